What follows belongs to an exercise in optimizing a design on an open flow for small area and a short achievable clock period; a production flow would make more cautious choices.
At most, simulation tests tie the RTL to the original design; equivalence was not proved.
Runs are listed by start time; runs that overlapped did not see each other's results, and the first one shown may already differ from the original design.
Some runs may be left out. An edit can pass the tests and still lose a function that they never use.
The RTL of run 2 was laid out without a check of its function.
No activity file was given, so power comes from the tool's default toggle rates.

===== flow/design.v =====
module rival_core #(
    parameter C  = 192,
    parameter AW = 8,    
    parameter CW = 8     
) (
    input  wire          clk,
    input  wire          rst,
    input  wire          wr_valid,
    input  wire [7:0]    wr_data,
    input  wire          cmd_valid,
    input  wire [2:0]    cmd_op,
    input  wire [15:0]   cmd_arg,
    output reg  [AW-1:0] head,
    output reg  [AW-1:0] tail,
    output reg           full,
    output wire          empty,
    output wire [CW-1:0] avail,
    output wire          cmd_ready,
    output reg           rsp_valid,
    output reg  [2:0]    rsp_status,
    output reg  [15:0]   rsp_data,
    output reg  [119:0]  frame_q,
    output reg           frame_valid,
    output reg           wr_ovf,
    output reg  [15:0]   ovf_cnt,
    output reg           ovf_sticky,
    output reg           udf_sticky
);
    localparam L        = 15;
    localparam HDR      = 8'hBB;
    localparam MRK      = 8'h12;
    localparam TYPE_OFF = 13;
    localparam OP_NOP     = 3'd0;
    localparam OP_AVAIL   = 3'd1;
    localparam OP_PEEK    = 3'd2;
    localparam OP_CONSUME = 3'd3;
    localparam OP_PARSE   = 3'd4;
    localparam ST_OK        = 3'd0;
    localparam ST_FOUND     = 3'd1;
    localparam ST_NOTREADY  = 3'd2;
    localparam ST_NOTFOUND  = 3'd3;
    localparam ST_UNDERFLOW = 3'd4;
    localparam ST_ILLEGAL   = 3'd5;
    localparam S_IDLE   = 3'd0;
    localparam S_SCAN   = 3'd1;
    localparam S_CHECK  = 3'd2;
    localparam S_COPY   = 3'd3;
    localparam S_COMMIT = 3'd4;
    reg [7:0]    mem [0:C-1];
    reg [2:0]    state;
    reg [AW-1:0] scan_i;
    reg [AW-1:0] ptr;
    reg [3:0]    k;
    assign avail     = full ? C[CW-1:0] :
                       (head >= tail) ? (head - tail) : (head + C[AW-1:0] - tail);
    assign empty     = (head == tail) && !full;
    assign cmd_ready = (state == S_IDLE);
    function [AW-1:0] inc_c(input [AW-1:0] p);
        inc_c = (p == C - 1) ? {AW{1'b0}} : p + 1'b1;
    endfunction
    wire [16:0]   peek_sum = {{(17-AW){1'b0}}, tail} + {1'b0, cmd_arg};
    wire [16:0]   peek_mod = peek_sum % C;
    wire [AW-1:0] peek_idx = peek_mod[AW-1:0];
    wire [AW-1:0] ptr_p2   = (ptr >= C - 2) ? ptr + 2 - C : ptr + 2;
    wire [AW-1:0] rd_a_idx = (state == S_IDLE) ? peek_idx : ptr;
    wire [7:0]    rd_a     = mem[rd_a_idx];
    wire [7:0]    rd_b     = mem[ptr_p2];
    wire w_acc  = wr_valid && !full;
    wire w_drop = wr_valid &&  full;
    always @(posedge clk) begin
        if (!rst && w_acc)
            mem[head] <= wr_data;
    end
    wire       idle_cmd     = (state == S_IDLE) && cmd_valid;
    wire       consume_ok   = idle_cmd && (cmd_op == OP_CONSUME) && ({1'b0, cmd_arg} <= {{(17-CW){1'b0}}, avail});
    wire [AW:0] needed       = {1'b0, scan_i} + L;
    reg [CW-1:0] n_commit;
    always @(*) begin
        n_commit = {CW{1'b0}};
        if (consume_ok)
            n_commit = cmd_arg[CW-1:0];
        else if (state == S_COMMIT)
            n_commit = scan_i + L;
    end
    wire [AW:0]   tail_sum  = {1'b0, tail} + n_commit;
    wire [AW:0]   tail_wrap = tail_sum - C[AW:0];
    wire [AW-1:0] tail_next = (tail_sum >= C) ? tail_wrap[AW-1:0] : tail_sum[AW-1:0];
    wire [CW:0]   avail_next = {1'b0, avail} + w_acc - n_commit;
    always @(posedge clk) begin
        if (rst) begin
            head        <= {AW{1'b0}};
            tail        <= {AW{1'b0}};
            full        <= 1'b0;
            state       <= S_IDLE;
            scan_i      <= {AW{1'b0}};
            ptr         <= {AW{1'b0}};
            k           <= 4'd0;
            frame_q     <= 120'd0;
            frame_valid <= 1'b0;
            rsp_valid   <= 1'b0;
            rsp_status  <= 3'd0;
            rsp_data    <= 16'd0;
            wr_ovf      <= 1'b0;
            ovf_cnt     <= 16'd0;
            ovf_sticky  <= 1'b0;
            udf_sticky  <= 1'b0;
        end else begin
            if (w_acc)
                head <= inc_c(head);
            wr_ovf <= w_drop;
            if (w_drop) begin
                if (ovf_cnt != 16'hFFFF)
                    ovf_cnt <= ovf_cnt + 1'b1;
                ovf_sticky <= 1'b1;
            end
            rsp_valid <= 1'b0;
            case (state)
                S_IDLE: begin
                    if (cmd_valid) begin
                        case (cmd_op)
                            OP_NOP: begin
                                rsp_valid  <= 1'b1;
                                rsp_status <= ST_OK;
                                rsp_data   <= 16'd0;
                            end
                            OP_AVAIL: begin
                                rsp_valid  <= 1'b1;
                                rsp_status <= ST_OK;
                                rsp_data   <= {{(16-CW){1'b0}}, avail};
                            end
                            OP_PEEK: begin
                                rsp_valid  <= 1'b1;
                                rsp_status <= ST_OK;
                                rsp_data   <= {8'd0, rd_a};
                            end
                            OP_CONSUME: begin
                                rsp_valid  <= 1'b1;
                                rsp_data   <= 16'd0;
                                if (consume_ok) begin
                                    rsp_status <= ST_OK;
                                end else begin
                                    rsp_status <= ST_UNDERFLOW;
                                    udf_sticky <= 1'b1;
                                end
                            end
                            OP_PARSE: begin
                                state  <= S_SCAN;
                                scan_i <= {AW{1'b0}};
                                ptr    <= tail;
                            end
                            default: begin
                                rsp_valid  <= 1'b1;
                                rsp_status <= ST_ILLEGAL;
                                rsp_data   <= 16'd0;
                            end
                        endcase
                    end
                end
                S_SCAN: begin
                    if (rd_a == HDR && rd_b == MRK) begin
                        state <= S_CHECK;
                    end else if (scan_i == C - 1) begin
                        rsp_valid  <= 1'b1;
                        rsp_status <= ST_NOTFOUND;
                        rsp_data   <= 16'd0;
                        state      <= S_IDLE;
                    end else begin
                        scan_i <= scan_i + 1'b1;
                        ptr    <= inc_c(ptr);
                    end
                end
                S_CHECK: begin
                    if ({1'b0, avail} < needed) begin
                        rsp_valid  <= 1'b1;
                        rsp_status <= ST_NOTREADY;
                        rsp_data   <= 16'd0;
                        state      <= S_IDLE;
                    end else begin
                        state       <= S_COPY;
                        k           <= 4'd0;
                        frame_valid <= 1'b0;
                    end
                end
                S_COPY: begin
                    frame_q[k*8 +: 8] <= rd_a;
                    ptr               <= inc_c(ptr);
                    if (k == L - 1)
                        state <= S_COMMIT;
                    else
                        k <= k + 1'b1;
                end
                S_COMMIT: begin
                    rsp_valid   <= 1'b1;
                    rsp_status  <= ST_FOUND;
                    rsp_data    <= {8'd0, frame_q[TYPE_OFF*8 +: 8]};
                    frame_valid <= 1'b1;
                    state       <= S_IDLE;
                end
                default: begin
                    state <= S_IDLE;
                end
            endcase
            tail <= tail_next;
            full <= (avail_next == C);
        end
    end
endmodule
module rival_framer (
    input  wire         clk,
    input  wire         rst,
    input  wire         wr_valid,
    input  wire [7:0]   wr_data,
    input  wire         cmd_valid,
    input  wire [2:0]   cmd_op,
    input  wire [15:0]  cmd_arg,
    output wire [7:0]   head,
    output wire [7:0]   tail,
    output wire         full,
    output wire         empty,
    output wire [7:0]   avail,
    output wire         cmd_ready,
    output wire         rsp_valid,
    output wire [2:0]   rsp_status,
    output wire [15:0]  rsp_data,
    output wire [119:0] frame_q,
    output wire         frame_valid,
    output wire         wr_ovf,
    output wire [15:0]  ovf_cnt,
    output wire         ovf_sticky,
    output wire         udf_sticky
);
    rival_core #(.C(192), .AW(8), .CW(8)) u_core (
        .clk         (clk),
        .rst         (rst),
        .wr_valid    (wr_valid),
        .wr_data     (wr_data),
        .cmd_valid   (cmd_valid),
        .cmd_op      (cmd_op),
        .cmd_arg     (cmd_arg),
        .head        (head),
        .tail        (tail),
        .full        (full),
        .empty       (empty),
        .avail       (avail),
        .cmd_ready   (cmd_ready),
        .rsp_valid   (rsp_valid),
        .rsp_status  (rsp_status),
        .rsp_data    (rsp_data),
        .frame_q     (frame_q),
        .frame_valid (frame_valid),
        .wr_ovf      (wr_ovf),
        .ovf_cnt     (ovf_cnt),
        .ovf_sticky  (ovf_sticky),
        .udf_sticky  (udf_sticky)
    );
endmodule

===== flow/run.sh =====
#!/bin/bash
# synth_recipe.tcl (not shown) runs the flow's synth.tcl, then flattens the netlist and writes it again
# the make line also repeats each setting of config.mk as NAME=value (left out here)
make -C /OpenROAD-flow-scripts/flow DESIGN_CONFIG=/design/flow/config.mk WORK_HOME=/design/flow/orfs CLKGATE_MAP_FILE= SYNTH_SCRIPT=/design/flow/synth_recipe.tcl finish

===== flow/config.mk =====
export PLATFORM = sky130hd
export DESIGN_NAME = rival_framer
export DESIGN_NICKNAME = rival_framer
export VERILOG_FILES = /design/flow/design.v
export SDC_FILE = /design/flow/constraint.sdc
export NUM_CORES = 4
export LEC_CHECK = 0
export CAP_MARGIN = 20
export CORE_MARGIN = 2
export CORE_UTILIZATION = 40
export PLACE_DENSITY = 0.6
export SLEW_MARGIN = 20

===== flow/constraint.sdc =====
create_clock -name core_clock -period 9.0 [get_ports {clk}]
set_input_delay 1.8000 -clock core_clock [delete_from_list [all_inputs] [get_ports {clk}]]
set_output_delay 1.8000 -clock core_clock [all_outputs]
set_load 0.01 [all_outputs]

==> impl_metrics.toml, run 1 <==
[synthesis]
async_flop_share_pct = 0
ys.flop_type = "edfxtp_1"
synth_top_cell_by_area = "edfxtp_1"
synth_adder_area_share_pct = 1.44
synth_area_leaders = "edfxtp_1, nand2_1, dfxtp_1, nand3_1, a311oi_1"
netlist_area_sq_um = 80700
synth_edf_count = 1536
ys_warn_count = 1
synthMuxAreaShare_pct = 3.00
synth_comb_area_leader = "simple AND/OR/NAND/NOR gates"
synth_xor_area_share_pct = 0.759
synth_seq_cells = 1728
ys_seq_area_share_pct = 61.9
synth-simple-area-share_pct = 20.0
synth-compound-area-share_pct = 9.66
synth_cell_types = 99
netlist_instances = 7362
syn_area_per_cell_sq_um = 11.0
synth_top_area_share_pct = 57.1

[critical_path]
cp.arrival_ns = 8.63
worstSetupPathType = "in2reg"
reg2reg_depth = 40
worst-path-stages = 23
critPathSlowestCell = "o311ai_0"
rr_endpoint = "u_core.tail[7]"
path_buf_inv = 7
max_stage_delay_ns = 0.72
startpoint_type = "primary input"
crit_chain = "clkdlybuf4s50_1, ha_1, inv_1, fa_1, nor4_1, buf_4, a21oi_4, buf_12, buf_12, and3_1, a311oi_1, a311oi_1, a311oi_1, o311ai_0, buf_4, o22ai_1, a2111o_1, nand4_1, nand4b_4, o311ai_4, buf_12, or4_1, a21oi_1"
r2r_start = "u_core.tail[0]"
setup.worst_path.end_class = "register"
worst-r2r-setup-slack_ns = 1.39
cp_max_fo = 65
cp.required_ns = 9.77
path_delay_family = "compound AO/OA/AOI/OAI gates"

[power_and_ir_drop]
power_frac_seq_pct = 49.4
internal_power_mw = 13.3
pwr_density_cell_nw_per_um2 = 192
p_sw_share_pct = 24.8
pwr-share-comb_pct = 9.1
power_frac_clock_pct = 41.4
leakagePower_nw = 30.7
power_switching_mw = 4.38
power_mw = 17.7
ir_drop_v = 0.000140

[grt]
grt_pass1_vias = 59200
grt_max_degree = 142
grt_pass1_wl_um = 384000
track_usage_pct = 24.8
grt_remaining_overflow = 0
antenna_found_initial = 5

[hold_path]
hold_end = "u_core.rsp_status[1]"
hold_start = "u_core.rsp_status[1]"
worstHoldPathType = "reg2reg"
holdPathStages = 2

[sta]
fin_crit_ns = 7.86
slew_viol_final = 0
fmax_mhz = 127
setup_viol = 0
timing.final.hold_violations = 0
rsz0062_at_grt = "false"
min_period_over_period_pct = 87.3
skew_ns = 0.0533
hold_slack_ns = 0.464
fin_setup_tns_ns = 0
maxSlewHeadroom_pct = 13.5
tightest_slew_ns = 1.29
finalWorstSetupSlack_ns = 1.14

[layout]
final_cell_mix = "nand2_1, edfxtp_1, nand3_1, nor2_1, a311oi_1"
final_area_sq_um = 92000
final_common_cell = "nand2_1"
nFillCells = 18100
syn2layout_area_growth_pct = 14.0
instances_no_fill = 10200
drive_gt1_share_pct = 7.50
fin_nets = 7536
final_util_pct = 46.0

[clock_network]
cts-resized-gates = 0
clock-sinks = 1728
clockBufferDepth = 3
cts_setup_buffers = 0
clk_latency_ns = 0.86
clkTransAtPathRegs_ns = 0.06
tritoncts = "done"
cts_buffers = 179
clock-root-buffer = "clkbuf_16"
htreeDepth = 4
holdBufCountCts = 0

[job]
drv_cap = 0

[routing]
first_iter_violations = 7788
vias_per_cell = 6.01
dr.pass1.iters = 8
drt.antenna.violating_nets = 0
wl_per_cell_um = 25.5
wl_um = 261000
route.vias.total = 61400
drc = 0

[floorplanning]
die_x_um = 453
io_pins = 218
start_util_pct = 40.4
coreArea_sq_um = 200000
chipHeight_um = 453
rows = 164
dieArea_sq_um = 205000

[placed_design]
place_area_sq_um = 86200
dp_slack_ns = 0.486
gp_congestion = 0.899
port_buffers = 209
place_hpwl_um = 167000
placed_cells = 9893

[status]
status = "complete, no violations"
metal layers:
| metal | wire (um) | track usage [%] | vias up |
|---|---|---|---|
| met5 | 13 | 0 | - |
| met4 | 11500 | 10.6 | 2 |
| met3 | 24200 | 4.27 | 517 |
| met2 | 118000 | 39.2 | 3242 |
| met1 | 107000 | 33.7 | 30200 |
| li1 | - | - | 27400 |
worst max path at each step:
| stage | slack [ns] | start | to |
|---|---|---|---|
| 2_1_floorplan | 1.86 | cmd_arg[0] | u_core.rsp_data[1] |
| 3_3_place_gp | 0.43 | cmd_arg[0] | u_core.rsp_status[2] |
| 3_5_place_dp | 0.49 | cmd_arg[0] | u_core.scan_i[5] |
| 4_1_cts | 1.37 | cmd_arg[0] | u_core.rsp_status[2] |
| 5_1_grt | 0.76 | u_core.tail[1] | u_core.tail[7] |
| 6_report | 1.14 | cmd_arg[0] | u_core.rsp_status[2] |
worst min-delay path, delay by kind of cell (launching register included):
kind,cells,cell delay (ns)
flip-flops,1,0.31
AO/OA/AOI/OAI,1,0.05
buffers and inverters,1,0.06
logic make-up after synthesis:
kind of cell,Yosys count
compound gates,1046
mux,175
fa+ha+maj,87
flops,1728
other cells,1
simple gates,3570
xor+xnor,70
buf+inv,685
synth_stat cells, drive strengths merged (53+ instances only):
library cell  instances
a211oi               75
a21oi               206
a311oi              277
a31oi                71
and3                124
buf                 169
clkbuf              362
dfxtp               192
edfxtp             1536
ha                   77
inv                 151
mux2i               120
nand2              1661
nand3               669
nor2                606
nor3                151
nor4                 82
nor4b               107
o211ai               58
o21ai                94
o32ai                53
final cells by class:
class | count | area, sq um | share of cell area, %
well taps | 2656 | 3320 | 3.61
clock buffers | 228 | 4750 | 5.16
clock inverters | 104 | 982 | 1.07
diodes | 2 | 5.00 | 0.00544
multi-input cells | 4956 | 28400 | 30.8
repair buffers | 399 | 4020 | 4.37
flip-flops and latches | 1728 | 50000 | 54.3
inverters | 154 | 578 | 0.628
flip-flops by register name (all words and copies together) (netlist names):
register and flops:
u_core.rsp_data 8, u_core.rsp_status 3, u_core.udf_sticky 1, u_core.full 1, u_core.mem 1536, u_core.k 4, u_core.ptr 8, u_core.frame_q 120
u_core.frame_valid 1, u_core.head 8, u_core.ovf_cnt 16, u_core.ovf_sticky 1, u_core.scan_i 8, u_core.rsp_valid 1, u_core.state 3, u_core.tail 8
u_core.wr_ovf 1
power groups by stage:
stage / Clock (mW) / Sequential (mW) / Combinational (mW)
2_1_floorplan: 0 / 8.91 / 0.859
5_1_grt: 7.72 / 8.74 / 1.72
3_5_place_dp: 0 / 8.91 / 1.59
3_3_place_gp: 0 / 8.91 / 1.58
4_1_cts: 7.41 / 8.74 / 1.59
6_report: 7.33 / 8.74 / 1.62
==> inputs of run 2 (changes only) <==
==> flow/design.v (replaced) <==
module rival_core #(
    parameter C  = 192,
    parameter AW = 8,
    parameter CW = 8
) (
    input  wire          clk,
    input  wire          rst,
    input  wire          wr_valid,
    input  wire [7:0]    wr_data,
    input  wire          cmd_valid,
    input  wire [2:0]    cmd_op,
    input  wire [15:0]   cmd_arg,
    output reg  [AW-1:0] head,
    output reg  [AW-1:0] tail,
    output reg           full,
    output wire          empty,
    output wire [CW-1:0] avail,
    output wire          cmd_ready,
    output reg           rsp_valid,
    output reg  [2:0]    rsp_status,
    output wire [15:0]   rsp_data,
    output reg  [119:0]  frame_q,
    output reg           frame_valid,
    output reg           wr_ovf,
    output reg  [15:0]   ovf_cnt,
    output reg           ovf_sticky,
    output reg           udf_sticky
);
    localparam L        = 15;
    localparam HDR      = 8'hBB;
    localparam MRK      = 8'h12;
    localparam OP_NOP     = 3'd0;
    localparam OP_AVAIL   = 3'd1;
    localparam OP_PEEK    = 3'd2;
    localparam OP_CONSUME = 3'd3;
    localparam OP_PARSE   = 3'd4;
    localparam ST_OK        = 3'd0;
    localparam ST_FOUND     = 3'd1;
    localparam ST_NOTREADY  = 3'd2;
    localparam ST_NOTFOUND  = 3'd3;
    localparam ST_UNDERFLOW = 3'd4;
    localparam ST_ILLEGAL   = 3'd5;
    localparam S_IDLE   = 3'd0;
    localparam S_SCAN   = 3'd1;
    localparam S_CHECK  = 3'd2;
    localparam S_COPY   = 3'd3;
    localparam S_COMMIT = 3'd4;
    reg [1535:0] m;             
    reg [2:0]    state;
    reg [7:0]    scan_i;
    reg [7:0]    ptr;
    reg [3:0]    k;
    reg [7:0]    avail_q;
    reg [7:0]    rsp_q;
    reg          pk_pend;
    reg          wb_v;
    reg [7:0]    wb_a;
    reg [7:0]    wb_d;
    assign avail     = avail_q;
    assign empty     = (avail_q == 8'd0);
    assign cmd_ready = (state == S_IDLE);
    function [7:0] inc_c(input [7:0] p);
        inc_c = (p == C - 1) ? 8'd0 : p + 1'b1;
    endfunction
    genvar gi;
    generate
        for (gi = 0; gi < C; gi = gi + 1) begin : g_mem
            always @(posedge clk)
                if (wb_v && wb_a == gi)
                    m[8*gi +: 8] <= wb_d;
        end
    endgenerate
    wire [7:0] ra = m[8*ptr +: 8];
    wire [C-1:0] e12;
    generate
        for (gi = 0; gi < C; gi = gi + 1) begin : g_e12
            assign e12[gi] = (m[8*((gi + 2) % C) +: 8] == MRK);
        end
    endgenerate
    wire rb12 = e12[ptr];
    wire [7:0] ptr_p1 = inc_c(ptr);
    wire [7:0] ptr_p2 = (ptr >= C - 2) ? ptr + 8'd2 - C : ptr + 8'd2;
    wire [7:0] rd_a   = (wb_v && wb_a == ptr) ? wb_d : ra;
    wire       mk_b   = (wb_v && wb_a == ptr_p2) ? (wb_d == MRK) : rb12;
    wire [6:0] lo_sum = {1'b0, tail[5:0]} + {1'b0, cmd_arg[5:0]};
    wire [3:0] dsum   = cmd_arg[7:6] + cmd_arg[9:8] + cmd_arg[11:10] +
                        cmd_arg[13:12] + cmd_arg[15:14];
    wire [1:0] ar3    = dsum % 3;
    wire [2:0] hsum   = tail[7:6] + ar3 + lo_sum[6];
    wire [1:0] hi     = hsum % 3;
    wire [7:0] peek_idx = {hi, lo_sum[5:0]};
    wire w_acc  = wr_valid && !full;
    wire w_drop = wr_valid &&  full;
    wire       idle      = (state == S_IDLE);
    wire       is_commit = (state == S_COMMIT);
    wire [8:0] av_sub    = {1'b0, avail_q} - {1'b0, cmd_arg[7:0]};
    wire       arg_le    = (cmd_arg[15:8] == 8'd0) && !av_sub[8];
    wire       consume_ok = idle && cmd_valid && (cmd_op == OP_CONSUME) && arg_le;
    wire [7:0] needed    = scan_i + L;
    reg  [7:0] avail_nx;
    reg  [7:0] tail_nx;
    reg        full_nx;
    always @(*) begin
        if (consume_ok) begin
            avail_nx = av_sub[7:0] + w_acc;
            tail_nx  = peek_idx;
            full_nx  = (cmd_arg[7:0] == 8'd0) && (full || (avail_q == C - 1 && w_acc));
        end else if (is_commit) begin
            avail_nx = avail_q - needed + w_acc;
            tail_nx  = ptr;
            full_nx  = 1'b0;
        end else begin
            avail_nx = avail_q + w_acc;
            tail_nx  = tail;
            full_nx  = full || (avail_q == C - 1 && w_acc);
        end
    end
    always @(posedge clk) begin
        wb_v <= !rst && w_acc;
        wb_a <= head;
        wb_d <= wr_data;
        if (rst) begin
            head        <= 8'd0;
            tail        <= 8'd0;
            full        <= 1'b0;
            avail_q     <= 8'd0;
            state       <= S_IDLE;
            scan_i      <= 8'd0;
            ptr         <= 8'd0;
            k           <= 4'd0;
            frame_q     <= 120'd0;
            frame_valid <= 1'b0;
            rsp_valid   <= 1'b0;
            rsp_status  <= 3'd0;
            rsp_q       <= 8'd0;
            pk_pend     <= 1'b0;
            wr_ovf      <= 1'b0;
            ovf_cnt     <= 16'd0;
            ovf_sticky  <= 1'b0;
            udf_sticky  <= 1'b0;
        end else begin
            if (w_acc)
                head <= inc_c(head);
            wr_ovf <= w_drop;
            if (w_drop) begin
                if (ovf_cnt != 16'hFFFF)
                    ovf_cnt <= ovf_cnt + 1'b1;
                ovf_sticky <= 1'b1;
            end
            rsp_valid <= 1'b0;
            pk_pend   <= 1'b0;
            if (pk_pend)
                rsp_q <= ra;
            case (state)
                S_IDLE: begin
                    ptr <= (cmd_op == OP_PARSE) ? tail : peek_idx;
                    if (cmd_valid) begin
                        case (cmd_op)
                            OP_NOP: begin
                                rsp_valid  <= 1'b1;
                                rsp_status <= ST_OK;
                                rsp_q      <= 8'd0;
                            end
                            OP_AVAIL: begin
                                rsp_valid  <= 1'b1;
                                rsp_status <= ST_OK;
                                rsp_q      <= avail_q;
                            end
                            OP_PEEK: begin
                                rsp_valid  <= 1'b1;
                                rsp_status <= ST_OK;
                                pk_pend    <= 1'b1;
                            end
                            OP_CONSUME: begin
                                rsp_valid  <= 1'b1;
                                rsp_q      <= 8'd0;
                                if (arg_le) begin
                                    rsp_status <= ST_OK;
                                end else begin
                                    rsp_status <= ST_UNDERFLOW;
                                    udf_sticky <= 1'b1;
                                end
                            end
                            OP_PARSE: begin
                                state  <= S_SCAN;
                                scan_i <= 8'd0;
                            end
                            default: begin
                                rsp_valid  <= 1'b1;
                                rsp_status <= ST_ILLEGAL;
                                rsp_q      <= 8'd0;
                            end
                        endcase
                    end
                end
                S_SCAN: begin
                    if (rd_a == HDR && mk_b) begin
                        state <= S_CHECK;
                    end else if (scan_i == C - 1) begin
                        rsp_valid  <= 1'b1;
                        rsp_status <= ST_NOTFOUND;
                        rsp_q      <= 8'd0;
                        state      <= S_IDLE;
                    end else begin
                        scan_i <= scan_i + 1'b1;
                        ptr    <= ptr_p1;
                    end
                end
                S_CHECK: begin
                    if (avail_q < needed) begin
                        rsp_valid  <= 1'b1;
                        rsp_status <= ST_NOTREADY;
                        rsp_q      <= 8'd0;
                        state      <= S_IDLE;
                    end else begin
                        state       <= S_COPY;
                        k           <= 4'd0;
                        frame_valid <= 1'b0;
                    end
                end
                S_COPY: begin
                    frame_q[k*8 +: 8] <= rd_a;
                    ptr               <= ptr_p1;
                    if (k == L - 1)
                        state <= S_COMMIT;
                    else
                        k <= k + 1'b1;
                end
                S_COMMIT: begin
                    rsp_valid   <= 1'b1;
                    rsp_status  <= ST_FOUND;
                    rsp_q       <= frame_q[13*8 +: 8];
                    frame_valid <= 1'b1;
                    state       <= S_IDLE;
                end
                default: begin
                    state <= S_IDLE;
                end
            endcase
            tail    <= tail_nx;
            avail_q <= avail_nx;
            full    <= full_nx;
        end
    end
    assign rsp_data = {8'd0, pk_pend ? ra : rsp_q};
endmodule
module rival_framer (
    input  wire         clk,
    input  wire         rst,
    input  wire         wr_valid,
    input  wire [7:0]   wr_data,
    input  wire         cmd_valid,
    input  wire [2:0]   cmd_op,
    input  wire [15:0]  cmd_arg,
    output wire [7:0]   head,
    output wire [7:0]   tail,
    output wire         full,
    output wire         empty,
    output wire [7:0]   avail,
    output wire         cmd_ready,
    output wire         rsp_valid,
    output wire [2:0]   rsp_status,
    output wire [15:0]  rsp_data,
    output wire [119:0] frame_q,
    output wire         frame_valid,
    output wire         wr_ovf,
    output wire [15:0]  ovf_cnt,
    output wire         ovf_sticky,
    output wire         udf_sticky
);
    rival_core #(.C(192), .AW(8), .CW(8)) u_core (
        .clk         (clk),
        .rst         (rst),
        .wr_valid    (wr_valid),
        .wr_data     (wr_data),
        .cmd_valid   (cmd_valid),
        .cmd_op      (cmd_op),
        .cmd_arg     (cmd_arg),
        .head        (head),
        .tail        (tail),
        .full        (full),
        .empty       (empty),
        .avail       (avail),
        .cmd_ready   (cmd_ready),
        .rsp_valid   (rsp_valid),
        .rsp_status  (rsp_status),
        .rsp_data    (rsp_data),
        .frame_q     (frame_q),
        .frame_valid (frame_valid),
        .wr_ovf      (wr_ovf),
        .ovf_cnt     (ovf_cnt),
        .ovf_sticky  (ovf_sticky),
        .udf_sticky  (udf_sticky)
    );
endmodule
==> run 2 against run 1 <==
  * Worst setup slack worse by 0.45 ns
  * Utilization barely moved
  * Synthesized cell count decreased by 31%
  * Sequential share of layout area rose by 3.6 points
  * Non-clock buffer count is 83 lower
  * Largest cell class unchanged
  * Combinational power grew about 20%
  * Clock power grew 6.1%
  * Cell area fell by 5.2%
  * Cell count is 22% lower
  * Synthesized area is 5.5% lower
  * Critical path depth down 14
  * Total power up 5.5%
==> impl_metrics.toml, run 2 <==
[clock_network]
holdBufCountCts = 0
clock-sinks = 1754
clkTransAtPathRegs_ns = 0.06
htreeDepth = 4
cts_setup_buffers = 0
cts_buffers = 185
tritoncts = "done"
cts-resized-gates = 0
clockBufferDepth = 3
clock-root-buffer = "clkbuf_16"
clk_latency_ns = 0.85

[layout]
drive_gt1_share_pct = 14.0
instances_no_fill = 7986
largest_reg_flops = 1536
fin_nets = 5425
final_common_cell = "edfxtp_1"
top_register = "u_core.m"
largestRegisters = "u_core.m (1536), u_core.frame_q (120), u_core.ovf_cnt (16)"
syn2layout_area_growth_pct = 14.3
final_cell_mix = "edfxtp_1, nor2_1, mux4_2, mux2i_1"
final_area_sq_um = 87200

[critical_path]
cp.required_ns = 7.20
worstSetupPathType = "reg2out"
cp_max_fo = 35
cp.arrival_ns = 6.51
setup.worst_path.end_class = "primary output"
startpoint_type = "register"

[synthesis]
syn_area_per_cell_sq_um = 15.0
netlist_area_sq_um = 76300
synth_comb_area_leader = "multiplexers"
synth_edf_count = 1536
synth.most_common_cell = "edfxtp_1"
ys_warn_count = 1
synth_commonest_cells = "edfxtp_1, nor2_1, mux4_2, mux2i_1, nand2_1"
synth-simple-area-share_pct = 10.1
netlist_instances = 5098
synth_xor_area_share_pct = 0.856
synth_top_cell_by_area = "edfxtp_1"
async_flop_share_pct = 0
synth_top_area_share_pct = 60.5
synth_area_leaders = "edfxtp_1, mux4_2, dfxtp_1, mux2i_1, nor2_1"
ys_seq_area_share_pct = 66.2
synth_cell_types = 95
synth-compound-area-share_pct = 6.92
synth_seq_cells = 1754
synthMuxAreaShare_pct = 12.3
synth_adder_area_share_pct = 1.26
ys.flop_type = "edfxtp_1"

[sta]
tightest_slew_ns = 1.31
fmax_mhz = 120
timing.final.hold_violations = 0
min_period_over_period_pct = 92.4
fin_crit_ns = 8.31
maxSlewHeadroom_pct = 10.6
setup_viol = 0
skew_ns = 0.0362
rsz0062_at_grt = "false"
slew_viol_final = 0
fin_setup_tns_ns = 0
finalWorstSetupSlack_ns = 0.688

[placed_design]
port_buffers = 209
place_area_sq_um = 81000
dp_slack_ns = 0.244
placed_cells = 7648
place_hpwl_um = 175000
gp_congestion = 0.957

[job]
drv_cap = 0

[routing]
vias_per_cell = 6.38
first_iter_violations = 7232
route.vias.total = 51000
wl_per_cell_um = 32.6
drt.antenna.violating_nets = 0
wl_um = 261000
drc = 0
dr.pass1.iters = 7

[floorplanning]
start_util_pct = 40.2
chipHeight_um = 441
rows = 160
dieArea_sq_um = 194000
die_x_um = 441
coreArea_sq_um = 190000
io_pins = 218

[grt]
antenna_found_initial = 17
grt_pass1_wl_um = 368000
track_usage_pct = 26.4
busiest_layer = "met2"
grt_pass1_vias = 49800
grt_remaining_overflow = 0
gr-usage-met2_pct = 40.6
use_met1_pct = 35.3
grt_max_degree = 122
use_met3_pct = 6.46

[power_and_ir_drop]
ir_drop_v = 0.000220
pwr_density_cell_nw_per_um2 = 214
leakagePower_nw = 27.1

[hold_path]
worstHoldPathType = "reg2reg"

[status]
status = "complete, no violations"
## run 2: cell types whose count changed after synthesis, sizes merged, moves of 86 or more
cell and delta:
nor3 -111, mux4 +241, nor4 +117, nor4b -96
mux2i +130, and3 -102, inv -86, nand3 -540
a22oi +134, nand2 -1441, nand4 +91, a311oi -269
clkbuf -231
## run 2: kinds of logic after synthesis
| kind of cell | count (synthesis) |
|---|---|
| muxes | 570 |
| xor gates and xnor gates | 73 |
| other | 1 |
| buffers and inverters | 351 |
| adders and majority gates | 69 |
| DFF | 1754 |
| and+or+nand+nor | 1530 |
| AOI/OAI and AO/OA | 750 |
## run 2: report_power, final
| group | internal, mW | leakage (nW) | switching (mW) |
|---|---|---|---|
| logic | 0.631 | 8.58 | 1.32 |
| clock network | 4.51 | 2.96 | 3.27 |
| registers | 8.85 | 15.6 | 0.0718 |
## run 2: critical path: stages, from the launching register on
cell	delay [ns]
dfxtp_4	0.86
nor2b_4	0.92
a22o_1	0.33
a2111oi_0	0.13
a2111oi_0	1.16
a31oi_1	0.40
o2bb2ai_1	0.75
nor2_1	0.20
nor2_1	0.19
clkdlybuf4s50_1	0.70
## run 2: path summary, 6_finish.rpt
path | endpoint | cells after the start | from | slack [ns]
worst max-delay path | rsp_data[5] | 9 | u_core.ptr[1] | 0.69
worst min-delay path | u_core.wb_a[3] | 0 | u_core.head[3] | 0.42
worst min register to register | u_core.wb_a[3] | 0 | u_core.head[3] | 0.42
worst max register to register | u_core.ptr[3] | 13 | u_core.ptr[2] | 2.34
## run 2: stage by stage
step	hold WS (ns)	utilization [%]	power, mW
after floorplan	0.412	-	10.2
after global placement	0.418	42.7	11.0
after detailed placement	0.419	42.7	11.0
after CTS	0.433	45.9	18.7
after global routing	0.452	45.9	19.1
final	0.424	45.9	18.7
## run 2: layout make-up
class	instances	area (sq um)
fillers	16400	103000
flip-flops and latches	1754	50500
multi-input cells	3000	24100
clock buffers	242	5020
well taps	2511	3140
repair buffers	316	3010
clock inverters	92	1110
inverters	68	259
diodes	3	7.51
## run 2: layer usage
metal	wire length [um]	vias up
met4	13000	16
met2	118000	3444
met3	30300	604
li1	-	20900
met1	99800	26000
met5	96	-
==> inputs of run 3 (changes only) <==
==> flow/design.v (replaced) <==
module rival_core #(
    parameter C  = 192,
    parameter AW = 8,
    parameter CW = 8
) (
    input  wire          clk,
    input  wire          rst,
    input  wire          wr_valid,
    input  wire [7:0]    wr_data,
    input  wire          cmd_valid,
    input  wire [2:0]    cmd_op,
    input  wire [15:0]   cmd_arg,
    output reg  [AW-1:0] head,
    output reg  [AW-1:0] tail,
    output reg           full,
    output reg           empty,
    output wire [CW-1:0] avail,
    output wire          cmd_ready,
    output reg           rsp_valid,
    output reg  [2:0]    rsp_status,
    output wire [15:0]   rsp_data,
    output reg  [119:0]  frame_q,
    output reg           frame_valid,
    output reg           wr_ovf,
    output reg  [15:0]   ovf_cnt,
    output reg           ovf_sticky,
    output reg           udf_sticky
);
    localparam L        = 15;
    localparam HDR      = 8'hBB;
    localparam MRK      = 8'h12;
    localparam OP_NOP     = 3'd0;
    localparam OP_AVAIL   = 3'd1;
    localparam OP_PEEK    = 3'd2;
    localparam OP_CONSUME = 3'd3;
    localparam OP_PARSE   = 3'd4;
    localparam ST_OK        = 3'd0;
    localparam ST_FOUND     = 3'd1;
    localparam ST_NOTREADY  = 3'd2;
    localparam ST_NOTFOUND  = 3'd3;
    localparam ST_UNDERFLOW = 3'd4;
    localparam ST_ILLEGAL   = 3'd5;
    localparam I_IDLE   = 0;
    localparam I_SCAN   = 1;
    localparam I_CHECK  = 2;
    localparam I_COPY   = 3;
    localparam I_COMMIT = 4;
    reg [1535:0] m;             
    reg [4:0]    st;
    reg [7:0]    need;          
    reg [7:0]    ptr;
    reg [3:0]    k;
    reg [7:0]    avail_q;
    reg [7:0]    rsp_q;
    reg [7:0]    rd_q;
    reg          fwd;
    reg          fwd2;
    reg          lw12;
    reg          pb;
    reg [7:0]    lw_d;
    assign avail     = avail_q;
    assign cmd_ready = st[I_IDLE];
    function [16:0] add16(input [15:0] a, input [15:0] b, input ci);
        reg [16:0] g, p, gn, pn;
        integer i, d;
        begin
            g[0] = ci;
            p[0] = 1'b0;
            for (i = 0; i < 16; i = i + 1) begin
                g[i+1] = a[i] & b[i];
                p[i+1] = a[i] ^ b[i];
            end
            for (d = 1; d < 17; d = d * 2) begin
                gn = g;
                pn = p;
                for (i = d; i < 17; i = i + 1) begin
                    gn[i] = g[i] | (p[i] & g[i-d]);
                    pn[i] = p[i] & p[i-d];
                end
                g = gn;
                p = pn;
            end
            add16 = {g[16], a ^ b ^ g[15:0]};
        end
    endfunction
    function [8:0] add8(input [7:0] a, input [7:0] b, input ci);
        reg [16:0] r;
        begin
            r = add16({8'd0, a}, {8'd0, b}, ci);
            add8 = r[8:0];
        end
    endfunction
    function [7:0] inc_c(input [7:0] p);
        reg [8:0] r;
        begin
            r = add8(p, 8'd0, 1'b1);
            inc_c = (p == C - 1) ? 8'd0 : r[7:0];
        end
    endfunction
    function [1:0] r3d(input [1:0] d);           
        r3d = (d == 2'd3) ? 2'd0 : d;
    endfunction
    function [1:0] r3add(input [1:0] a, input [1:0] b);    
        case ({a, b})
            4'b0000: r3add = 2'd0;
            4'b0001: r3add = 2'd1;
            4'b0010: r3add = 2'd2;
            4'b0100: r3add = 2'd1;
            4'b0101: r3add = 2'd2;
            4'b0110: r3add = 2'd0;
            4'b1000: r3add = 2'd2;
            4'b1001: r3add = 2'd0;
            4'b1010: r3add = 2'd1;
            default: r3add = 2'd0;
        endcase
    endfunction
    wire w_acc  = wr_valid && !full;
    wire w_drop = wr_valid &&  full;
    wire [16:0] ovf_inc = add16(ovf_cnt, 16'd0, 1'b1);
    genvar gi;
    generate
        for (gi = 0; gi < C; gi = gi + 1) begin : g_mem
            always @(posedge clk)
                if (!rst && w_acc && head == gi)
                    m[8*gi +: 8] <= wr_data;
        end
    endgenerate
    wire [8:0] lo_add = add8({2'b00, tail[5:0]}, {2'b00, cmd_arg[5:0]}, 1'b0);
    wire [6:0] lo_sum = lo_add[6:0];
    wire [1:0] ar3    = r3add(r3add(r3add(r3d(cmd_arg[7:6]), r3d(cmd_arg[9:8])),
                                    r3add(r3d(cmd_arg[11:10]), r3d(cmd_arg[13:12]))),
                              r3d(cmd_arg[15:14]));
    wire [1:0] hb     = r3add(tail[7:6], ar3);
    wire [1:0] hi     = lo_sum[6] ? r3add(hb, 2'd1) : hb;
    wire [7:0] peek_idx = {hi, lo_sum[5:0]};
    wire [7:0] ptr_p1 = inc_c(ptr);
    wire [8:0] need_inc = add8(need, 8'd0, 1'b1);
    wire [8:0] k_inc    = add8({4'd0, k}, 8'd0, 1'b1);
    reg  [7:0] ra_idx;
    always @(*) begin
        if (st[I_IDLE])
            ra_idx = (cmd_op == OP_PARSE) ? tail : peek_idx;
        else if (st[I_CHECK])
            ra_idx = ptr;
        else
            ra_idx = ptr_p1;
    end
    wire [7:0] ra_fwd_idx = st[I_IDLE] ? tail : st[I_CHECK] ? ptr : ptr_p1;
    wire [63:0] rsel;
    wire [7:0]  bk_nx [0:2];
    wire [2:0]  pb_nx;
    wire [C-1:0] e12;           
    generate
        for (gi = 0; gi < 64; gi = gi + 1) begin : g_rsel
            assign rsel[gi] = (ra_idx[5:0] == gi);
        end
        for (gi = 0; gi < C; gi = gi + 1) begin : g_e12
            assign e12[gi] = (m[8*((gi + 2) % C) +: 8] == MRK);
        end
        for (gi = 0; gi < 27; gi = gi + 1) begin : g_bk
            wire [63:0] col;
            genvar gj;
            for (gj = 0; gj < 64; gj = gj + 1) begin : g_col
                if (gi < 24)
                    assign col[gj] = m[8*(64*(gi/8) + gj) + (gi%8)];
                else
                    assign col[gj] = e12[64*(gi-24) + gj];
            end
            wire [21:0] part_n;
            for (gj = 0; gj < 20; gj = gj + 1) begin : g_ao3
                rival_ao3 u_ao3 (
                    .a0(col[3*gj]),   .s0(rsel[3*gj]),
                    .a1(col[3*gj+1]), .s1(rsel[3*gj+1]),
                    .a2(col[3*gj+2]), .s2(rsel[3*gj+2]),
                    .y (part_n[gj])
                );
            end
            for (gj = 0; gj < 2; gj = gj + 1) begin : g_ao2
                rival_ao2 u_ao2 (
                    .a0(col[60+2*gj]), .s0(rsel[60+2*gj]),
                    .a1(col[61+2*gj]), .s1(rsel[61+2*gj]),
                    .y (part_n[20+gj])
                );
            end
            if (gi < 24)
                assign bk_nx[gi/8][gi%8] = ~&part_n;
            else
                assign pb_nx[gi-24] = ~&part_n;
        end
    endgenerate
    wire [7:0] rdc   = (ra_idx[7:6] == 2'd0) ? bk_nx[0] : (ra_idx[7:6] == 2'd1) ? bk_nx[1] : bk_nx[2];
    wire       pbc   = (ra_idx[7:6] == 2'd0) ? pb_nx[0] : (ra_idx[7:6] == 2'd1) ? pb_nx[1] : pb_nx[2];
    wire [7:0] ra    = rd_q;
    wire [7:0] rd_a = fwd ? lw_d : ra;
    wire mk_raw = pb;
    wire mk_b   = fwd2 ? lw12 : mk_raw;
    wire [8:0] head_m2s = add8(head, 8'hFE, 1'b0);               
    wire [7:0] head_m2  = (head == 8'd0) ? 8'd190 : (head == 8'd1) ? 8'd191 : head_m2s[7:0];
    wire       idle      = st[I_IDLE];
    wire [8:0] av_p1     = add8(avail_q, 8'd0, 1'b1);
    wire [8:0] av_s0     = add8(avail_q, ~cmd_arg[7:0], 1'b1);      
    wire [8:0] av_s1     = add8(av_p1[7:0], ~cmd_arg[7:0], 1'b1);   
    wire [8:0] av_c0     = add8(avail_q, ~need, 1'b1);              
    wire [8:0] av_c1     = add8(av_p1[7:0], ~need, 1'b1);
    wire       arg_le    = (cmd_arg[15:8] == 8'd0) && av_s0[8];
    wire       av_lt_need = !av_c0[8];
    wire       consume_ok = idle && cmd_valid && (cmd_op == OP_CONSUME) && arg_le;
    wire       grow      = (avail_q == C - 1) && w_acc;
    reg  [7:0] avail_nx;
    reg  [7:0] tail_nx;
    reg        full_nx;
    always @(*) begin
        if (consume_ok) begin
            avail_nx = w_acc ? av_s1[7:0] : av_s0[7:0];
            tail_nx  = peek_idx;
            full_nx  = (cmd_arg[7:0] == 8'd0) && (full || grow);
        end else if (st[I_COMMIT]) begin
            avail_nx = w_acc ? av_c1[7:0] : av_c0[7:0];
            tail_nx  = ptr;
            full_nx  = 1'b0;
        end else begin
            avail_nx = w_acc ? av_p1[7:0] : avail_q;
            tail_nx  = tail;
            full_nx  = full || grow;
        end
    end
    always @(posedge clk) begin
        rd_q <= rdc;
        fwd  <= !rst && w_acc && (head == ra_fwd_idx);
        lw_d <= wr_data;
        pb   <= pbc;
        fwd2 <= !rst && w_acc && (head_m2 == ra_fwd_idx);
        lw12 <= (wr_data == MRK);
        if (rst) begin
            head        <= 8'd0;
            tail        <= 8'd0;
            full        <= 1'b0;
            empty       <= 1'b1;
            avail_q     <= 8'd0;
            st          <= 5'b00001;
            frame_q     <= 120'd0;
            frame_valid <= 1'b0;
            rsp_valid   <= 1'b0;
            rsp_status  <= 3'd0;
            rsp_q       <= 8'd0;
            wr_ovf      <= 1'b0;
            ovf_cnt     <= 16'd0;
            ovf_sticky  <= 1'b0;
            udf_sticky  <= 1'b0;
        end else begin
            if (w_acc)
                head <= inc_c(head);
            wr_ovf <= w_drop;
            if (w_drop) begin
                if (ovf_cnt != 16'hFFFF)
                    ovf_cnt <= ovf_inc[15:0];
                ovf_sticky <= 1'b1;
            end
            rsp_valid <= 1'b0;
            if (st[I_IDLE]) begin
                ptr <= ra_idx;
                if (cmd_valid) begin
                    case (cmd_op)
                        OP_NOP: begin
                            rsp_valid  <= 1'b1;
                            rsp_status <= ST_OK;
                            rsp_q      <= 8'd0;
                        end
                        OP_AVAIL: begin
                            rsp_valid  <= 1'b1;
                            rsp_status <= ST_OK;
                            rsp_q      <= avail_q;
                        end
                        OP_PEEK: begin
                            rsp_valid  <= 1'b1;
                            rsp_status <= ST_OK;
                            rsp_q      <= rdc;
                        end
                        OP_CONSUME: begin
                            rsp_valid  <= 1'b1;
                            rsp_q      <= 8'd0;
                            if (arg_le) begin
                                rsp_status <= ST_OK;
                            end else begin
                                rsp_status <= ST_UNDERFLOW;
                                udf_sticky <= 1'b1;
                            end
                        end
                        OP_PARSE: begin
                            st   <= 5'b00010;
                            need <= L;
                        end
                        default: begin
                            rsp_valid  <= 1'b1;
                            rsp_status <= ST_ILLEGAL;
                            rsp_q      <= 8'd0;
                        end
                    endcase
                end
            end
            if (st[I_SCAN]) begin
                if (rd_a == HDR && mk_b) begin
                    st <= 5'b00100;
                end else if (need == C - 1 + L) begin
                    rsp_valid  <= 1'b1;
                    rsp_status <= ST_NOTFOUND;
                    rsp_q      <= 8'd0;
                    st         <= 5'b00001;
                end else begin
                    need <= need_inc[7:0];
                    ptr  <= ptr_p1;
                end
            end
            if (st[I_CHECK]) begin
                if (av_lt_need) begin
                    rsp_valid  <= 1'b1;
                    rsp_status <= ST_NOTREADY;
                    rsp_q      <= 8'd0;
                    st         <= 5'b00001;
                end else begin
                    st          <= 5'b01000;
                    k           <= 4'd0;
                    frame_valid <= 1'b0;
                end
            end
            if (st[I_COPY]) begin
                frame_q[k*8 +: 8] <= rd_a;
                ptr               <= ptr_p1;
                if (k == L - 1)
                    st <= 5'b10000;
                else
                    k <= k_inc[3:0];
            end
            if (st[I_COMMIT]) begin
                rsp_valid   <= 1'b1;
                rsp_status  <= ST_FOUND;
                rsp_q       <= frame_q[13*8 +: 8];
                frame_valid <= 1'b1;
                st          <= 5'b00001;
            end
            tail    <= tail_nx;
            avail_q <= avail_nx;
            full    <= full_nx;
            empty   <= (avail_nx == 8'd0);
        end
    end
    assign rsp_data = {8'd0, rsp_q};
endmodule
module rival_ao3 (
    input  wire a0, s0, a1, s1, a2, s2,
    output wire y
);
    assign y = ~((a0 & s0) | (a1 & s1) | (a2 & s2));
endmodule
module rival_ao2 (
    input  wire a0, s0, a1, s1,
    output wire y
);
    assign y = ~((a0 & s0) | (a1 & s1));
endmodule
module rival_framer (
    input  wire         clk,
    input  wire         rst,
    input  wire         wr_valid,
    input  wire [7:0]   wr_data,
    input  wire         cmd_valid,
    input  wire [2:0]   cmd_op,
    input  wire [15:0]  cmd_arg,
    output wire [7:0]   head,
    output wire [7:0]   tail,
    output wire         full,
    output wire         empty,
    output wire [7:0]   avail,
    output wire         cmd_ready,
    output wire         rsp_valid,
    output wire [2:0]   rsp_status,
    output wire [15:0]  rsp_data,
    output wire [119:0] frame_q,
    output wire         frame_valid,
    output wire         wr_ovf,
    output wire [15:0]  ovf_cnt,
    output wire         ovf_sticky,
    output wire         udf_sticky
);
    rival_core #(.C(192), .AW(8), .CW(8)) u_core (
        .clk         (clk),
        .rst         (rst),
        .wr_valid    (wr_valid),
        .wr_data     (wr_data),
        .cmd_valid   (cmd_valid),
        .cmd_op      (cmd_op),
        .cmd_arg     (cmd_arg),
        .head        (head),
        .tail        (tail),
        .full        (full),
        .empty       (empty),
        .avail       (avail),
        .cmd_ready   (cmd_ready),
        .rsp_valid   (rsp_valid),
        .rsp_status  (rsp_status),
        .rsp_data    (rsp_data),
        .frame_q     (frame_q),
        .frame_valid (frame_valid),
        .wr_ovf      (wr_ovf),
        .ovf_cnt     (ovf_cnt),
        .ovf_sticky  (ovf_sticky),
        .udf_sticky  (udf_sticky)
    );
endmodule
--- a/flow/config.mk
+++ b/flow/config.mk
@@ -7,6 +7,8 @@
 export LEC_CHECK = 0
 export CAP_MARGIN = 20
 export CORE_MARGIN = 2
-export CORE_UTILIZATION = 40
-export PLACE_DENSITY = 0.6
+export CORE_UTILIZATION = 55
+export PLACE_DENSITY = 0.65
+export SETUP_SLACK_MARGIN = 4
 export SLEW_MARGIN = 20
+export SYNTH_HIERARCHICAL = 1
==> run 3 against run 2 <==
  * Global-route usage rose by 11 points
  * Total power fell by 4.4%
  * Worst setup slack improved by 2.2 ns
  * Critical endpoint is now u_core.rsp_q[5]
  * Flip-flop and latch count rose by 5
  * Non-clock buffer count rose by 84
  * Clock-buffer cell count fell by 31
  * Synthesized area fell by 5.4%
  * Largest power group unchanged
  * Still clean on timing, DRC and antenna
==> impl_metrics.toml, run 3 <==
[grt]
grt_max_degree = 154
antenna_found_initial = 12
grt_pass1_vias = 48400
grt_pass1_wl_um = 362000
track_usage_pct = 37.5
grt_remaining_overflow = 0

[placed_design]
port_buffers = 209
placed_cells = 6790
place_hpwl_um = 170000
gp_congestion = 1.03

[clock_network]
cts_buffers = 174
clockBufferDepth = 3
tritoncts = "done"
holdBufCountCts = 0
clock-sinks = 1759
htreeDepth = 4
clock-root-buffer = "clkbuf_16"
clkTransAtPathRegs_ns = 0.07
clk_latency_ns = 0.82

[power_and_ir_drop]
pwr_density_cell_nw_per_um2 = 210
leakagePower_nw = 27.3
ir_drop_v = 0.000209

[sta]
skew_ns = 0.0477
fin_crit_ns = 6.14
fmax_mhz = 163
fin_setup_tns_ns = 0
rsz0062_at_grt = "true"
setup_viol = 0
min_period_over_period_pct = 68.2
timing.final.hold_violations = 0
maxSlewHeadroom_pct = 16.8
tightest_slew_ns = 1.25
slew_viol_final = 0

[synthesis]
ys.flop_type = "edfxtp_1"
netlist_area_sq_um = 72200
synth_cell_types = 92
synth_top_cell_by_area = "edfxtp_1"
synth_edf_count = 1556
synth_area_leaders = "edfxtp_1, a222oi_1, dfxtp_1, nor2_1, and4b_1"
synth_top_area_share_pct = 64.7
netlist_instances = 4895
ys_seq_area_share_pct = 70.3
synth_commonest_cells = "edfxtp_1, nor2_1, a222oi_1, dfxtp_1"
ys_warn_count = 7
async_flop_share_pct = 0
synth.most_common_cell = "edfxtp_1"
synth_seq_cells = 1759
syn_area_per_cell_sq_um = 14.7

[layout]
largest_reg_flops = 1536
top_register = "u_core.m"
syn2layout_area_growth_pct = 17.8
final_common_cell = "edfxtp_1"
fin_nets = 5470
largestRegisters = "u_core.m (1536), u_core.frame_q (120), u_core.ovf_cnt (16)"
drive_gt1_share_pct = 13.9
final_cell_mix = "edfxtp_1, nor2_1, a222oi_1, dfxtp_1"
instances_no_fill = 7260

[routing]
drc = 0
vias_per_cell = 7.44
first_iter_violations = 12900
wl_um = 263000
drt.antenna.violating_nets = 0
dr.pass1.iters = 19
wl_per_cell_um = 36.3
route.vias.total = 54000

[critical_path]
setup.worst_path.end_class = "register"
cp.required_ns = 9.68
startpoint_type = "primary input"
cp_max_fo = 14
cp.arrival_ns = 6.82
worstSetupPathType = "in2reg"

[floorplanning]
dieArea_sq_um = 134000
io_pins = 218
coreArea_sq_um = 130000
die_x_um = 366
rows = 132
chipHeight_um = 366
start_util_pct = 55.6

[status]
status = "complete, no violations"

[job]
drv_cap = 0

[hold_path]
worstHoldPathType = "reg2reg"
## run 3: changes by cell type after synthesis, sizes merged, moves of 45 or more
cell,change
a222oi,+540
a22oi,-69
and4b,+195
buf,-135
mux2i,-222
mux4,-292
nand2,-66
nand3,-92
nand4,+45
nor2,+179
nor4,-157
nor4b,+184
nor4bb,-68
## run 3: critical path, stage by stage
cell and delay (ns):
buf_8 0.10, ha_4 0.20, a21o_1 0.20, a21oi_4 0.13, o21bai_1 0.08, a21oi_1 0.16, xor2_1 0.12, o211ai_1 0.34
buf_4 0.20, o21ai_4 0.06, buf_6 0.17, nand2_8 0.16, buf_12 0.17, buf_4 0.17, nor2_4 0.12, a222oi_1 0.96
nand4_1 0.31, nor4_4 0.55, nand4_1 0.20, buf_6 0.19, nor2_1 0.08, nand3_1 0.10, o211ai_1 0.11, o41ai_1 0.09
## run 3: metrics by stage
| step | hold WS [ns] | instance area [sq um] | total power, mW | worst slack (ns) | util, % |
|---|---|---|---|---|---|
| global placement | 0.450 | 77000 | 10.3 | 0.561 | 59.3 |
| global route | 0.509 | 85000 | 18.2 | 3.15 | 65.5 |
| detailed placement | 0.461 | 77100 | 10.3 | 1.10 | 59.4 |
| CTS | 0.475 | 84300 | 17.7 | 3.38 | 64.9 |
| floorplan | 0.477 | 72800 | 9.68 | 3.96 | - |
| finish | 0.468 | 85000 | 17.8 | 2.86 | 65.5 |
## run 3: final timing paths
check	from	endpoint	slack [ns]	cells after the start
worst min-delay path	u_core.ovf_sticky	u_core.ovf_sticky	0.47	2
worst min register to register	u_core.ovf_sticky	u_core.ovf_sticky	0.47	2
worst max-delay path	cmd_arg[1]	u_core.rsp_q[5]	2.86	24
worst max register to register	u_core.ptr[0]	u_core.rsp_q[5]	3.08	20
## run 3: layout make-up
type | count | area (sq um)
Antenna cell | 2 | 5.00
Tap cell | 1742 | 2180
Sequential cell | 1759 | 50800
Inverter | 51 | 191
Fill cell | 9328 | 44800
Clock inverter | 107 | 1200
Multi-Input combinational cell | 2988 | 22100
Timing Repair Buffer | 400 | 3900
Clock buffer | 211 | 4640
## run 3: power by group
part / leakage (nW) / switching, mW / internal [mW] / total, mW
Clock: 2.82 / 3.21 / 4.27 / 7.48
Sequential: 15.6 / 0.0613 / 8.91 / 8.97
Combinational: 8.82 / 0.967 / 0.404 / 1.37
Total: 27.3 / 4.24 / 13.6 / 17.8
## run 3: timing repair
action,4_1_cts,5_1_grt
gates cloned,22,14
setup endpoints to repair,17,17
resized for setup,139,47
pin swaps,110,86
setup buffers,62,50
## run 3: per-module statistics from Yosys (local to each module, per instance), a selection
module,area (sq um),times used,cells inside
rival_ao2,12.5,54,1
rival_ao3,10.0,540,1
## run 3: kinds of logic after synthesis
| logic type | after synthesis | synth area share [%] |
|---|---|---|
| fa+ha+maj | 65 | 1.14 |
| compound gates | 1022 | 12.3 |
| buf+inv | 189 | 1.15 |
| simple gates | 1743 | 13.6 |
| mux | 30 | 0.435 |
| other cells | 1 | 0.00519 |
| xor+xnor | 86 | 1.05 |
| flops | 1759 | 70.3 |
## run 3: layer usage
| layer | routed length (um) | track usage, % | vias up |
|---|---|---|---|
| li1 | - | - | 21700 |
| met1 | 96300 | 52.7 | 26700 |
| met2 | 110000 | 52.8 | 4825 |
| met3 | 41100 | 11.6 | 798 |
| met4 | 15900 | 18.8 | 14 |
| met5 | 299 | 0.962 | - |
==> inputs of run 4 (changes only) <==
--- a/flow/design.v
+++ b/flow/design.v
@@ -52,11 +52,13 @@
     reg [3:0]    k;
     reg [7:0]    avail_q;
     reg [7:0]    rsp_q;
-    reg [7:0]    rd_q;
+    reg [7:0]    bk0, bk1, bk2;     
+    reg [2:0]    bk_sel;            
+    reg          pk_pend;
     reg          fwd;
     reg          fwd2;
     reg          lw12;
-    reg          pb;
+    reg [2:0]    pb;
     reg [7:0]    lw_d;
     assign avail     = avail_q;
     assign cmd_ready = st[I_IDLE];
@@ -97,23 +99,6 @@
             inc_c = (p == C - 1) ? 8'd0 : r[7:0];
         end
     endfunction
-    function [1:0] r3d(input [1:0] d);           
-        r3d = (d == 2'd3) ? 2'd0 : d;
-    endfunction
-    function [1:0] r3add(input [1:0] a, input [1:0] b);    
-        case ({a, b})
-            4'b0000: r3add = 2'd0;
-            4'b0001: r3add = 2'd1;
-            4'b0010: r3add = 2'd2;
-            4'b0100: r3add = 2'd1;
-            4'b0101: r3add = 2'd2;
-            4'b0110: r3add = 2'd0;
-            4'b1000: r3add = 2'd2;
-            4'b1001: r3add = 2'd0;
-            4'b1010: r3add = 2'd1;
-            default: r3add = 2'd0;
-        endcase
-    endfunction
     wire w_acc  = wr_valid && !full;
     wire w_drop = wr_valid &&  full;
     wire [16:0] ovf_inc = add16(ovf_cnt, 16'd0, 1'b1);
@@ -125,34 +110,70 @@
                     m[8*gi +: 8] <= wr_data;
         end
     endgenerate
-    wire [8:0] lo_add = add8({2'b00, tail[5:0]}, {2'b00, cmd_arg[5:0]}, 1'b0);
-    wire [6:0] lo_sum = lo_add[6:0];
-    wire [1:0] ar3    = r3add(r3add(r3add(r3d(cmd_arg[7:6]), r3d(cmd_arg[9:8])),
-                                    r3add(r3d(cmd_arg[11:10]), r3d(cmd_arg[13:12]))),
-                              r3d(cmd_arg[15:14]));
-    wire [1:0] hb     = r3add(tail[7:6], ar3);
-    wire [1:0] hi     = lo_sum[6] ? r3add(hb, 2'd1) : hb;
-    wire [7:0] peek_idx = {hi, lo_sum[5:0]};
     wire [7:0] ptr_p1 = inc_c(ptr);
     wire [8:0] need_inc = add8(need, 8'd0, 1'b1);
     wire [8:0] k_inc    = add8({4'd0, k}, 8'd0, 1'b1);
-    reg  [7:0] ra_idx;
+    wire       pk      = st[I_IDLE] && (cmd_op != OP_PARSE);
+    wire [7:0] reg_idx = st[I_IDLE] ? tail : st[I_CHECK] ? ptr : ptr_p1;
+    wire [7:0] ra_fwd_idx = reg_idx;
+    reg  [7:0] dt0, dt1;           
+    reg  [7:0] ge0, ge1, ge1b;     
+    integer    ti, tj;
     always @(*) begin
-        if (st[I_IDLE])
-            ra_idx = (cmd_op == OP_PARSE) ? tail : peek_idx;
-        else if (st[I_CHECK])
-            ra_idx = ptr;
-        else
-            ra_idx = ptr_p1;
+        for (ti = 0; ti < 8; ti = ti + 1) begin
+            dt0[ti] = (tail[2:0] == ti);
+            dt1[ti] = (tail[5:3] == ti);
+        end
+        for (ti = 0; ti < 8; ti = ti + 1) begin
+            ge0[ti]  = 1'b0;
+            ge1[ti]  = 1'b0;
+            ge1b[ti] = 1'b0;
+            for (tj = 0; tj < 8; tj = tj + 1) begin
+                if (tj + ti >= 8) ge0[ti]  = ge0[ti]  | dt0[tj];
+                if (tj + ti >= 8) ge1[ti]  = ge1[ti]  | dt1[tj];
+                if (tj + ti >= 7) ge1b[ti] = ge1b[ti] | dt1[tj];
+            end
+        end
+    end
+    wire [2:0] tb_oh = {tail[7:6] == 2'd2, tail[7:6] == 2'd1, tail[7:6] == 2'd0};
+    wire [7:0] l0, h1;
+    wire [2:0] hs_oh;
+    rival_pkidx u_pkidx (
+        .arg  (cmd_arg),
+        .dt0  (dt0),
+        .dt1  (dt1),
+        .ge0  (ge0),
+        .ge1  (ge1),
+        .ge1b (ge1b),
+        .tb   (tb_oh),
+        .l0   (l0),
+        .h1   (h1),
+        .hs   (hs_oh)
+    );
+    reg  [2:0] rb_oh;
+    reg  [7:0] rm_oh, rl_oh;
+    integer    ii;
+    always @(*) begin
+        for (ii = 0; ii < 3; ii = ii + 1)
+            rb_oh[ii] = !pk && (reg_idx[7:6] == ii);
+        for (ii = 0; ii < 8; ii = ii + 1) begin
+            rm_oh[ii] = (reg_idx[5:3] == ii);
+            rl_oh[ii] = (reg_idx[2:0] == ii);
+        end
     end
-    wire [7:0] ra_fwd_idx = st[I_IDLE] ? tail : st[I_CHECK] ? ptr : ptr_p1;
-    wire [63:0] rsel;
-    wire [7:0]  bk_nx [0:2];
-    wire [2:0]  pb_nx;
+    wire [2:0] bsel = pk ? hs_oh : rb_oh;
+    wire [7:0] rgh  = rm_oh & {8{!pk}};
+    wire [63:0]  rsel;
     wire [C-1:0] e12;           
+    wire [7:0]   bk_nx [0:2];
+    wire [2:0]   pb_nx;
     generate
         for (gi = 0; gi < 64; gi = gi + 1) begin : g_rsel
-            assign rsel[gi] = (ra_idx[5:0] == gi);
+            rival_ao32 u_rsel (
+                .a0(pk), .a1(h1[gi/8]), .a2(l0[gi%8]),
+                .b0(rgh[gi/8]), .b1(rl_oh[gi%8]),
+                .y (rsel[gi])
+            );
         end
         for (gi = 0; gi < C; gi = gi + 1) begin : g_e12
             assign e12[gi] = (m[8*((gi + 2) % C) +: 8] == MRK);
@@ -182,17 +203,20 @@
                     .y (part_n[20+gj])
                 );
             end
+            wire any;
+            rival_nand22 u_or (.a_n(part_n), .y(any));
             if (gi < 24)
-                assign bk_nx[gi/8][gi%8] = ~&part_n;
+                assign bk_nx[gi/8][gi%8] = any;
             else
-                assign pb_nx[gi-24] = ~&part_n;
+                assign pb_nx[gi-24] = any;
         end
     endgenerate
-    wire [7:0] rdc   = (ra_idx[7:6] == 2'd0) ? bk_nx[0] : (ra_idx[7:6] == 2'd1) ? bk_nx[1] : bk_nx[2];
-    wire       pbc   = (ra_idx[7:6] == 2'd0) ? pb_nx[0] : (ra_idx[7:6] == 2'd1) ? pb_nx[1] : pb_nx[2];
-    wire [7:0] ra    = rd_q;
-    wire [7:0] rd_a = fwd ? lw_d : ra;
-    wire mk_raw = pb;
+    wire [7:0] ra    = ({8{bk_sel[0]}} & bk0) | ({8{bk_sel[1]}} & bk1) | ({8{bk_sel[2]}} & bk2);
+    wire [7:0] rd_a  = fwd ? lw_d : ra;
+    wire [8:0] lo_add = add8({2'b00, tail[5:0]}, {2'b00, cmd_arg[5:0]}, 1'b0);
+    wire [1:0] hi     = hs_oh[2] ? 2'd2 : hs_oh[1] ? 2'd1 : 2'd0;
+    wire [7:0] peek_idx = {hi, lo_add[5:0]};
+    wire mk_raw = |(bk_sel & pb);
     wire mk_b   = fwd2 ? lw12 : mk_raw;
     wire [8:0] head_m2s = add8(head, 8'hFE, 1'b0);               
     wire [7:0] head_m2  = (head == 8'd0) ? 8'd190 : (head == 8'd1) ? 8'd191 : head_m2s[7:0];
@@ -225,10 +249,13 @@
         end
     end
     always @(posedge clk) begin
-        rd_q <= rdc;
+        bk0    <= bk_nx[0];
+        bk1    <= bk_nx[1];
+        bk2    <= bk_nx[2];
+        bk_sel <= bsel;
         fwd  <= !rst && w_acc && (head == ra_fwd_idx);
         lw_d <= wr_data;
-        pb   <= pbc;
+        pb   <= pb_nx;
         fwd2 <= !rst && w_acc && (head_m2 == ra_fwd_idx);
         lw12 <= (wr_data == MRK);
         if (rst) begin
@@ -243,6 +270,7 @@
             rsp_valid   <= 1'b0;
             rsp_status  <= 3'd0;
             rsp_q       <= 8'd0;
+            pk_pend     <= 1'b0;
             wr_ovf      <= 1'b0;
             ovf_cnt     <= 16'd0;
             ovf_sticky  <= 1'b0;
@@ -257,8 +285,11 @@
                 ovf_sticky <= 1'b1;
             end
             rsp_valid <= 1'b0;
+            pk_pend   <= 1'b0;
+            if (pk_pend)
+                rsp_q <= ra;
             if (st[I_IDLE]) begin
-                ptr <= ra_idx;
+                ptr <= tail;
                 if (cmd_valid) begin
                     case (cmd_op)
                         OP_NOP: begin
@@ -274,7 +305,7 @@
                         OP_PEEK: begin
                             rsp_valid  <= 1'b1;
                             rsp_status <= ST_OK;
-                            rsp_q      <= rdc;
+                            pk_pend    <= 1'b1;
                         end
                         OP_CONSUME: begin
                             rsp_valid  <= 1'b1;
@@ -344,7 +375,7 @@
             empty   <= (avail_nx == 8'd0);
         end
     end
-    assign rsp_data = {8'd0, rsp_q};
+    assign rsp_data = {8'd0, pk_pend ? ra : rsp_q};
 endmodule
 module rival_ao3 (
     input  wire a0, s0, a1, s1, a2, s2,
@@ -358,6 +389,86 @@
 );
     assign y = ~((a0 & s0) | (a1 & s1));
 endmodule
+module rival_ao32 (
+    input  wire a0, a1, a2, b0, b1,
+    output wire y
+);
+    assign y = (a0 & a1 & a2) | (b0 & b1);
+endmodule
+module rival_pkidx (
+    input  wire [15:0] arg,
+    input  wire [7:0]  dt0,     
+    input  wire [7:0]  dt1,     
+    input  wire [7:0]  ge0,     
+    input  wire [7:0]  ge1,     
+    input  wire [7:0]  ge1b,    
+    input  wire [2:0]  tb,      
+    output wire [7:0]  l0,
+    output wire [7:0]  h1,
+    output wire [2:0]  hs
+);
+    function [2:0] oh3d(input [1:0] d);           
+        oh3d = {d == 2'd2, d == 2'd1, (d == 2'd0) || (d == 2'd3)};
+    endfunction
+    function [2:0] oh3add(input [2:0] x, input [2:0] y);
+        begin
+            oh3add[0] = (x[0] & y[0]) | (x[1] & y[2]) | (x[2] & y[1]);
+            oh3add[1] = (x[0] & y[1]) | (x[1] & y[0]) | (x[2] & y[2]);
+            oh3add[2] = (x[0] & y[2]) | (x[1] & y[1]) | (x[2] & y[0]);
+        end
+    endfunction
+    wire [7:0] da0, da1;               
+    wire [7:0] h0, h0r;
+    wire       c3, c6a, c6b, c6;
+    rival_dec3 u_da0 (.a(arg[2:0]), .y(da0));
+    rival_dec3 u_da1 (.a(arg[5:3]), .y(da1));
+    genvar gi, gk;
+    generate
+        for (gi = 0; gi < 8; gi = gi + 1) begin : g_rot
+            wire [7:0] r0, r1;
+            for (gk = 0; gk < 8; gk = gk + 1) begin : g_k
+                assign r0[gk] = dt0[(gi - gk) & 7];
+                assign r1[gk] = dt1[(gi - gk) & 7];
+            end
+            rival_ao8 u_l0 (.a(da0), .b(r0), .y(l0[gi]));
+            rival_ao8 u_h0 (.a(da1), .b(r1), .y(h0[gi]));
+        end
+    endgenerate
+    rival_ao8 u_c3  (.a(da0), .b(ge0),  .y(c3));
+    rival_ao8 u_c6a (.a(da1), .b(ge1),  .y(c6a));
+    rival_ao8 u_c6b (.a(da1), .b(ge1b), .y(c6b));
+    assign h0r = {h0[6:0], h0[7]};
+    generate
+        for (gi = 0; gi < 8; gi = gi + 1) begin : g_h1
+            rival_mx2 u_h1 (.s(c3), .a(h0[gi]), .b(h0r[gi]), .y(h1[gi]));
+        end
+    endgenerate
+    rival_mx2 u_c6 (.s(c3), .a(c6a), .b(c6b), .y(c6));
+    wire [2:0] hb_oh = oh3add(oh3add(oh3add(oh3d(arg[7:6]), oh3d(arg[9:8])),
+                                     oh3add(oh3d(arg[11:10]), oh3d(arg[13:12]))),
+                              oh3add(oh3d(arg[15:14]), tb));
+    assign hs = c6 ? {hb_oh[1:0], hb_oh[2]} : hb_oh;
+endmodule
+module rival_nand22 (
+    input  wire [21:0] a_n,
+    output wire        y
+);
+    assign y = ~&a_n;
+endmodule
+module rival_dec3 (input wire [2:0] a, output wire [7:0] y);
+    genvar i;
+    generate
+        for (i = 0; i < 8; i = i + 1) begin : g
+            assign y[i] = (a == i);
+        end
+    endgenerate
+endmodule
+module rival_ao8 (input wire [7:0] a, input wire [7:0] b, output wire y);
+    assign y = |(a & b);
+endmodule
+module rival_mx2 (input wire s, a, b, output wire y);
+    assign y = s ? b : a;
+endmodule
 module rival_framer (
     input  wire         clk,
     input  wire         rst,
--- a/flow/config.mk
+++ b/flow/config.mk
@@ -9,6 +9,6 @@
 export CORE_MARGIN = 2
 export CORE_UTILIZATION = 55
 export PLACE_DENSITY = 0.65
-export SETUP_SLACK_MARGIN = 4
+export SETUP_SLACK_MARGIN = 5
 export SLEW_MARGIN = 20
 export SYNTH_HIERARCHICAL = 1
==> run 4 against run 3 <==
  * Now fails the layout checks on max-capacitance violations, max-slew violations
  * Clock-buffer cell count increased by 6
  * Largest power group unchanged
  * Clock power increased by 5.9%
  * Cell count increased by 0.21%
  * Global-route usage decreased by 0.29 points
  * Sequential power increased by 1%
  * Synthesized cell count decreased by 1.2%
  * Sequential share of layout area decreased by 1.2 points
  * First-iteration DRC count decreased by 6.4%
  * Fmax increased by 28%
  * Worst setup slack improved by 1.4 ns
==> impl_metrics.toml, run 4 <==
[synthesis]
synth_cell_types = 79
synth_comb_area_leader = "simple AND/OR/NAND/NOR gates"
synthMuxAreaShare_pct = 2.28
ys_seq_area_share_pct = 69.8
synth.most_common_cell = "edfxtp_1"
synth_commonest_cells = "edfxtp_1, nor2_1, a222oi_1, dfxtp_1, nor4b_1"
async_flop_share_pct = 0
netlist_area_sq_um = 73400
synth-compound-area-share_pct = 12.3
synth-simple-area-share_pct = 12.6
synth_edf_count = 1556
synth_adder_area_share_pct = 1.12
synth_xor_area_share_pct = 0.902
synth_seq_cells = 1781
synth_top_area_share_pct = 63.6
syn_area_per_cell_sq_um = 15.2
netlist_instances = 4838
synth_area_leaders = "edfxtp_1, a222oi_1, dfxtp_1, nor2_1, and4b_1"
ys.flop_type = "edfxtp_1"
ys_warn_count = 8
synth_top_cell_by_area = "edfxtp_1"

[layout]
fin_nets = 5446
largest_reg_flops = 1536
final_cell_mix = "edfxtp_1, a222oi_1, nor2_1, dfxtp_1, nor4b_1"
largestRegisters = "u_core.m (1536), u_core.frame_q (120), u_core.ovf_cnt (16)"
syn2layout_area_growth_pct = 19.4
top_register = "u_core.m"
final_common_cell = "edfxtp_1"
final_area_sq_um = 87600
drive_gt1_share_pct = 17.1
instances_no_fill = 7275

[critical_path]
cpMostUsedCell = "nand4_1"
cp.required_ns = 9.65
cp_max_fo = 68
max_stage_delay_ns = 1.18
startpoint_type = "primary input"
critPathSlowestCell = "a222oi_1"
setup.worst_path.end_class = "register"
path_delay_family = "compound AO/OA/AOI/OAI gates"
crit_chain = "dlygate4sd2_1, nor2_4, nand2_2, nand2_4, clkinvlp_4, buf_12, a32o_4, a222oi_1, nand4_1, nor4_2, nand4_1"
worstSetupPathType = "in2reg"
path_buf_inv = 3
cp.arrival_ns = 5.43

[sta]
skew_ns = 0.0402
finalWorstSetupSlack_ns = 4.22
slew_viol_final = 17
min_period_over_period_pct = 53.1
fin_setup_tns_ns = 0
setup_viol = 0
rsz0062_at_grt = "true"
fmax_mhz = 209
fin_crit_ns = 4.78
tightest_slew_ns = 1.50
timing.final.hold_violations = 0
maxSlewHeadroom_pct = -0.313

[routing]
vias_per_cell = 7.51
wl_per_cell_um = 36.4
drc = 0
wl_met2_um = 112000
wl_met3_um = 39800
route.vias.total = 54700
dr.pass1.iters = 21
drt.antenna.violating_nets = 0
m1WireLength_um = 93800
wl_um = 265000
topRoutingLayerUsed = "met5"
first_iter_violations = 12100

[power_and_ir_drop]
ir_drop_v = 0.000184
power_mw = 18.0
pwr_density_cell_nw_per_um2 = 205
leakagePower_nw = 28.6

[grt]
grt_max_degree = 117
track_usage_pct = 37.2
grt_remaining_overflow = 0
grt_pass1_wl_um = 363000
antenna_found_initial = 3
grt_pass1_vias = 50200

[floorplanning]
io_pins = 218
die_x_um = 369
coreArea_sq_um = 133000
rows = 134
chipHeight_um = 369
dieArea_sq_um = 136000
start_util_pct = 55.2

[status]
violations = "max-capacitance violations, max-slew violations"
status = "finished with violations"

[placed_design]
place_hpwl_um = 160000
gp_congestion = 1.13
port_buffers = 209
place_area_sq_um = 78200
dp_slack_ns = 2.54
placed_cells = 6777

[clock_network]
cts_buffers = 179
clockBufferDepth = 3
clock-root-buffer = "clkbuf_16"
clock-sinks = 1781
clkTransAtPathRegs_ns = 0.06
clk_latency_ns = 0.84
tritoncts = "done"
htreeDepth = 4

[hold_path]
worstHoldPathType = "reg2reg"

[job]
drv_cap = 1
[run 4: cell types whose count changed after synthesis, moves of 28 or more]
cell / previous run / this run
nor2_1: 789 / 635
mux2i_1: 28 / 146
a22oi_1: 15 / 89
a211oi_1: 64 / 14
a32o_1: 0 / 65
clkbuf_1: 115 / 87
a21oi_1: 166 / 56
[run 4: kinds of logic (layout without fill, tap and decap cells)]
family          Yosys count  after routing
fa+ha+maj                65             65
flops                  1781           1781
simple gates           1584           1588
xor+xnor                 74             74
buf+inv                 183            796
mux                     161            163
compound gates          988           1027
other cells               2             13
[run 4: repair_timing]
| item | CTS | global route |
|---|---|---|
| hold buffers | 0 | 0 |
| cloned | 36 | 12 |
| setup buffers | 70 | 41 |
| endpoints found under the setup margin | 1310 | 1328 |
| resized for setup | 293 | 175 |
| pin swaps | 99 | 69 |
[run 4: power breakdown]
part	leakage, nW	total, mW	switching [mW]	internal [mW]
registers	15.8	9.09	0.0741	9.02
logic	9.73	0.982	0.697	0.285
clock network	3.00	7.92	3.22	4.69
[run 4: path summary, 6_finish.rpt]
kind	depth (start not counted)	slack (ns)	start	endpoint
max	11	4.22	cmd_op[0]	u_core.bk0[0]
min	2	0.47	u_core.frame_q[106]	u_core.rsp_q[2]
max reg2reg	14	4.25	u_core.ptr[0]	u_core.bk0[0]
min reg2reg	2	0.47	u_core.frame_q[106]	u_core.rsp_q[2]
[run 4: per-layer routing]
metal,GRT usage (%),vias to the layer above
met4,20.5,6
met3,12.1,968
met2,54.5,4729
li1,-,22100
met5,0.285,-
met1,49.3,26900
[run 4: worst register-to-register path: cells and delay by family (launching register included)]
| family | cells | cell delay [ns] |
|---|---|---|
| compound gates | 3 | 1.74 |
| fa+ha+maj | 1 | 0.25 |
| simple gates | 8 | 1.73 |
| flops | 1 | 0.43 |
| buf+inv | 2 | 0.41 |
[run 4: cell type report]
type                       count  area, sq um
timing repair buffer         391         3730
clock buffer                 217         4790
antenna                        2         5.00
multi-input combinational   2928        23900
tap                         1768         2210
timing repair inverter         1         7.51
inverter                      68          259
sequential                  1781        51300
clock inverter               119         1460
fill                        9289        45300
[run 4: stage by stage]
stage	hold WS [ns]	util, %
floorplan	0.464	-
global placement	0.452	58.7
detailed placement	0.463	58.8
CTS	0.476	65.0
global route	0.503	65.9
finish	0.472	65.9
[run 4: Yosys stat by module (local to each module, per instance), a selection]
module	area (sq um)	flops+latches	cells inside
rival_ao3	10.0	0	1
rival_pkidx	390	0	54
rival_nand22	46.3	0	7
rival_ao32	10.0	0	1
rival_dec3	65.1	0	8
rival_mx2	15.0	0	1
rival_ao2	12.5	0	1
rival_ao8	36.3	0	5
==> inputs of run 5 (changes only) <==
--- a/flow/config.mk
+++ b/flow/config.mk
@@ -5,10 +5,10 @@
 export SDC_FILE = /design/flow/constraint.sdc
 export NUM_CORES = 4
 export LEC_CHECK = 0
-export CAP_MARGIN = 20
+export CAP_MARGIN = 40
 export CORE_MARGIN = 2
 export CORE_UTILIZATION = 55
 export PLACE_DENSITY = 0.65
 export SETUP_SLACK_MARGIN = 5
-export SLEW_MARGIN = 20
+export SLEW_MARGIN = 40
 export SYNTH_HIERARCHICAL = 1
==> run 5 against run 4 <==
  * The run now finishes clean
  * Cell count is 0.77% higher
  * Sequential power hardly changed
  * Clock power is 5.1% lower
  * Synthesized cell count stayed put
  * Die area stayed put
  * Hold slack worse by 0.0023 ns
  * Critical endpoint is now u_core.bk2[4]
  * Largest cell class unchanged
  * Largest power group unchanged
==> impl_metrics.toml, run 5 <==
[sta]
maxSlewHeadroom_pct = 25.0
slew_viol_final = 0
fmax_mhz = 209
rsz0062_at_grt = "true"
fin_setup_tns_ns = 0
min_period_over_period_pct = 53.2
timing.final.hold_violations = 0
setup_viol = 0
fin_crit_ns = 4.78
skew_ns = 0.0262
tightest_slew_ns = 1.12

[layout]
fin_nets = 5513
final_common_cell = "edfxtp_1"
final_cell_mix = "edfxtp_1, a222oi_1, nor2_1, dfxtp_1, nor4b_1"
top_register = "u_core.m"
drive_gt1_share_pct = 18.7
largest_reg_flops = 1536
largestRegisters = "u_core.m (1536), u_core.frame_q (120), u_core.ovf_cnt (16)"
nFillCells = 9218
syn2layout_area_growth_pct = 20.1

[floorplanning]
die_x_um = 369
io_pins = 218
coreArea_sq_um = 133000
start_util_pct = 55.2
rows = 134
dieArea_sq_um = 136000
chipHeight_um = 369

[clock_network]
clk_latency_ns = 0.82
clock-root-buffer = "clkbuf_16"
clock-sinks = 1781
clockBufferDepth = 3
cts_buffers = 176
htreeDepth = 4
clkTransAtPathRegs_ns = 0.06
tritoncts = "done"

[routing]
wl_um = 266000
first_iter_violations = 12100
vias_per_cell = 7.51
wl_per_cell_um = 36.3
drc = 0
dr.pass1.iters = 29
route.vias.total = 55100
drt.antenna.violating_nets = 0

[grt]
antenna_found_initial = 9
grt_max_degree = 117
track_usage_pct = 37.0
grt_remaining_overflow = 0
grt_pass1_vias = 50300
grt_pass1_wl_um = 362000

[power_and_ir_drop]
ir_drop_v = 0.000213
pwr_density_cell_nw_per_um2 = 200
leakagePower_nw = 28.9
power_frac_seq_pct = 51.5
pwr-share-comb_pct = 5.9
power_frac_clock_pct = 42.6
internal_power_mw = 13.7
power_mw = 17.6
p_sw_share_pct = 22.2
power_switching_mw = 3.92

[synthesis]
synth_area_leaders = "edfxtp_1, a222oi_1, dfxtp_1, nor2_1, and4b_1"
synth_top_area_share_pct = 63.6
ys_warn_count = 8
ys_seq_area_share_pct = 69.8
ys.flop_type = "edfxtp_1"
synth_cell_types = 79
netlist_instances = 4838
async_flop_share_pct = 0
synth.most_common_cell = "edfxtp_1"
synth_commonest_cells = "edfxtp_1, nor2_1, a222oi_1, dfxtp_1, nor4b_1"
synth_edf_count = 1556
syn_area_per_cell_sq_um = 15.2
synth_seq_cells = 1781
synth_top_cell_by_area = "edfxtp_1"
netlist_area_sq_um = 73400

[critical_path]
cp.required_ns = 9.67
max_stage_delay_ns = 0.53
critPathSlowestCell = "a222oi_1"
crit_chain = "buf_12, and3b_2, a22oi_2, nand4_1, buf_6, buf_12, mux2_4, a32o_4, buf_12, a222oi_1, nand4_1, nor4_4, nand4_1"
cp_max_fo = 14
worstSetupPathType = "in2reg"
reg2reg_depth = 14
setup.worst_path.end_class = "register"
startpoint_type = "primary input"
cp.arrival_ns = 5.46

[placed_design]
gp_congestion = 1.13
port_buffers = 209
place_hpwl_um = 161000

[status]
status = "complete, no violations"

[hold_path]
worstHoldPathType = "reg2reg"
holdPathStages = 2

[job]
drv_cap = 0
[run 5: area by class of cell]
type	count	area (sq um)	share of cell area [%]
diodes	4	10.0	0.0114
clock buffers	222	4740	5.38
clock inverters	98	1100	1.25
inverters	68	259	0.294
multi-input cells	2927	24100	27.3
flip-flops and latches	1781	51300	58.1
well taps	1768	2210	2.51
repair buffers	462	4490	5.09
repair inverters	1	7.51	0.00851
[run 5: logic make-up after synthesis]
| family | share of synthesized area [%] |
|---|---|
| xor gates and xnor gates | 0.902 |
| adders and majority gates | 1.12 |
| muxes | 2.28 |
| other | 0.0102 |
| buffers and inverters | 1.01 |
| DFF | 69.8 |
| AOI/OAI and AO/OA | 12.3 |
| and+or+nand+nor | 12.6 |
[run 5: worst paths after layout]
check                                        from                end  slack (ns)
worst max-delay path                   cmd_arg[1]      u_core.bk2[4]        4.22
worst min-delay path            u_core.ovf_sticky  u_core.ovf_sticky        0.47
worst max register to register      u_core.ptr[1]      u_core.bk0[5]        4.46
worst min register to register  u_core.ovf_sticky  u_core.ovf_sticky        0.47
[run 5: per-module statistics from Yosys (local to each module, per instance), excerpt]
module,cells inside,flops+latches
rival_pkidx,54,0
rival_dec3,8,0
rival_nand22,7,0
rival_ao8,5,0
rival_mx2,1,0
rival_ao2,1,0
rival_ao3,1,0
rival_ao32,1,0
[run 5: power by group through the flow]
stage	combinational, mW	clock, mW	sequential [mW]
after floorplan	0.375	0	9.21
after global placement	0.790	0	9.26
after detailed placement	0.825	0	9.25
after CTS	0.936	7.56	9.08
after global routing	1.07	7.88	9.08
final	1.04	7.52	9.09
[run 5: repair_timing]
| action | 4_1_cts | 5_1_grt |
|---|---|---|
| hold buffers | 0 | 0 |
| endpoints found under the setup margin | 850 | 1313 |
| endpoints found under the hold margin | 0 | 0 |
| resized for setup | 315 | 202 |
| pin swaps | 120 | 120 |
| setup buffers | 84 | 67 |
| gates cloned | 33 | 16 |
[run 5: critical path, delay by kind of cell]
| kind | cells | cell delay [ns] |
|---|---|---|
| AND/OR/NAND/NOR | 5 | 1.48 |
| AO/OA/AOI/OAI | 3 | 1.13 |
| buffers and inverters | 4 | 0.59 |
| multiplexers | 1 | 0.44 |
[run 5: routing by layer]
metal | track usage [%] | part of all wire, %
met4 | 21.2 | 6.8
met2 | 54.0 | 42
met1 | 48.7 | 35
met5 | 0.214 | 0.040
met3 | 11.9 | 16
[run 5: metrics by stage]
stage / cells / hold slack, ns / util (%) / setup slack [ns] / area (sq um)
detailed placement: 6802 / 0.462 / 59.1 / 2.53 / 78500
global route: 7328 / 0.516 / 66.3 / 4.39 / 88200
global placement: 6772 / 0.452 / 58.7 / 2.61 / 78100
finish: 7331 / 0.470 / 66.3 / 4.22 / 88200
CTS: 7239 / 0.476 / 65.1 / 4.68 / 86500
floorplan: 4847 / 0.464 / - / 4.48 / 73700

==> separate check: timing with driven ports <==
Ports are ideal in the flow. The routed layouts listed here were re-timed in OpenROAD.
Step 1 (the two cells are an assumption about what drives the block):
set clk [get_ports {clk}]
set_driving_cell -lib_cell sky130_fd_sc_hd__clkbuf_16 $clk
set_driving_cell -lib_cell sky130_fd_sc_hd__buf_2 [delete_from_list [all_inputs] $clk]
Step 2 also shifts input and output timing later by t, the mid clock arrival at the registers, as if the neighbouring blocks saw the same clock.
Slacks: no drivers / after step 1 / after step 2; pairs: no drivers / after step 1.
| run | t (ns) | slack for setup (ns) | worst slew at a driven data input, ns |
|---|---|---|---|
| run 1 | 0.921 | 1.141 / 1.178 / 0.256 | 0.05 |
| run 2 | 0.919 | 0.688 / 0.598 / 0.209 | 0.12 |
| run 3 | 0.889 | 2.858 / 2.907 / 2.019 | 0.07 |
| run 4 | 0.905 | 4.220 / 4.207 / 3.301 | 0.15 |
| run 5 | 0.895 | 4.216 / 4.119 / 3.224 | 0.20 |
For run 5, which loses most, drivers alone change the setup slack by -0.097 ns; drivers and shift together by -0.992 ns.
